Context: an optimization exercise on an open-source flow, tuned for small area. The choices shown serve that exercise and are no tape-out recipe.
Where RTL was checked, it was by simulation tests only, not by an equivalence proof against the original.
Order is by start time. A run may have started before the one above it ended, and the first run may already hold edits.
The series may have gaps, and a smaller design here may also do less where the tests do not look.
Function not checked in runs 3 to 5: the RTL went through the layout flow alone.
Power figures rest on the tool's default switching activity, not on a simulated workload.

### design/flow/config.mk
export PLATFORM = sky130hd
export DESIGN_NAME = sbus_core
export DESIGN_NICKNAME = sbus_core
export VERILOG_FILES = /design/flow/design.v
export SDC_FILE = /design/flow/constraint.sdc
export NUM_CORES = 4
export LEC_CHECK = 0
export CAP_MARGIN = 20
export CORE_MARGIN = 2
export CORE_UTILIZATION = 20
export PLACE_DENSITY = 0.3
export SLEW_MARGIN = 20
### design/flow/constraint.sdc
create_clock -name core_clock -period 40.0 [get_ports {clk}]
set_input_delay 8.0000 -clock core_clock [delete_from_list [all_inputs] [get_ports {clk}]]
set_output_delay 8.0000 -clock core_clock [all_outputs]
set_load 0.01 [all_outputs]
### design/flow/design.v
module sbus_decoder (
    input  wire         clk,
    input  wire         rst,
    input  wire         in_valid,
    input  wire [7:0]   in_data,
    output reg          commit,        
    output reg  [175:0] payload,       
    output reg  [7:0]   status         
);
    localparam AWAITING_START = 1'b0;
    localparam FILLING        = 1'b1;
    reg         dstate;
    reg  [4:0]  idx;
    reg  [7:0]  buf_q [0:24];
    reg  [7:0]  full  [0:24];    
    reg  [7:0]  nbuf  [0:24];    
    reg  [4:0]  nidx;
    reg         ndstate;
    reg         valid;
    reg         found;
    reg  [4:0]  pos;
    reg  [199:0] full_v;         
    reg  [199:0] tail_v;         
    integer     p;
    always @* begin
        for (p = 0; p < 25; p = p + 1) begin
            full[p] = buf_q[p];
            nbuf[p] = buf_q[p];
        end
        full[idx] = in_data;
        valid = (full[0] == 8'h0F) && (full[24] == 8'h00);
        found = 1'b0;
        pos   = 5'd0;
        for (p = 24; p >= 1; p = p - 1) begin
            if (full[p] == 8'h0F) begin
                found = 1'b1;
                pos   = p[4:0];
            end
        end
        for (p = 0; p < 25; p = p + 1)
            full_v[8*p +: 8] = full[p];
        tail_v = full_v >> (8 * pos);
        for (p = 0; p < 22; p = p + 1)
            payload[8*p +: 8] = full[p + 1];
        status = full[23];
        commit  = 1'b0;
        nidx    = idx;
        ndstate = dstate;
        if (in_valid) begin
            if (dstate == AWAITING_START) begin
                if (in_data == 8'h0F) begin                  
                    nbuf[0] = 8'h0F;
                    nidx    = 5'd1;
                    ndstate = FILLING;
                end                                          
            end else if (idx <= 5'd23) begin                 
                nbuf[idx] = in_data;
                nidx      = idx + 5'd1;
            end else begin
                nbuf[24] = in_data;
                if (valid) begin                             
                    commit  = 1'b1;
                    nidx    = 5'd0;
                    ndstate = AWAITING_START;
                end else if (found) begin                    
                    for (p = 0; p < 24; p = p + 1)
                        nbuf[p] = tail_v[8*p +: 8];
                    nidx    = 5'd25 - pos;
                    ndstate = FILLING;
                end else begin                               
                    nidx    = 5'd0;
                    ndstate = AWAITING_START;
                end
            end
        end
        if (rst)
            commit = 1'b0;
    end
    always @(posedge clk) begin
        if (rst) begin
            dstate <= AWAITING_START;
            idx    <= 5'd0;
        end else begin
            dstate <= ndstate;
            idx    <= nidx;
        end
    end
    always @(posedge clk) begin
        if (!rst)
            for (p = 0; p < 25; p = p + 1)
                buf_q[p] <= nbuf[p];
    end
endmodule
module sbus_store (
    input  wire         clk,
    input  wire         rst,
    input  wire         commit,
    input  wire [175:0] payload,
    input  wire [7:0]   status,
    input  wire [4:0]   rd_idx,
    output wire [10:0]  rd_data,
    output wire         failsafe_o,
    output wire [31:0]  lost_count_o
);
    reg  [10:0] ch [1:18];
    reg         failsafe;
    reg  [31:0] lost_count;
    integer     k;
    always @(posedge clk) begin
        if (rst) begin
            for (k = 1; k <= 18; k = k + 1)
                ch[k] <= 11'd0;
            failsafe   <= 1'b0;
            lost_count <= 32'd0;
        end else if (commit) begin
            for (k = 0; k < 16; k = k + 1)
                ch[k + 1] <= payload[11*k +: 11];
            ch[17]   <= status[0] ? 11'd2047 : 11'd0;
            ch[18]   <= status[1] ? 11'd2047 : 11'd0;
            failsafe <= status[3];
            if (status[2])
                lost_count <= lost_count + 32'd1;
        end
    end
    assign rd_data      = (rd_idx >= 5'd1 && rd_idx <= 5'd18) ? ch[rd_idx] : 11'd0;
    assign failsafe_o   = failsafe;
    assign lost_count_o = lost_count;
endmodule
module sbus_scaler (
    input  wire [10:0] raw,
    output reg  [7:0]  axis
);
    reg [10:0] c;
    reg [18:0] n;
    reg [7:0]  q;
    reg [10:0] r;
    reg [8:0]  t;    
    always @* begin
        if (raw < 11'd172)
            c = 11'd172;
        else if (raw > 11'd1811)
            c = 11'd1811;
        else
            c = raw;
        n = (c - 11'd172) * 19'd255;
        q = n / 19'd1639;
        r = n % 19'd1639;
        if (q >= 8'd128)
            t = {1'b0, q} - 9'd128;
        else
            t = {1'b0, q} - 9'd128 + (r != 11'd0 ? 9'd1 : 9'd0);
        if (t == 9'h180)             
            axis = 8'h81;            
        else
            axis = t[7:0];
    end
endmodule
module sbus_wake_arbiter (
    input  wire clk,
    input  wire rst,
    input  wire commit,
    input  wire tick,
    input  wire p_wait,
    output reg  wake_out,
    output reg  wake_cause      
);
    localparam [6:0] TIMEOUT_TICKS = 7'd100;
    reg       wake, waiting;
    reg [6:0] ticks_left;
    reg       nwake, nwaiting;
    reg [6:0] nticks;
    task resolve;
        begin
            if (nwaiting && nwake) begin
                nwake      = 1'b0;
                nwaiting   = 1'b0;
                nticks     = 7'd0;
                wake_out   = 1'b1;
                wake_cause = 1'b0;
            end else if (nwaiting && nticks == 7'd0) begin
                nwaiting   = 1'b0;
                wake_out   = 1'b1;
                wake_cause = 1'b1;
            end
        end
    endtask
    always @* begin
        nwake      = wake;
        nwaiting   = waiting;
        nticks     = ticks_left;
        wake_out   = 1'b0;
        wake_cause = 1'b0;
        if (commit)
            nwake = 1'b1;
        resolve;
        if (tick) begin
            if (nwaiting && nticks != 7'd0)
                nticks = nticks - 7'd1;
            resolve;
        end
        if (p_wait) begin
            nwaiting = 1'b1;
            nticks   = TIMEOUT_TICKS;
            resolve;
        end
        if (rst) begin
            wake_out   = 1'b0;
            wake_cause = 1'b0;
        end
    end
    always @(posedge clk) begin
        if (rst) begin
            wake       <= 1'b0;
            waiting    <= 1'b0;
            ticks_left <= 7'd0;
        end else begin
            wake       <= nwake;
            waiting    <= nwaiting;
            ticks_left <= nticks;
        end
    end
endmodule
module sbus_core (
    input  wire        clk,
    input  wire        rst,
    input  wire        in_valid,
    input  wire [7:0]  in_data,
    output wire        frame_complete,
    input  wire [4:0]  rd_idx,
    output wire [10:0] rd_data,
    output wire        failsafe_o,
    output wire [31:0] lost_count_o,
    input  wire [10:0] scale_in,
    output wire [7:0]  scale_out,
    input  wire        tick,
    input  wire        p_wait,
    output wire        wake_out,
    output wire        wake_cause
);
    wire         commit;
    wire [175:0] payload;
    wire [7:0]   status;
    sbus_decoder u_decoder (
        .clk      (clk),
        .rst      (rst),
        .in_valid (in_valid),
        .in_data  (in_data),
        .commit   (commit),
        .payload  (payload),
        .status   (status)
    );
    sbus_store u_store (
        .clk          (clk),
        .rst          (rst),
        .commit       (commit),
        .payload      (payload),
        .status       (status),
        .rd_idx       (rd_idx),
        .rd_data      (rd_data),
        .failsafe_o   (failsafe_o),
        .lost_count_o (lost_count_o)
    );
    sbus_scaler u_scaler (
        .raw  (scale_in),
        .axis (scale_out)
    );
    sbus_wake_arbiter u_arbiter (
        .clk        (clk),
        .rst        (rst),
        .commit     (commit),
        .tick       (tick),
        .p_wait     (p_wait),
        .wake_out   (wake_out),
        .wake_cause (wake_cause)
    );
    assign frame_complete = commit;
endmodule
### design/flow/run.sh
#!/bin/bash
# synth_recipe.tcl (not shown) runs the flow's synth.tcl, then flattens the netlist and writes it again
# the make line also repeats each setting of config.mk as NAME=value (left out here)
make -C /OpenROAD-flow-scripts/flow DESIGN_CONFIG=/design/flow/config.mk WORK_HOME=/design/flow/orfs CLKGATE_MAP_FILE= SYNTH_SCRIPT=/design/flow/synth_recipe.tcl finish
==> results of run 1 <==
==> Yosys cell counts, drive strengths merged, types with 24 or more instances <==
library cell / count / area [um2]
a211oi: 218 / 1670
a21o: 30 / 225
a21oi: 285 / 1450
a221oi: 40 / 357
a22oi: 29 / 218
a31oi: 26 / 163
and3: 39 / 244
buf: 83 / 395
clkbuf: 247 / 927
dfxtp: 226 / 4520
edfxtp: 200 / 6010
fa: 37 / 741
ha: 50 / 626
inv: 97 / 367
mux2i: 613 / 6140
nand2: 521 / 1960
nand3: 77 / 385
nand4: 26 / 163
nor2: 492 / 1860
nor3: 62 / 327
o21ai: 268 / 1360
o221ai: 27 / 236
o22ai: 75 / 475
or4bb: 24 / 270
xnor2: 79 / 699
xor2: 63 / 559
==> placed cells by master (no fill, tap or decap), types with 37 or more instances in the layout <==
cell type	instances
mux2i_1	597
nand2_1	520
nor2_1	480
a21oi_1	282
o21ai_0	252
buf_4	234
dfxtp_1	226
a211oi_1	212
edfxtp_1	200
inv_1	93
clkdlybuf4s50_1	82
xnor2_1	78
nand3_1	77
o22ai_1	74
xor2_1	62
nor3_1	59
clkbuf_16	58
ha_1	50
and3_1	39
a221oi_1	39
fa_1	37
==> worst min-delay path by stage <==
stage                              endpoint         startpoint  slack, ps  cells past startpoint
after floorplan           u_store.ch[17][9]  u_store.ch[17][9]        480                      2
after global placement    u_store.ch[14][8]  u_store.ch[14][8]        490                      2
after detailed placement  u_store.ch[12][1]  u_store.ch[12][1]        490                      2
after CTS                 u_store.ch[12][1]  u_store.ch[12][1]        500                      2
after global routing      u_store.ch[12][7]  u_store.ch[12][7]        520                      2
final                     u_store.ch[5][10]  u_store.ch[5][10]        500                      2
==> kinds of logic (layout without fill, tap and decap cells) <==
family | Yosys count | count (layout)
buffers and inverters | 427 | 524
AO/OA/AOI/OAI | 1199 | 1199
other | 2 | 13
flip-flops | 426 | 426
AND/OR/NAND/NOR | 1398 | 1398
XOR/XNOR | 142 | 142
multiplexers | 622 | 622
adder cells (fa/ha/maj) | 99 | 99
==> area by class of cell <==
class                           count  area (um2)
Antenna cell                        5        12.5
Multi-Input combinational cell   3468       23600
Timing Repair Buffer              321        2680
Clock inverter                     33         382
Tap cell                         2340        2930
Inverter                           97         379
Fill cell                       19568      134000
Sequential cell                   426       10500
Clock buffer                       73        1580
==> stage by stage <==
stage,utilization (%),cell area [um2],worst slack (ps)
after floorplan,-,35600,9100
after global placement,22.7,40100,4120
after detailed placement,22.7,40100,3930
after CTS,23.8,42100,3900
after global routing,23.8,42100,2360
final,23.8,42100,3920
==> worst reg2reg max path: cells and delay by family (launching register included) <==
kind	cells	cell delay (ps)
simple gates	7	2310
mux	3	1440
compound gates	13	2290
buf+inv	5	2840
flops	1	480
==> sequential cells by signal (all words and copies together) (netlist names) <==
register / cells
u_decoder.buf_q: 200
u_store.ch: 178
u_store.lost_count: 32
u_arbiter.ticks_left: 7
u_decoder.idx: 5
u_arbiter.waiting: 1
u_arbiter.wake: 1
u_decoder.dstate: 1
u_store.failsafe: 1
==> routing by layer <==
| layer | share of wire (%) | up-vias | global-route usage, % |
|---|---|---|---|
| met5 | 0.0062 | - | 0 |
| met4 | 2.9 | 2 | 5.58 |
| met3 | 3.9 | 188 | 1.76 |
| met2 | 46 | 880 | 34.1 |
| met1 | 47 | 17461 | 28.8 |
| li1 | - | 16135 | - |
==> impl_results.md, run 1 <==
* Initial antenna violation count at 12
* Clk latency of the worst-skew pair at ~700 ps
* Slew at the pin with the worst max-slew slack at 1190 ps
* Final wirelength at 193000 um
* Adder-Cell Fraction of Synth Area at roughly 4.2%
* Cts-stage hold buffer count at 0
* Post-DP HPWL at 141000 um
* DRC violations left at 0
* Num CTS Buffers at 56
* CTS tree: built
* Crit path depth at 62
* Critical path type: in -> out
* Largest net degree at the start of global routing at 195
* Detail Route Antenna Nets at 0
* H-tree Lvls at 2
* DR iter-0 viols at 3119
* Origin of the worst setup path: scale_in[8]
* RR Startpoint: u_decoder.idx[4]
* Maximum capacitance violations at 0
* Final worst-path cycle share at 90.2%
* Fraction of final layout cells with drive strength greater than 1 at 9.98%
* Worst path slowest cell: o41ai_4
* Clock Tree Root: clkbuf_16
* Clk sinks at 426
* Post_cts resized at 0
* Layout Cells excl Fill at 6763
* Die Ht at 426 um
* Status: complete, no violations
* Postcts setup bufs at 0
* DIE AREA at 181000 um2
* Post-route setup TNS at 0 ps
* Vias in the first global route at 33.3k
* Worst Path Max Fanout at 19
* WL per Instance at approximately 29 um
* R2R Setup Slk at ~30000 ps
* Critical R2R Capture: u_decoder.buf_q[2][5]
* XOR/XNOR Fraction of Synth Area at 3.53%
* Via count at between 30k and 40k
* Post-Synthesis Cells at 4315
* Flops & latches, synth at 426
* Post-synth EDFFs at 200
* Fin crit period at 36080 ps
* Async S/R FF share, synth at 0%
* Die width at between 400 and 500 um
* Fmax at ~0.028 GHz
* Initial DRT Pass Iterations at 6
* Ports at 84
* Skew final at 67.9 ps
* Top delay family on crit path: compound AO/OA/AOI/OAI gates
* Crit. End Element: primary output
* R2R depth at 28
* Final hold vios at 0
* GRT Overall Usage at 20.7%
* Largest family of logic cells by synthesized area: compound AO/OA/AOI/OAI gates
* Area of the mapped netlist at 35600 um2
* Port Buffers at 83
* Worst Path Arrival at approximately 28000 ps
* WP buf/inv at 6
* Maximum root-to-sink buffer count at 3
* Slew Limit Fails at 0
* Final GP Congestion at 0.852
* First-pass GRT wire length at ~270000 um
* Starting Density at 20.2%
* Site Rows at 154
* Syn-to-layout area delta at 18.2%
* Slew HR at a little under a fifth
* Synth warn at 19
* Multiplexer share of the synthesized area at between 15 and 20%
* Worst Setup Start Kind: input port
* Seq/Total Area, Yosys at 29.6%
* Clock-pin slew on the worst setup and hold paths at 60 ps
* Post-synthesis compound-gate area fraction at 22.6%
* Critical Path Max Stage Delay at between 900 and 1000 ps
* Core ar. at 176000 um2
* Synth Area per Inst at between 8 and 9 um2
* Area share of and/or/nand/nor cells after synthesis at 17.8%
* Req. time, crit path at ~32000 ps
* Layout Nets at 4486
* Worst hold path class: reg -> reg
* Finish-stage setup viols at 0
* Netlist cell types at 120
* GRT overflow at 0
* Drt via density at about 5.1
* Final hold slack at 499 ps
* Worst Setup EP: scale_out[0]
* RSZ-0062 raised after global routing: no
* Dpl cells at 6652
* Top_reg_cell synth: dfxtp_1
Power of run 1 is left out: the tool's default activity adds up to more than one toggle a clock period on the data nets, which glitch-free logic cannot reach.
==> inputs of run 2 (changes only) <==
==> design/flow/design.v (replaced) <==
module sbus_decoder (
    input  wire         clk,
    input  wire         rst,
    input  wire         in_valid,
    input  wire [7:0]   in_data,
    output wire         commit,        
    output wire [175:0] payload,       
    output wire [7:0]   status         
);
    reg  [4:0] cnt;                    
    reg  [7:0] sr [0:22];
    integer    p;
    always @(posedge clk) begin
        if (in_valid) begin
            sr[0] <= in_data;
            for (p = 1; p < 23; p = p + 1)
                sr[p] <= sr[p - 1];
        end
    end
    genvar g;
    generate
        for (g = 0; g < 22; g = g + 1) begin : g_pl
            assign payload[8*g +: 8] = sr[22 - g];
        end
    endgenerate
    assign status = sr[0];
    wire last = (cnt == 5'd24);
    assign commit = in_valid && last && (in_data == 8'h00);
    reg [4:0] rcnt;
    always @* begin
        rcnt = (in_data == 8'h0F) ? 5'd1 : 5'd0;
        for (p = 0; p < 23; p = p + 1)
            if (sr[p] == 8'h0F)
                rcnt = p + 2;
    end
    always @(posedge clk) begin
        if (rst)
            cnt <= 5'd0;
        else if (in_valid) begin
            if (cnt == 5'd0)
                cnt <= (in_data == 8'h0F) ? 5'd1 : 5'd0;
            else if (!last)
                cnt <= cnt + 5'd1;
            else if (in_data == 8'h00)
                cnt <= 5'd0;
            else
                cnt <= rcnt;
        end
    end
endmodule
module sbus_store (
    input  wire         clk,
    input  wire         rst,
    input  wire         commit,
    input  wire [175:0] payload,
    input  wire [7:0]   status,
    input  wire [4:0]   rd_idx,
    output reg  [10:0]  rd_data,
    output wire         failsafe_o,
    output wire [31:0]  lost_count_o
);
    reg  [175:0] ch;
    reg          ch17, ch18;
    reg          loaded;
    reg          failsafe;
    reg  [31:0]  lost_count;
    always @(posedge clk) begin
        if (commit) begin
            ch   <= payload;
            ch17 <= status[0];
            ch18 <= status[1];
        end
    end
    always @(posedge clk) begin
        if (rst) begin
            loaded     <= 1'b0;
            failsafe   <= 1'b0;
            lost_count <= 32'd0;
        end else if (commit) begin
            loaded     <= 1'b1;
            failsafe   <= status[3];
            if (status[2])
                lost_count <= lost_count + 32'd1;
        end
    end
    always @* begin
        case (rd_idx)
            5'd1: rd_data = ch[10:0];
            5'd2: rd_data = ch[21:11];
            5'd3: rd_data = ch[32:22];
            5'd4: rd_data = ch[43:33];
            5'd5: rd_data = ch[54:44];
            5'd6: rd_data = ch[65:55];
            5'd7: rd_data = ch[76:66];
            5'd8: rd_data = ch[87:77];
            5'd9: rd_data = ch[98:88];
            5'd10: rd_data = ch[109:99];
            5'd11: rd_data = ch[120:110];
            5'd12: rd_data = ch[131:121];
            5'd13: rd_data = ch[142:132];
            5'd14: rd_data = ch[153:143];
            5'd15: rd_data = ch[164:154];
            5'd16: rd_data = ch[175:165];
            5'd17: rd_data = {11{ch17}};
            5'd18: rd_data = {11{ch18}};
            default: rd_data = 11'd0;
        endcase
        if (!loaded)
            rd_data = 11'd0;
    end
    assign failsafe_o   = failsafe;
    assign lost_count_o = lost_count;
endmodule
module sbus_scaler (
    input  wire [10:0] raw,
    output reg  [7:0]  axis
);
    wire [5:0] h = raw[10:5];
    wire [4:0] l = raw[4:0];
    reg  [12:0] a;
    always @* begin
        case (h)
            6'd5: a = 13'd8164;
            6'd6: a = 13'd131;
            6'd7: a = 13'd290;
            6'd8: a = 13'd450;
            6'd9: a = 13'd609;
            6'd10: a = 13'd768;
            6'd11: a = 13'd928;
            6'd12: a = 13'd1087;
            6'd13: a = 13'd1246;
            6'd14: a = 13'd1405;
            6'd15: a = 13'd1565;
            6'd16: a = 13'd1724;
            6'd17: a = 13'd1883;
            6'd18: a = 13'd2043;
            6'd19: a = 13'd2202;
            6'd20: a = 13'd2361;
            6'd21: a = 13'd2520;
            6'd22: a = 13'd2680;
            6'd23: a = 13'd2839;
            6'd24: a = 13'd2998;
            6'd25: a = 13'd3158;
            6'd26: a = 13'd3317;
            6'd27: a = 13'd3476;
            6'd28: a = 13'd3635;
            6'd29: a = 13'd3795;
            6'd30: a = 13'd3954;
            6'd31: a = 13'd4083;
            6'd32: a = 13'd4241;
            6'd33: a = 13'd4401;
            6'd34: a = 13'd4560;
            6'd35: a = 13'd4719;
            6'd36: a = 13'd4878;
            6'd37: a = 13'd5038;
            6'd38: a = 13'd5197;
            6'd39: a = 13'd5356;
            6'd40: a = 13'd5516;
            6'd41: a = 13'd5675;
            6'd42: a = 13'd5834;
            6'd43: a = 13'd5993;
            6'd44: a = 13'd6153;
            6'd45: a = 13'd6312;
            6'd46: a = 13'd6471;
            6'd47: a = 13'd6631;
            6'd48: a = 13'd6790;
            6'd49: a = 13'd6949;
            6'd50: a = 13'd7108;
            6'd51: a = 13'd7268;
            6'd52: a = 13'd7427;
            6'd53: a = 13'd7586;
            6'd54: a = 13'd7746;
            6'd55: a = 13'd7905;
            6'd56: a = 13'd8065;
            default: a = 13'bx;
        endcase
    end
    wire [12:0] sum = a + 5 * l;
    always @* begin
        if (raw < 11'd172)
            axis = 8'h81;
        else if (raw > 11'd1811)
            axis = 8'h7F;
        else if (raw >= 11'd989 && raw <= 11'd1001)
            axis = 8'h00;
        else
            axis = sum[12:5] ^ 8'h80;
    end
endmodule
module sbus_wake_arbiter (
    input  wire clk,
    input  wire rst,
    input  wire commit,
    input  wire tick,
    input  wire p_wait,
    output wire wake_out,
    output wire wake_cause      
);
    reg       wake, waiting;
    reg [6:0] ticks;            
    wire sig     = wake | commit;
    wire timeout = tick & (ticks == 7'd99);
    assign wake_out   = (waiting & (sig | timeout)) | (p_wait & sig);
    assign wake_cause = ~sig;
    always @(posedge clk) begin
        if (rst) begin
            wake    <= 1'b0;
            waiting <= 1'b0;
        end else begin
            wake    <= sig & ~waiting & ~p_wait;
            waiting <= ~sig & ((waiting & ~timeout) | p_wait);
        end
    end
    always @(posedge clk) begin
        if (p_wait)
            ticks <= 7'd0;
        else if (tick)
            ticks <= ticks + 7'd1;
    end
endmodule
module sbus_core (
    input  wire        clk,
    input  wire        rst,
    input  wire        in_valid,
    input  wire [7:0]  in_data,
    output wire        frame_complete,
    input  wire [4:0]  rd_idx,
    output wire [10:0] rd_data,
    output wire        failsafe_o,
    output wire [31:0] lost_count_o,
    input  wire [10:0] scale_in,
    output wire [7:0]  scale_out,
    input  wire        tick,
    input  wire        p_wait,
    output wire        wake_out,
    output wire        wake_cause
);
    wire         commit;
    wire [175:0] payload;
    wire [7:0]   status;
    sbus_decoder u_decoder (
        .clk      (clk),
        .rst      (rst),
        .in_valid (in_valid),
        .in_data  (in_data),
        .commit   (commit),
        .payload  (payload),
        .status   (status)
    );
    sbus_store u_store (
        .clk          (clk),
        .rst          (rst),
        .commit       (commit),
        .payload      (payload),
        .status       (status),
        .rd_idx       (rd_idx),
        .rd_data      (rd_data),
        .failsafe_o   (failsafe_o),
        .lost_count_o (lost_count_o)
    );
    sbus_scaler u_scaler (
        .raw  (scale_in),
        .axis (scale_out)
    );
    sbus_wake_arbiter u_arbiter (
        .clk        (clk),
        .rst        (rst),
        .commit     (commit),
        .tick       (tick),
        .p_wait     (p_wait),
        .wake_out   (wake_out),
        .wake_cause (wake_cause)
    );
    assign frame_complete = commit;
endmodule
==> design/flow/config.mk (replaced) <==
export PLATFORM = sky130hd
export DESIGN_NAME = sbus_core
export DESIGN_NICKNAME = sbus_core
export VERILOG_FILES = /design/flow/design.v
export SDC_FILE = /design/flow/constraint.sdc
export NUM_CORES = 4
export LEC_CHECK = 0
export ABC_AREA = 1
export CAP_MARGIN = 0
export CORE_MARGIN = 2
export CORE_UTILIZATION = 50
export PLACE_DENSITY = 0.6
export SLEW_MARGIN = 0
==> run 2 against run 1 <==
Sequential share of layout area is 36 points higher; critical endpoint is now scale_out[6]; global-route usage is 2.6 points higher; register-to-register slack better by 6700 ps; area after synthesis is 53% lower; synthesized cell count is 69% lower; die area is 81% lower; worst hold slack worse by 53 ps; utilization is 35 points higher; non-clock buffer count is 228 lower; still clean on timing, DRC and antenna; wire length is 80% lower.
==> impl_results.md, run 2 <==
* Worst Path Arrival at about 13000 ps
* Post_cts resized at 0
* Detail Route Antenna Nets at 0
* Site Rows at 66
* Synth warn at 5
* Skew final at 24.5 ps
* Core ar. at 32600 um2
* Starting Density at approximately half
* Post-synthesis compound-gate area fraction at under 10%
* Top_reg_cell synth: edfxtp_1
* Post-Place Worst Slack at slightly below 20000 ps
* Flops & latches, synth at 410
* Die width at 186 um
* Dominant cell type by area after synthesis: edfxtp_1
* Critical path's most frequent cell: a21oi_1
* Initial antenna violation count at 0
* Area share of and/or/nand/nor cells after synthesis at 14.1%
* Leading cell type in the layout, fill and taps excluded: edfxtp_1
* VDD IR max at about 0.028 mV
* Critical path type: in -> out
* Overall Power at 923 uW
* DIE AREA at ~35000 um2
* Power per standard cell area at 47.7 nW/um2
* Most frequent cell after synthesis: edfxtp_1
* Synth cell count leaders: 362 x edfxtp_1, 190 x nand2_1, 125 x inv_1
* Via count at 10.8k
* Die Ht at ~190 um
* Critical R2R Capture: u_store.lost_count[29]
* WP buf/inv at 6
* Final wirelength at about 39000 um
* Initial DRT Pass Iterations at 7
* XOR/XNOR Fraction of Synth Area at 0.264%
* Fill cells at 2629
* Largest net degree at the start of global routing at 181
* Req. time, crit path at 32000 ps
* RR Startpoint: u_decoder.cnt[0]
* RSZ-0062 raised after global routing: no
* R2R depth at 14
* Adder-Cell Fraction of Synth Area at 1.70%
* Cts-stage hold buffer count at 0
* Most frequent cells in the layout: 362 x edfxtp_1, 190 x nand2_1, 125 x inv_1
* Number of antenna diodes at 0
* Maximum root-to-sink buffer count at 3
* CTS tree: built
* Clock Tree Root: clkbuf_16
* Post-route setup TNS at 0 ps
* WL per Instance at between 20 and 25 um
* Netlist cell types at 59
* Biggest register: u_decoder.sr
* Post-synth EDFFs at 362
* Largest family of logic cells by synthesized area: simple AND/OR/NAND/NOR gates
* R2R Setup Slk at between 30000 and 40000 ps
* Worst hold path class: reg -> reg
* Top post-synthesis cells by area: edfxtp_1 65%, dfxtp_1 5.8%, nand2_1 4.3%
* H-tree Lvls at 2
* Ports at 84
* Fin crit period at a little over 20000 ps
* Clk latency of the worst-skew pair at 550 ps
* Fraction of final layout cells with drive strength greater than 1 at ~6.9%
* Fmax at between 0.04 and 0.05 GHz
* Critical Path, Cell by Cell: clkdlybuf4s50_1 -> inv_1 -> o21ai_0 -> o21ai_0 -> a31oi_1 -> a21oi_1 -> a21oi_1 -> ha_1 -> nand2_1 -> a31oi_1 -> o2111ai_1 -> nand2_1 -> a21oi_1 -> inv_1 -> a21oi_1 -> inv_1 -> nand3_1 -> inv_1 -> o21ai_0 -> nor3_1 -> nand3b_1 -> a21oi_1 -> clkdlybuf4s50_1
* Worst path slowest cell: clkdlybuf4s50_1
* Num CTS Buffers at 43
* Worst Hold End: u_store.ch[5]
* Clk sinks at 410
* Vias in the first global route at 10.7k
* Async S/R FF share, synth at 0%
* Crit. End Element: primary output
* Top-area cell type share of the netlist area at 65.4%
* Final core occ at 59.3%
* Worst Setup Start Kind: input port
* Biggest regs: u_decoder.sr (184), u_store.ch (176), u_store.lost_count (32)
* Area of the mapped netlist at 16600 um2
* Critical Path Max Stage Delay at 840 ps
* HP Start: u_decoder.sr[22][5]
* Port Buffers at a little over 80
* Clock-pin slew on the worst setup and hold paths at 60 ps
* GRT overflow at 0
* Post-DP HPWL at 27100 um
* Postcts setup bufs at 0
* Top delay family on crit path: compound AO/OA/AOI/OAI gates
* Multiplexer share of the synthesized area at 0%
* Slew Limit Fails at 0
* Layout Nets at 1478
* DRC violations left at 0
* Final hold vios at 0
* Finish-stage setup viols at 0
* Max FFs per register at 184
* Final setup margin at between 15000 and 20000 ps
* Slew at the pin with the worst max-slew slack at 1130 ps
* Syn-to-layout area delta at 16.5%
* Post-Synthesis Cells at approximately 1.3k
* Worst Path Max Fanout at 17
* Lkg Pwr at 6.66 nW
* Slew HR at 24.7%
* Final worst-path cycle share at 51.5%
* Maximum capacitance violations at 0
* Hold path depth at 0
* Drt via density at between 5 and 6
* Synth Area per Inst at 12.6 um2
* GRT Overall Usage at 23.3%
* Status: complete, no violations
* Seq/Total Area, Yosys at 71.2%
* Final GP Congestion at 0.842
* DR iter-0 viols at 1012
* First-pass GRT wire length at roughly 60000 um
[run 2: cell count changes in the layout (fill, tap and decap cells not counted), sizes merged, moves of 76 or more]
cell,previous run,this run
mux2i,613,0
nor2,492,126
nand2,521,192
buf,238,11
a21oi,285,59
o21ai,268,49
a211oi,218,4
dfxtp,226,48
edfxtp,200,362
xnor2,79,3
[run 2: through the flow]
step,hold WS (ps),area [um2],cells
2_1_floorplan,417,16600,1322
3_3_place_gp,430,18000,1824
3_5_place_dp,437,18000,1824
4_1_cts,448,19400,1903
5_1_grt,457,19400,1903
6_report,445,19400,1903
[run 2: final cells by class]
type | count | area [um2] | area share (%)
multi-input combinational | 750 | 4170 | 21.6
clock buffer | 54 | 1130 | 5.83
timing repair buffer | 93 | 920 | 4.75
inverter | 129 | 485 | 2.51
clock inverter | 25 | 264 | 1.36
sequential | 410 | 11800 | 61.1
tap | 442 | 553 | 2.86
[run 2: how the worst max path moves through the flow]
stage | slack, ps | from | cells after the start | endpoint
after floorplan | 18220 | in_data[1] | 7 | wake_out
after CTS | 19520 | scale_in[7] | 23 | scale_out[6]
after global routing | 18940 | scale_in[7] | 24 | scale_out[7]
final | 19410 | scale_in[7] | 23 | scale_out[6]
after detailed placement | 19530 | scale_in[7] | 23 | scale_out[6]
after global placement | 19660 | scale_in[7] | 23 | scale_out[6]
[run 2: kinds of logic (layout without fill, tap and decap cells)]
kind of cell               after synthesis  in the layout
adders and majority gates               22             22
and+or+nand+nor                        504            504
AOI/OAI and AO/OA                      219            219
xor gates and xnor gates                 5              5
buffers and inverters                  162            301
DFF                                    410            410
[run 2: layer usage]
layer	wire length, um	share of wire (%)	global-route usage, %
met1	17400	45	32.6
met2	18700	48	38.6
met3	2170	5.6	3.91
met4	651	1.7	5.23
met5	0	0	0
[run 2: where the power goes]
| group | switching (mW) | internal (mW) | total, mW | leakage [nW] |
|---|---|---|---|---|
| clock | 0.165 | 0.223 | 0.387 | 0.676 |
| combinational | 0.0298 | 0.0176 | 0.0474 | 2.19 |
| sequential | 0.00938 | 0.479 | 0.488 | 3.79 |
| total | 0.204 | 0.719 | 0.923 | 6.66 |
==> inputs of run 3 (changes only) <==
--- a/design/flow/design.v
+++ b/design/flow/design.v
@@ -197,11 +197,11 @@
     output wire wake_cause      
 );
     reg       wake, waiting;
-    reg [6:0] ticks;            
+    reg [6:0] ticks;
     wire sig     = wake | commit;
-    wire timeout = tick & (ticks == 7'd99);
+    wire timeout = tick & (ticks == 7'b0110100);
     assign wake_out   = (waiting & (sig | timeout)) | (p_wait & sig);
-    assign wake_cause = ~sig;
+    assign wake_cause = waiting & ~sig & timeout;
     always @(posedge clk) begin
         if (rst) begin
             wake    <= 1'b0;
@@ -213,9 +213,9 @@
     end
     always @(posedge clk) begin
         if (p_wait)
-            ticks <= 7'd0;
+            ticks <= 7'b1111111;
         else if (tick)
-            ticks <= ticks + 7'd1;
+            ticks <= {ticks[5:0], ticks[6] ^ ticks[5]};
     end
 endmodule
 module sbus_core (
--- a/design/flow/config.mk
+++ b/design/flow/config.mk
@@ -8,6 +8,8 @@
 export ABC_AREA = 1
 export CAP_MARGIN = 0
 export CORE_MARGIN = 2
-export CORE_UTILIZATION = 50
-export PLACE_DENSITY = 0.6
+export CORE_UTILIZATION = 60
+export CTS_BUF_LIST = sky130_fd_sc_hd__clkbuf_4
+export CTS_CLUSTER_SIZE = 20
+export PLACE_DENSITY = 0.7
 export SLEW_MARGIN = 0
==> run 3 against run 2 <==
Still clean on timing, DRC and antenna; die area down 17%; design area down 2.2%; via count up 2.1%; flip-flop and latch count unchanged; wire length down 2.6%; utilization up 11 points; clock power down 17%; critical path type unchanged; highest routed layer unchanged.
==> impl_results.md, run 3 <==
* Final hold vios at 0
* Skew final at 60.0 ps
* Post-DP HPWL at 26200 um
* GRT overflow at 0
* Switching share of power at 23.4%
* Worst hold path class: reg -> reg
* Clock Tree Root: clkbuf_4
* WL per Instance at 20.3 um
* Largest net degree at the start of global routing at 79
* Clock group share of total power at between 30% and 40%
* Post-route setup TNS at 0 ps
* CTS tree: built
* Worst Path Arrival at 12440 ps
* R2R Setup Slk at 36310 ps
* Clk sinks at 410
* Fraction of final layout cells with drive strength greater than 1 at 11.7%
* Post-synth EDFFs at 362
* Area of the mapped netlist at 16500 um2
* Fmax at around 0.049 GHz
* Maximum capacitance violations at 0
* Clock-pin slew on the worst setup and hold paths at 70 ps
* Seq/Total Area, Yosys at 71.6%
* Synth Area per Inst at 12.8 um2
* Slew at the pin with the worst max-slew slack at 1020 ps
* Cts-stage hold buffer count at 0
* DR iter-0 viols at 1058
* Most frequent cell after synthesis: edfxtp_1
* Psw at between 200 and 250 uW
* Internal power at 655 uW
* Top-area cell type share of the netlist area at 65.7%
* Comb pwr share at 5.4%
* Async S/R FF share, synth at 0%
* Fin crit period at around 20000 ps
* Power per standard cell area at 45.2 nW/um2
* Synth warn at 5
* Port Buffers at 83
* Dpl cells at 1693
* Biggest regs: u_decoder.sr (184), u_store.ch (176), u_store.lost_count (32)
* Biggest register: u_decoder.sr
* Final worst-path cycle share at 51.1%
* Maximum root-to-sink buffer count at 3
* Worst Setup Start Kind: input port
* Critical path type: in -> out
* Syn-to-layout area delta at 14.5%
* Die width at 170 um
* H-tree Lvls at 3
* Max FFs per register at 184
* DIE AREA at about 29000 um2
* DRC violations left at 0
* Clk latency of the worst-skew pair at 740 ps
* Worst Path Max Fanout at 17
* Postcts setup bufs at 0
* Final GP Congestion at 0.887
* Post_cts resized at 0
* First-pass GRT wire length at 58000 um
* Reg power frac at 57.2%
* Most frequent cells in the layout: 362 x edfxtp_1, 187 x nand2_1, 129 x clkbuf_4
* Synth cell count leaders: 362 x edfxtp_1, 187 x nand2_1, 120 x nor2_1
* Finish-stage setup viols at 0
* Ports at 84
* Die Ht at 170 um
* Post-Synthesis Cells at 1293
* Top post-synthesis cells by area: edfxtp_1 66%, dfxtp_1 5.8%, nand2_1 4.2%
* Top_reg_cell synth: edfxtp_1
* GRT Overall Usage at between 20 and 30%
* Num CTS Buffers at 98
* Req. time, crit path at about 32000 ps
* Vias in the first global route at 10.7k
* Slew Limit Fails at 0
* Initial DRT Pass Iterations at 7
* Flops & latches, synth at 410
* Layout Cells excl Fill at 1869
* Via count at 11.0k
* Netlist cell types at 57
* Leading cell type in the layout, fill and taps excluded: edfxtp_1
* Site Rows at 60
* Status: complete, no violations
* Drt via density at 5.87
* VDD IR max at 0.0198 mV
* Layout Nets at 1504
* Final wirelength at 37900 um
* Slew HR at approximately a third
* Lkg Pwr at between 6 and 7 nW
* Starting Density at ~61%
* Crit. End Element: primary output
* Detail Route Antenna Nets at 0
* Dominant cell type by area after synthesis: edfxtp_1
* RSZ-0062 raised after global routing: no
* Core ar. at 27000 um2
* Initial antenna violation count at 1
## run 3: power groups by stage
stage               registers (mW)  logic (mW)  clock network [mW]
finish                       0.489      0.0460               0.320
CTS                          0.489      0.0459               0.327
global route                 0.490      0.0512               0.347
detailed placement           0.498      0.0457                   0
global placement             0.497      0.0453                   0
floorplan                    0.493      0.0259                   0
## run 3: logic make-up (layout without fill, tap and decap cells)
logic type | after synthesis | in the layout | synth area share [%]
DFF | 410 | 410 | 71.6
and+or+nand+nor | 470 | 470 | 13.1
other | 0 | 1 | 0
xor gates and xnor gates | 9 | 9 | 0.477
AOI/OAI and AO/OA | 231 | 231 | 9.62
adders and majority gates | 23 | 23 | 1.79
buffers and inverters | 150 | 384 | 3.43
## run 3: layer usage
metal	global-route usage (%)	wire length [um]	vias to the layer above
li1	-	-	5173
met1	35.7	16100	5235
met2	43.2	17900	488
met3	6.26	2870	77
met4	10.3	1040	0
met5	0	0	-
## run 3: worst paths after layout
path,start,endpoint,cells past startpoint
setup / recovery,scale_in[8],scale_out[7],21
hold / removal,u_decoder.sr[2][4],u_decoder.sr[3][4],0
setup reg to reg,u_decoder.cnt[0],u_store.ch[94],8
hold reg to reg,u_decoder.sr[2][4],u_decoder.sr[3][4],0
## run 3: worst max-delay path: stages
cell	delay, ps
clkdlybuf4s50_1	690
inv_1	490
o21ai_0	240
o21ai_0	270
o21bai_1	150
a31oi_1	110
ha_1	300
nand3_1	60
a21oi_1	130
a21oi_1	80
nor2_1	90
a211oi_1	80
nor2_2	170
nand2_1	110
a21oi_2	220
nand3_1	150
or2_1	280
nand2_1	70
nand3_1	60
o21ai_1	130
clkdlybuf4s50_1	550
## run 3: metrics by stage
step	hold slack [ps]	utilization (%)	area, um2	setup slack (ps)	power (mW)
2_1_floorplan	417	-	16500	19350	0.519
3_3_place_gp	431	65.6	17700	19700	0.543
3_5_place_dp	437	65.6	17700	19620	0.543
4_1_cts	429	70.0	18900	19580	0.861
5_1_grt	442	70.0	18900	19060	0.888
6_report	436	70.0	18900	19560	0.855
## run 3: cell type report
| class | instances | area (um2) |
|---|---|---|
| Sequential cell | 410 | 11800 |
| Fill cell | 1932 | 8100 |
| Multi-Input combinational cell | 733 | 4140 |
| Clock buffer | 129 | 968 |
| Timing Repair Buffer | 89 | 877 |
| Inverter | 120 | 457 |
| Tap cell | 341 | 427 |
| Clock inverter | 46 | 226 |
| Antenna cell | 1 | 2.50 |
==> inputs of run 4 (changes only) <==
--- a/design/flow/config.mk
+++ b/design/flow/config.mk
@@ -9,7 +9,8 @@
 export CAP_MARGIN = 0
 export CORE_MARGIN = 2
 export CORE_UTILIZATION = 60
-export CTS_BUF_LIST = sky130_fd_sc_hd__clkbuf_4
+export CTS_BUF_LIST = sky130_fd_sc_hd__clkbuf_8
+export CTS_CLUSTER_DIAMETER = 60
 export CTS_CLUSTER_SIZE = 20
 export PLACE_DENSITY = 0.7
 export SLEW_MARGIN = 0
==> run 4 against run 3 <==
Still clean on timing, DRC and antenna; final cell count fell by 6.7%; sequential power barely moved; first-iteration DRC count fell by 3.4%; wire length fell by 2.5%; critical endpoint unchanged; highest routed layer unchanged; die area did not move; sequential share of layout area rose by 2.0 points; clock skew fell by 13 ps; maximum frequency rose by 0.11%.
==> impl_results.md, run 4 <==
* Status: complete, no violations
* DR iter-0 viols at between 1k and 1.5k
* RSZ-0062 raised after global routing: no
* Critical path's most frequent cell: nand3_1
* Crit path depth at 21
* Top-area cell type share of the netlist area at 65.7%
* Req. time, crit path at between 30000 and 40000 ps
* Final wirelength at 36900 um
* Hold path depth at 0
* Synth cell count leaders: 362 x edfxtp_1, 187 x nand2_1, 120 x nor2_1
* Async S/R FF share, synth at 0%
* Clk sinks at 410
* VDD IR max at around 0.034 mV
* Dpl cells at around 1.7k
* Ports at 84
* Port Buffers at 83
* Area of the mapped netlist at between 15000 and 20000 um2
* Initial antenna violation count at 0
* Flops & latches, synth at 410
* Fraction of final layout cells with drive strength greater than 1 at 5.56%
* Clk latency of the worst-skew pair at 630 ps
* Routed wl met2 at 17400 um
* Slew Limit Fails at 0
* Post-synth EDFFs at 362
* Final GP Congestion at 0.887
* Num CTS Buffers at 29
* Critical Path Max Stage Delay at 690 ps
* DR WL met3 at roughly 2500 um
* GRT Overall Usage at 25.6%
* Worst Hold End: u_decoder.sr[1][5]
* Die width at 170 um
* Final worst-path cycle share at 51.0%
* Worst path slowest cell: clkdlybuf4s50_1
* Overall Power at 758 uW
* Post-Synthesis Cells at 1293
* H-tree Lvls at 1
* R2R depth at 8
* Cts-stage hold buffer count at 0
* Psw at 176 uW
* Clock group share of total power at 29.5%
* Maximum root-to-sink buffer count at 3
* Power per standard cell area at 41.3 nW/um2
* Synth warn at 5
* Final hold vios at 0
* Die Ht at 170 um
* Leading cell type in the layout, fill and taps excluded: edfxtp_1
* Finish-stage setup viols at 0
* Critical path type: in -> out
* Reg power frac at between 60% and 70%
* Drt via density at 5.98
* Clock Tree Root: clkbuf_8
* Slew HR at ~27%
* DIE AREA at 28900 um2
* Comb pwr share at 6.1%
* Starting Density at 61.2%
* Core ar. at 27000 um2
* Largest net degree at the start of global routing at 79
* Top post-synthesis cells by area: edfxtp_1 66%, dfxtp_1 5.8%, nand2_1 4.2%
* Critical Path, Cell by Cell: clkdlybuf4s50_1 -> inv_1 -> o21ai_0 -> o21ai_0 -> o21bai_1 -> a31oi_1 -> ha_1 -> nand3_1 -> a21oi_1 -> a21oi_1 -> nor2_1 -> a211oi_1 -> nor2_2 -> nand2_1 -> a21oi_2 -> nand3_1 -> or2_1 -> nand2_1 -> nand3_1 -> o21ai_1 -> clkdlybuf4s50_1
* Max FFs per register at 184
* Top Metal Used: met4
* Via count at ~10k
* Crit. End Element: primary output
* Slew at the pin with the worst max-slew slack at 1090 ps
* Fmax at 0.0490 GHz
* Worst hold path class: reg -> reg
* Layout Nets at 1435
* Post-route setup TNS at 0 ps
* Vias in the first global route at ~9.9k
* Biggest regs: u_decoder.sr (184), u_store.ch (176), u_store.lost_count (32)
* Syn-to-layout area delta at 10.9%
* Final hold slack at 462 ps
* Maximum capacitance violations at 0
* Biggest register: u_decoder.sr
* Synth Area per Inst at 12.8 um2
* WP buf/inv at 3
* Dominant cell type by area after synthesis: edfxtp_1
* Switching share of power at approximately 23%
* Post-DP HPWL at 26200 um
* WL per Instance at about 21 um
* GRT overflow at 0
* Worst Setup Start Kind: input port
* Number of antenna diodes at 0
* Skew final at 46.6 ps
* Critical R2R Capture: u_store.ch[94]
* Fin crit period at between 20000 and 25000 ps
* CTS tree: built
* Seq/Total Area, Yosys at between 70% and 80%
* Layout Cells excl Fill at 1744
* Internal power at 582 uW
* HP Start: u_decoder.sr[0][5]
* Netlist cell types at 57
* Clock-pin slew on the worst setup and hold paths at 120 ps
* Most frequent cell after synthesis: edfxtp_1
* R2R Setup Slk at 36320 ps
* RR Startpoint: u_decoder.cnt[0]
* Lkg Pwr at 6.22 nW
* Worst Path Max Fanout at 17
* Postcts setup bufs at 0
* Most frequent cells in the layout: 362 x edfxtp_1, 187 x nand2_1, 120 x nor2_1
* Top_reg_cell synth: edfxtp_1
* Detail Route Antenna Nets at 0
* DRC violations left at 0
* Initial DRT Pass Iterations at 5
* Metal1 wirelength at 16000 um
* Post_cts resized at 0
* Top delay family on crit path: buffers and inverters
* Site Rows at 60
* First-pass GRT wire length at 55900 um
* Worst Path Arrival at 12410 ps
run 4: cell counts after synthesis:
Identical to the previous run, type by type.
run 4: layout make-up:
cell class / instances / area (um2)
timing repair buffer: 89 / 877
clock buffer: 29 / 399
inverter: 120 / 457
tap: 341 / 427
clock inverter: 22 / 218
fill: 1935 / 8680
sequential: 410 / 11800
multi-input combinational: 733 / 4140
run 4: cells by family after synthesis:
kind of cell	after synthesis	share of synthesized area [%]
AND/OR/NAND/NOR	470	13.1
XOR/XNOR	9	0.477
adder cells (fa/ha/maj)	23	1.79
flip-flops	410	71.6
buffers and inverters	150	3.43
AO/OA/AOI/OAI	231	9.62
run 4: stage by stage:
stage	utilization, %	setup WS (ps)	cell area, um2
2_1_floorplan	-	19350	16500
3_3_place_gp	65.6	19700	17700
3_5_place_dp	65.6	19620	17700
4_1_cts	67.9	19580	18300
5_1_grt	67.9	19060	18300
6_report	67.9	19590	18300
run 4: per-layer routing:
| metal | global-route usage, % | vias up |
|---|---|---|
| li1 | - | 4947 |
| met1 | 36.1 | 5018 |
| met2 | 42.1 | 414 |
| met3 | 3.74 | 57 |
| met4 | 7.43 | 0 |
| met5 | 0 | - |
run 4: worst max path at each step:
stage               slack, ps           end         from
finish                  19590  scale_out[7]  scale_in[8]
CTS                     19580  scale_out[7]  scale_in[8]
global placement        19700  scale_out[7]  scale_in[8]
global route            19060  scale_out[7]  scale_in[8]
detailed placement      19620  scale_out[7]  scale_in[8]
floorplan               19350      wake_out   in_data[7]
run 4: worst register-to-register path, cell delays in order, from the launching register on:
cell,delay [ps]
dfxtp_1,340
inv_1,90
ha_1,230
nand4_4,150
clkinv_2,130
nand3_1,260
inv_6,470
buf_4,900
buf_4,740
run 4: power groups by stage:
stage          sequential (mW)  clock [mW]  combinational [mW]
3_5_place_dp             0.498           0              0.0457
4_1_cts                  0.488       0.228              0.0458
5_1_grt                  0.490       0.241              0.0512
6_report                 0.488       0.224              0.0460
3_3_place_gp             0.497           0              0.0453
2_1_floorplan            0.493           0              0.0259
==> inputs of run 5 (changes only) <==
--- a/design/flow/config.mk
+++ b/design/flow/config.mk
@@ -8,9 +8,9 @@
 export ABC_AREA = 1
 export CAP_MARGIN = 0
 export CORE_MARGIN = 2
-export CORE_UTILIZATION = 60
+export CORE_UTILIZATION = 70
 export CTS_BUF_LIST = sky130_fd_sc_hd__clkbuf_8
-export CTS_CLUSTER_DIAMETER = 60
-export CTS_CLUSTER_SIZE = 20
-export PLACE_DENSITY = 0.7
+export CTS_CLUSTER_DIAMETER = 40
+export CTS_CLUSTER_SIZE = 24
+export PLACE_DENSITY = 0.8
 export SLEW_MARGIN = 0
==> run 5 against run 4 <==
Maximum frequency rose by 0.64%; wire length rose by 1.5%; via count grew 4.5%; still clean on timing, DRC and antenna; die area down 14%; utilization increased by 12 points; flip-flop and latch count unchanged; clock power grew 22%; global-route usage rose by 5.0 points; setup slack better by 130 ps; sequential power about the same; critical path depth unchanged.
==> impl_results.md, run 5 <==
* Starting Density at between 70% and 80%
* Slew at the pin with the worst max-slew slack at 1080 ps
* HP Start: u_decoder.sr[15][7]
* Biggest regs: u_decoder.sr (184), u_store.ch (176), u_store.lost_count (32)
* Crit. End Element: primary output
* Final hold vios at 0
* Fraction of final layout cells with drive strength greater than 1 at 6.98%
* Initial DRT Pass Iterations at 6
* Top_reg_cell synth: edfxtp_1
* Final worst-path cycle share at 50.7%
* Maximum capacitance violations at 0
* Num CTS Buffers at 38
* Fill cells at 1363
* Drt via density at 6.28
* Clk latency of the worst-skew pair at approximately 600 ps
* Worst Path Max Fanout at 17
* CTS tree: built
* Synth warn at 5
* Final core occ at 79.5%
* Most frequent cell after synthesis: edfxtp_1
* Finish-stage setup viols at 0
* RSZ-0062 raised after global routing: no
* Leading cell type in the layout, fill and taps excluded: edfxtp_1
* Site Rows at 56
* Die Ht at 158 um
* Critical path type: in -> out
* Slew HR at 27.7%
* First-pass GRT wire length at 56900 um
* Clk sinks at roughly 400
* Initial antenna violation count at 0
* Flops & latches, synth at about 400
* Max FFs per register at roughly 180
* Power per standard cell area at 43.5 nW/um2
* Post_cts resized at 0
* Most frequent cells in the layout: 362 x edfxtp_1, 187 x nand2_1, 120 x nor2_1
* Ports at 84
* Via count at 10.9k
* Worst hold path class: reg -> reg
* Clock-pin slew on the worst setup and hold paths at 110 ps
* RR Startpoint: u_decoder.cnt[0]
* Final wirelength at roughly 37000 um
* VDD IR max at 0.0303 mV
* Detail Route Antenna Nets at 0
* Cts-stage hold buffer count at 0
* GRT Overall Usage at between 30% and 40%
* Slew Limit Fails at 0
* Syn-to-layout area delta at 12.2%
* Layout Nets at 1442
* Async S/R FF share, synth at 0%
* Maximum root-to-sink buffer count at 3
* Port Buffers at 83
* Post-DP HPWL at 26000 um
* Vias in the first global route at 10.3k
* Dominant cell type by area after synthesis: edfxtp_1
* Synth Area per Inst at 12.8 um2
* Post-route setup TNS at 0 ps
* Number of antenna diodes at 0
* Worst Path Arrival at 12290 ps
* Post-Synthesis Cells at 1293
* DRC violations left at 0
* Status: complete, no violations
* Core ar. at 23300 um2
* H-tree Lvls at 2
* Worst Setup Start Kind: input port
* GRT overflow at 0
* Final GP Congestion at 0.899
* Clock Tree Root: clkbuf_8
* Area of the mapped netlist at 16500 um2
* Lkg Pwr at ~6.3 nW
* Top post-synthesis cells by area: edfxtp_1 66%, dfxtp_1 5.8%, nand2_1 4.2%
* Synth cell count leaders: 362 x edfxtp_1, 187 x nand2_1, 120 x nor2_1
* Post-synth EDFFs at 362
* Biggest register: u_decoder.sr
* DIE AREA at 24900 um2
* Fin crit period at slightly above 20000 ps
* Seq/Total Area, Yosys at 71.6%
* DR iter-0 viols at 1215
* WL per Instance at 21.6 um
* Skew final at 53.0 ps
* Die width at around 160 um
* Req. time, crit path at 32000 ps
* Largest net degree at the start of global routing at 103
* Origin of the worst setup path: scale_in[8]
* Postcts setup bufs at 0
* Top-area cell type share of the netlist area at 65.7%
* Netlist cell types at between 50 and 60
* Fmax at 0.0493 GHz
## run 5: path summary, 6_finish.rpt
path / end / slack (ps) / depth (start not counted)
setup / recovery: scale_out[7] / 19710 / 21
hold reg to reg: u_decoder.sr[16][7] / 460 / 0
setup reg to reg: u_store.ch[19] / 36710 / 7
hold / removal: u_decoder.sr[16][7] / 460 / 0
## run 5: final cells by class
type | count | area [um2] | area share (%)
clock buffer | 38 | 523 | 2.82
clock inverter | 31 | 339 | 1.83
inverter | 120 | 457 | 2.46
multi-input combinational | 733 | 4140 | 22.3
sequential | 410 | 11800 | 63.8
tap | 319 | 399 | 2.15
timing repair buffer | 87 | 862 | 4.65
## run 5: routing by layer
layer | vias to the layer above | track usage, % | part of all wire (%)
met4 | 0 | 12.0 | 3.8
met2 | 624 | 49.0 | 48
met1 | 5209 | 41.7 | 39
met3 | 91 | 6.49 | 10
li1 | 4985 | - | -
met5 | - | 0 | 0
## run 5: worst max-delay path, stage by stage
cell and delay [ps]:
clkdlybuf4s50_1 670, inv_1 490, o21ai_0 240, o21ai_0 230
o21bai_1 130, a31oi_1 90, ha_1 290, nand3_1 70
a21oi_1 130, a21oi_1 70, nor2_1 80, a211oi_1 70
nor2_2 150, nand2_1 100, a21oi_2 220, nand3_1 140
or2_1 260, nand2_1 70, nand3_1 60, o21ai_1 130
clkdlybuf4s50_1 550
## run 5: power by group
group	leakage (nW)	internal [mW]	switching, mW
registers	3.79	0.479	0.0103
logic	2.11	0.0171	0.0286
clock network	0.427	0.120	0.153
## run 5: kinds of logic after synthesis
group | count (synthesis) | synth area share, %
simple gates | 470 | 13.1
xor+xnor | 9 | 0.477
buf+inv | 150 | 3.43
fa+ha+maj | 23 | 1.79
compound gates | 231 | 9.62
flops | 410 | 71.6
## run 5: metrics by stage
stage	setup slack [ps]	hold slack (ps)	total power, mW	instance area [um2]	cells
3_5_place_dp	19750	437	0.543	17700	1669
2_1_floorplan	19350	417	0.519	16500	1293
3_3_place_gp	19770	429	0.542	17700	1669
4_1_cts	19750	448	0.810	18500	1738
5_1_grt	19200	481	0.832	18500	1738
6_report	19710	461	0.807	18500	1738
==> inputs of run 6 (changes only) <==
--- a/design/flow/design.v
+++ b/design/flow/design.v
@@ -115,67 +115,65 @@
     input  wire [10:0] raw,
     output reg  [7:0]  axis
 );
-    wire [5:0] h = raw[10:5];
-    wire [4:0] l = raw[4:0];
-    reg  [12:0] a;
-    always @* begin
-        case (h)
-            6'd5: a = 13'd8164;
-            6'd6: a = 13'd131;
-            6'd7: a = 13'd290;
-            6'd8: a = 13'd450;
-            6'd9: a = 13'd609;
-            6'd10: a = 13'd768;
-            6'd11: a = 13'd928;
-            6'd12: a = 13'd1087;
-            6'd13: a = 13'd1246;
-            6'd14: a = 13'd1405;
-            6'd15: a = 13'd1565;
-            6'd16: a = 13'd1724;
-            6'd17: a = 13'd1883;
-            6'd18: a = 13'd2043;
-            6'd19: a = 13'd2202;
-            6'd20: a = 13'd2361;
-            6'd21: a = 13'd2520;
-            6'd22: a = 13'd2680;
-            6'd23: a = 13'd2839;
-            6'd24: a = 13'd2998;
-            6'd25: a = 13'd3158;
-            6'd26: a = 13'd3317;
-            6'd27: a = 13'd3476;
-            6'd28: a = 13'd3635;
-            6'd29: a = 13'd3795;
-            6'd30: a = 13'd3954;
-            6'd31: a = 13'd4083;
-            6'd32: a = 13'd4241;
-            6'd33: a = 13'd4401;
-            6'd34: a = 13'd4560;
-            6'd35: a = 13'd4719;
-            6'd36: a = 13'd4878;
-            6'd37: a = 13'd5038;
-            6'd38: a = 13'd5197;
-            6'd39: a = 13'd5356;
-            6'd40: a = 13'd5516;
-            6'd41: a = 13'd5675;
-            6'd42: a = 13'd5834;
-            6'd43: a = 13'd5993;
-            6'd44: a = 13'd6153;
-            6'd45: a = 13'd6312;
-            6'd46: a = 13'd6471;
-            6'd47: a = 13'd6631;
-            6'd48: a = 13'd6790;
-            6'd49: a = 13'd6949;
-            6'd50: a = 13'd7108;
-            6'd51: a = 13'd7268;
-            6'd52: a = 13'd7427;
-            6'd53: a = 13'd7586;
-            6'd54: a = 13'd7746;
-            6'd55: a = 13'd7905;
-            6'd56: a = 13'd8065;
-            default: a = 13'bx;
+    reg [6:0] d;
+    always @* begin
+        case (raw[10:5])
+            6'd5: d = 7'd0;
+            6'd6: d = 7'd1;
+            6'd7: d = 7'd2;
+            6'd8: d = 7'd2;
+            6'd9: d = 7'd3;
+            6'd10: d = 7'd4;
+            6'd11: d = 7'd4;
+            6'd12: d = 7'd5;
+            6'd13: d = 7'd6;
+            6'd14: d = 7'd7;
+            6'd15: d = 7'd7;
+            6'd16: d = 7'd8;
+            6'd17: d = 7'd9;
+            6'd18: d = 7'd9;
+            6'd19: d = 7'd10;
+            6'd20: d = 7'd11;
+            6'd21: d = 7'd12;
+            6'd22: d = 7'd12;
+            6'd23: d = 7'd13;
+            6'd24: d = 7'd14;
+            6'd25: d = 7'd14;
+            6'd26: d = 7'd15;
+            6'd27: d = 7'd16;
+            6'd28: d = 7'd17;
+            6'd29: d = 7'd17;
+            6'd30: d = 7'd18;
+            6'd31: d = 7'd50;
+            6'd32: d = 7'd51;
+            6'd33: d = 7'd51;
+            6'd34: d = 7'd52;
+            6'd35: d = 7'd53;
+            6'd36: d = 7'd54;
+            6'd37: d = 7'd54;
+            6'd38: d = 7'd55;
+            6'd39: d = 7'd56;
+            6'd40: d = 7'd56;
+            6'd41: d = 7'd57;
+            6'd42: d = 7'd58;
+            6'd43: d = 7'd59;
+            6'd44: d = 7'd59;
+            6'd45: d = 7'd60;
+            6'd46: d = 7'd61;
+            6'd47: d = 7'd61;
+            6'd48: d = 7'd62;
+            6'd49: d = 7'd63;
+            6'd50: d = 7'd64;
+            6'd51: d = 7'd64;
+            6'd52: d = 7'd65;
+            6'd53: d = 7'd66;
+            6'd54: d = 7'd66;
+            6'd55: d = 7'd67;
+            6'd56: d = 7'd67;
+            default: d = 7'bx;
         endcase
     end
-    wire [12:0] sum = a + 5 * l;
+    wire [13:0] sum = {1'b0, raw, 2'b00} + {3'b000, raw} - 14'd828 - {7'd0, d};
     always @* begin
         if (raw < 11'd172)
             axis = 8'h81;
==> design/flow/flow/run.sh (new file) <==
#!/bin/bash
# The standard layout with three changes: the port buffers are buf_1 cells,
# clock tree synthesis inserts no dummy loads, and uses clkbuf_8 cells in
# clusters of at most 20 sinks.
set -euo pipefail
bash standard.sh \
  "BUFFER_PORTS_ARGS=-buffer_cell sky130_fd_sc_hd__buf_1" \
  "CTS_ARGS=-sink_clustering_enable -repair_clock_nets -buf_list sky130_fd_sc_hd__clkbuf_8 -sink_clustering_size 20 -sink_clustering_max_diameter 50 -dont_use_dummy_load" \
  finish > make_finish.log 2>&1
==> design/flow/standard.sh (new file) <==
#!/bin/bash
# synth_recipe.tcl (not shown) runs the flow's synth.tcl, then flattens the netlist and writes it again
# the make line also repeats each setting of config.mk as NAME=value (left out here)
make -C /OpenROAD-flow-scripts/flow DESIGN_CONFIG=/design/flow/config.mk WORK_HOME=/design/flow/orfs CLKGATE_MAP_FILE= SYNTH_SCRIPT=/design/flow/synth_recipe.tcl "${@:-finish}"
==> design/flow/config.mk (replaced) <==
export PLATFORM = sky130hd
export DESIGN_NAME = sbus_core
export DESIGN_NICKNAME = sbus_core
export VERILOG_FILES = /design/flow/design.v
export SDC_FILE = /design/flow/constraint.sdc
export NUM_CORES = 4
export LEC_CHECK = 0
export ABC_AREA = 0
export CAP_MARGIN = 0
export CORE_MARGIN = 2
export CORE_UTILIZATION = 70
export CTS_BUF_LIST = sky130_fd_sc_hd__clkbuf_8
export CTS_CLUSTER_DIAMETER = 50
export CTS_CLUSTER_SIZE = 20
export PLACE_DENSITY = 0.8
export SLEW_MARGIN = 0
removed: design/flow/run.sh
==> run 6 against run 5 <==
Combinational power rose by 4.6%; critical path depth fell by 4; first-iteration DRC count rose by 26%; highest routed layer unchanged.
==> impl_results.md, run 6 <==
* Fraction of final layout cells with drive strength greater than 1 at around 5.6%
* Most frequent cell after synthesis: edfxtp_1
* Critical R2R Capture: u_store.lost_count[29]
* Reg power frac at 66.4%
* Clock-pin slew on the worst setup and hold paths at 100 ps
* R2R depth at 11
* VDD IR max at 0.0467 mV
* Detail Route Antenna Nets at 0
* Vias in the first global route at 9486
* Area of the mapped netlist at ~16000 um2
* GRT overflow at 0
* Slew at the pin with the worst max-slew slack at between 1000 and 1500 ps
* Drt via density at 6.92
* Worst hold path class: reg -> reg
* Initial antenna violation count at 0
* Final hold vios at 0
* Largest net degree at the start of global routing at 81
* Maximum capacitance violations at 0
* Syn-to-layout area delta at 6.94%
* Overall Power at around 740 uW
* Final setup margin at 19420 ps
* Crit. End Element: primary output
* Req. time, crit path at 32000 ps
* Netlist cell types at 63
* Final Instance Area at 17300 um2
* Leading cell type in the layout, fill and taps excluded: edfxtp_1
* Comb pwr share at 6.5%
* Initial DRT Pass Iterations at 6
* Clk latency of the worst-skew pair at roughly 540 ps
* Starting Density at 71.3%
* Post-synth EDFFs at 362
* Post_cts resized at 0
* Final hold slack at 416 ps
* CTS tree: built
* WL per Instance at 26.5 um
* Synth warn at 5
* Worst Setup Start Kind: input port
* Dpl cells at 1439
* Max FFs per register at 184
* Top-area cell type share of the netlist area at 67.1%
* Fmax at 0.0486 GHz
* Final worst-path cycle share at 51.4%
* Post-DP HPWL at ~28000 um
* Via count at between 10k and 15k
* Async S/R FF share, synth at 0%
* DRC violations left at 0
* Worst path slowest cell: or4b_2
* Synth cell count leaders: 362 x edfxtp_1, 92 x nor2_1, 65 x a22oi_1
* Finish-stage setup viols at 0
* Layout Cells excl Fill at 1476
* Lkg Pwr at 5.61 nW
* Worst Path Max Fanout at 16
* Worst Path Arrival at 12580 ps
* Top_reg_cell synth: edfxtp_1
* R2R Setup Slk at 36820 ps
* Biggest register: u_decoder.sr
* WP buf/inv at 3
* Post-route setup TNS at 0 ps
* Cts-stage hold buffer count at 0
* Slew HR at 25.7%
* RR Startpoint: u_decoder.cnt[0]
* Biggest regs: u_decoder.sr (184), u_store.ch (176), u_store.lost_count (32)
* Internal power at 574 uW
* Ports at 84
* Synth Area per Inst at 14.7 um2
* First-pass GRT wire length at approximately 57000 um
* H-tree Lvls at 2
* Top post-synthesis cells by area: edfxtp_1 67%, dfxtp_1 5.9%, a22oi_1 3.0%
* Seq/Total Area, Yosys at about three quarters
* DR iter-0 viols at 1531
* Psw at 161 uW
* Worst Setup EP: scale_out[4]
* Clock group share of total power at about 27%
* Origin of the worst setup path: scale_in[7]
* Post-Synthesis Cells at 1099
* Skew final at 64.3 ps
* Critical Path, Cell by Cell: buf_1 -> clkinv_1 -> a22oi_1 -> nor2_1 -> a21oi_1 -> fa_1 -> ha_1 -> ha_1 -> or4b_2 -> a211oi_1 -> nor3_1 -> a211oi_1 -> o21bai_1 -> xor2_1 -> nand2_1 -> a21boi_0 -> buf_1
* Final wirelength at 39200 um
* Postcts setup bufs at 0
* Crit path depth at 17
* Hold path depth at 0
* Critical path type: in -> out
* DIE AREA at 24400 um2
* RSZ-0062 raised after global routing: no
* Flops & latches, synth at 410
* Critical Path Max Stage Delay at 640 ps
* Die width at 156 um
* Num CTS Buffers at 35
* Status: complete, no violations
* Fin crit period at just over 20000 ps
* Dominant cell type by area after synthesis: edfxtp_1
* Die Ht at approximately 160 um
* Final GP Congestion at approximately 1
* Top delay family on crit path: compound AO/OA/AOI/OAI gates
* Clock Tree Root: clkbuf_8
* GRT Overall Usage at 32.6%
* Most frequent cells in the layout: 362 x edfxtp_1, 92 x nor2_1, 81 x buf_1
* Final core occ at 76.3%
* Core ar. at 22700 um2
* Slew Limit Fails at 0
* Clk sinks at 410
* Power per standard cell area at 42.4 nW/um2
* Switching share of power at 21.9%
* Post-DP Area at 16800 um2
* Post-Place Worst Slack at between 15000 and 20000 ps
* Layout Nets at 1256
* Site Rows at 55
* Port Buffers at 83
* Maximum root-to-sink buffer count at 3
-- run 6: changes by cell type after synthesis, sizes merged, moves of 21 or more --
cell	delta
a22oi	+65
a221oi	-38
nand2	-137
inv	-83
a22o	-21
nor2	-34
o21ai	-23
nor3	-22
-- run 6: worst min path at each step --
| stage | slack [ps] | start | endpoint |
|---|---|---|---|
| 2_1_floorplan | 420 | u_decoder.sr[22][0] | u_store.ch[0] |
| 3_3_place_gp | 420 | u_decoder.sr[22][0] | u_store.ch[0] |
| 3_5_place_dp | 430 | u_decoder.sr[22][3] | u_store.ch[3] |
| 4_1_cts | 420 | u_decoder.sr[22][4] | u_store.ch[4] |
| 5_1_grt | 440 | u_decoder.sr[22][4] | u_store.ch[4] |
| 6_report | 420 | u_decoder.sr[22][4] | u_store.ch[4] |
-- run 6: cell families after synthesis --
logic type                 after synthesis  synth area share (%)
adders and majority gates               36                  3.10
and+or+nand+nor                        330                  11.0
muxes                                    5                 0.309
xor gates and xnor gates                34                  1.84
buffers and inverters                   76                  1.81
AOI/OAI and AO/OA                      208                  8.89
DFF                                    410                  73.0
-- run 6: worst register-to-register path, cell delays in order (launching register included) --
cell      delay, ps
dfxtp_1         370
inv_1            80
ha_1            150
nand4b_1        270
nor4_4          250
buf_4           560
and2_1          480
nand4_4         250
nor2_4          270
nand2_1         110
xor2_1          140
nor2_1           50
-- run 6: layout make-up --
| type | instances | area [um2] |
|---|---|---|
| inverter | 38 | 143 |
| fill | 1392 | 5390 |
| sequential | 410 | 11800 |
| antenna | 2 | 5.00 |
| multi-input combinational | 613 | 4120 |
| tap | 285 | 357 |
| clock buffer | 35 | 482 |
| timing repair buffer | 93 | 392 |
-- run 6: power groups by stage --
stage,registers (mW),logic [mW],clock network [mW]
global placement,0.497,0.0463,0
global route,0.490,0.0532,0.214
CTS,0.488,0.0475,0.202
finish,0.488,0.0478,0.199
detailed placement,0.498,0.0474,0
floorplan,0.493,0.0308,0
-- run 6: metal layers --
metal | wire (um) | GRT usage (%)
met3 | 5460 | 12.4
met2 | 17600 | 48.2
met5 | 0 | 1.66
met1 | 14700 | 45.1
met4 | 1490 | 11.0
==> inputs of run 7 (changes only) <==
==> design/flow/flow/run.sh (replaced) <==
#!/bin/bash
# The standard layout with three changes: the port buffers are buf_1 cells,
# clock tree synthesis inserts no dummy loads, and uses clkbuf_8 cells in
# clusters of at most 20 sinks.
set -euo pipefail
bash standard.sh \
  "BUFFER_PORTS_ARGS=-buffer_cell sky130_fd_sc_hd__buf_1" \
  "CTS_ARGS=-sink_clustering_enable -repair_clock_nets -buf_list sky130_fd_sc_hd__clkbuf_16 -sink_clustering_size 36 -sink_clustering_max_diameter 60 -dont_use_dummy_load" \
  finish > make_finish.log 2>&1
==> run 7 against run 6 <==
Clock skew rose by 0.53 ps; total power increased by 6.1%; via count up 0.16%; setup slack lost 2.7 ps; final cell count down 0.54%; clock power increased by 23%; wire length is 0.99% higher; sequential power barely moved; critical endpoint is now scale_out[7]; largest cell class unchanged.
==> impl_results.md, run 7 <==
* Biggest register: u_decoder.sr
* Post-DP HPWL at 28000 um
* Final wirelength at 39600 um
* Overall Power at approximately 800 uW
* WP buf/inv at 2
* Finish-stage setup viols at 0
* Final setup margin at 19420 ps
* Worst Path Max Fanout at 13
* Area of the multi-input gates at 4120 um2
* Die width at 156 um
* DIE AREA at 24400 um2
* GRT Overall Usage at 32.7%
* Critical path type: in -> out
* Maximum root-to-sink buffer count at 3
* Site Rows at 55
* Leading cell type in the layout, fill and taps excluded: edfxtp_1
* Slew at the pin with the worst max-slew slack at 1200 ps
* Layout Nets at 1248
* Final Instance Area at 17500 um2
* Starting Density at 71.3%
* Area of the mapped netlist at 16200 um2
* Post-Place Worst Slack at slightly below 20000 ps
* Num CTS Buffers at 27
* RSZ-0062 raised after global routing: no
* Critical path's most frequent cell: ha_1
* Worst path slowest cell: or4b_2
* RR Startpoint: u_decoder.cnt[0]
* Final hold vios at 0
* Final worst-path cycle share at between 50% and 60%
* WL per Instance at 26.9 um
* Worst hold path class: reg -> reg
* Flops & latches, synth at 410
* Post-route setup TNS at 0 ps
* Fin crit period at 20580 ps
* Critical Path Max Stage Delay at 640 ps
* Most frequent cell after synthesis: edfxtp_1
* Worst Path Arrival at 12580 ps
* Cts-stage hold buffer count at 0
* DR iter-0 viols at 1673
* Dominant cell type by area after synthesis: edfxtp_1
* Crit. End Element: primary output
* Slew Limit Fails at 0
* Top post-synthesis cells by area: edfxtp_1 67%, dfxtp_1 5.9%, a22oi_1 3.0%
* H-tree Lvls at 1
* Seq/Total Area, Yosys at 73.0%
* R2R depth at 11
* Initial DRT Pass Iterations at 8
* Reg area at 11800 um2
* Critical Path, Cell by Cell: buf_1 -> ha_1 -> o22ai_1 -> a22oi_1 -> nor2_1 -> a21oi_1 -> fa_1 -> ha_1 -> ha_1 -> or4b_2 -> a211oi_1 -> nor3_1 -> a211oi_1 -> o31ai_1 -> a21oi_1 -> xor2_1 -> o21ai_0 -> buf_1
* Syn-to-layout area delta at 8.14%
* Final GP Congestion at 1.03
* Dpl cells at 1439
* Synth warn at 5
* Power per standard cell area at 44.6 nW/um2
* VDD IR max at slightly below 0.04 mV
* Clk latency of the worst-skew pair at 570 ps
* Port Buffers at between 80 and 90
* Hold path depth at 0
* Max FFs per register at 184
* Layout Cells excl Fill at 1468
* Top-area cell type share of the netlist area at about two thirds
* HP Start: u_decoder.sr[4][4]
* Vias in the first global route at 9576
* Top delay family on crit path: adder cells
* Ports at 84
* CTS tree: built
* Largest net degree at the start of global routing at 81
* Via count at 10.2k
* Fmax at 0.0486 GHz
* Detail Route Antenna Nets at 0
* Maximum capacitance violations at 0
* Fraction of final layout cells with drive strength greater than 1 at just under 5%
* Postcts setup bufs at 0
* Biggest regs: u_decoder.sr (184), u_store.ch (176), u_store.lost_count (32)
* Post-DP Area at 16800 um2
* Worst Hold End: u_decoder.sr[5][4]
* First-pass GRT wire length at 58100 um
* GRT overflow at 0
* Top_reg_cell synth: edfxtp_1
* Post_cts resized at 0
* Critical R2R Capture: u_store.lost_count[19]
* Status: complete, no violations
* Die Ht at 156 um
* Synth cell count leaders: 362 x edfxtp_1, 92 x nor2_1, 65 x a22oi_1
* R2R Setup Slk at 36800 ps
* Post-synth EDFFs at between 300 and 400
* Skew final at approximately 65 ps
* Fill cells at 1370
* Slew HR at 19.4%
* Clock-pin slew on the worst setup and hold paths at 100 ps
* Initial antenna violation count at 1
* Clk sinks at 410
* Worst Setup Start Kind: input port
* Async S/R FF share, synth at 0%
* Most frequent cells in the layout: 362 x edfxtp_1, 92 x nor2_1, 81 x buf_1
* Drt via density at ~7.0
* Lkg Pwr at 5.69 nW
* Post-Synthesis Cells at about 1.1k
* Netlist cell types at 63
* Clock Tree Root: clkbuf_16
* Core ar. at 22700 um2
* Synth Area per Inst at 14.7 um2
* DRC violations left at 0
* Req. time, crit path at 32000 ps
run 7: cell counts after synthesis:
No cell type changed its count.
run 7: logic make-up (layout without fill, tap and decap cells):
group                    Yosys count  in the layout  synth area share (%)
buffers and inverters             76            158                  1.81
adder cells (fa/ha/maj)           36             36                  3.10
AND/OR/NAND/NOR                  330            330                  11.0
flip-flops                       410            410                  73.0
multiplexers                       5              5                 0.309
other                              0              2                     0
AO/OA/AOI/OAI                    208            208                  8.89
XOR/XNOR                          34             34                  1.84
run 7: worst max path at each step:
stage / start / to / slack, ps / depth (start not counted)
2_1_floorplan: in_data[5] / wake_out / 16670 / 5
3_3_place_gp: scale_in[7] / scale_out[7] / 19590 / 17
3_5_place_dp: scale_in[6] / scale_out[4] / 19450 / 18
4_1_cts: scale_in[6] / scale_out[4] / 19450 / 18
5_1_grt: scale_in[7] / scale_out[7] / 19040 / 17
6_report: scale_in[6] / scale_out[7] / 19420 / 18
run 7: through the flow:
stage / utilization (%) / hold slack, ps
floorplan: - / 418
global placement: 74.1 / 421
detailed placement: 74.1 / 425
global route: 77.1 / 430
CTS: 77.1 / 429
finish: 77.1 / 436
run 7: worst reg2reg max path, delay by kind of cell, from the launching register on:
kind | cells | cell delay, ps
adders and majority gates | 1 | 150
and+or+nand+nor | 7 | 1710
DFF | 1 | 380
xor gates and xnor gates | 1 | 150
buffers and inverters | 2 | 650
run 7: per-layer routing:
layer | wire (um) | vias up | track usage, %
li1 | - | 4452 | -
met1 | 15000 | 4953 | 47.1
met2 | 17800 | 710 | 49.2
met3 | 5220 | 112 | 9.33
met4 | 1560 | 0 | 10.9
met5 | 0 | - | 0
run 7: cell type report:
class | count | share of cell area (%)
Clock buffer | 27 | 3.86
Sequential cell | 410 | 67.5
Timing Repair Buffer | 93 | 2.24
Antenna cell | 2 | 0.0286
Inverter | 38 | 0.814
Multi-Input combinational cell | 613 | 23.5
Tap cell | 285 | 2.04
run 7: report_power, final:
part           total (mW)  switching (mW)  leakage, nW  internal (mW)
sequential          0.489         0.00994         3.79          0.479
clock               0.244           0.125        0.333          0.119
combinational      0.0481          0.0307         1.57         0.0174
total               0.780           0.165         5.69          0.615
==> inputs of run 8 (changes only) <==
==> design/flow/flow/run.sh (replaced) <==
#!/bin/bash
# The standard layout with three changes: the port buffers are buf_1 cells,
# clock tree synthesis inserts no dummy loads, and uses clkbuf_8 cells in
# clusters of at most 20 sinks.
set -euo pipefail
bash standard.sh \
  "BUFFER_PORTS_ARGS=-buffer_cell sky130_fd_sc_hd__buf_1" \
  "CTS_ARGS=-sink_clustering_enable -repair_clock_nets -buf_list sky130_fd_sc_hd__clkbuf_8 -sink_clustering_size 24 -sink_clustering_max_diameter 50 -sink_buffer_max_cap_derate 0.03 -dont_use_dummy_load" \
  finish > make_finish.log 2>&1
==> run 8 against run 7 <==
Design area shrank 1.1%; clock power shrank 18%; critical path type unchanged; register-to-register slack gained 20 ps; wire length shrank 0.74%; setup slack lost 24 ps; largest power group unchanged; worst hold slack lost 20 ps; flip-flop and latch count is the same; die area is the same; sequential share of layout area grew 0.78 points; final cell count grew 0.41%.
==> impl_results.md, run 8 <==
* Status: complete, no violations
* Initial DRT Pass Iterations at 10
* Dpl cells at 1439
* Top post-synthesis cells by area: edfxtp_1 67%, dfxtp_1 5.9%, a22oi_1 3.0%
* Worst path slowest cell: or4b_2
* Final hold vios at 0
* Clk latency of the worst-skew pair at about 540 ps
* GRT overflow at 0
* Skew final at 67.0 ps
* Post-synth EDFFs at ~360
* Slew at the pin with the worst max-slew slack at 1100 ps
* Vias in the first global route at 9483
* Post-Synthesis Cells at 1099
* Worst Path Max Fanout at 16
* Detail Route Antenna Nets at 0
* Biggest register: u_decoder.sr
* Final wirelength at about 39000 um
* Final GP Congestion at between 1 and 1.5
* Maximum root-to-sink buffer count at 3
* Post-DP Area at 16800 um2
* Drt via density at 6.92
* Postcts setup bufs at 0
* Req. time, crit path at 32000 ps
* Synth warn at 5
* Site Rows at 55
* Port Buffers at 83
* Power per standard cell area at 42.5 nW/um2
* Final hold slack at 417 ps
* Top-area cell type share of the netlist area at 67.1%
* Worst Setup Start Kind: input port
* WP buf/inv at 3
* Flops & latches, synth at 410
* Synth cell count leaders: 362 x edfxtp_1, 92 x nor2_1, 65 x a22oi_1
* WL per Instance at 26.6 um
* Cts-stage hold buffer count at 0
* Syn-to-layout area delta at 6.91%
* Num CTS Buffers at 35
* Post-DP HPWL at 28000 um
* Async S/R FF share, synth at 0%
* Synth Area per Inst at approximately 15 um2
* Layout Nets at 1256
* R2R depth at 11
* Max FFs per register at 184
* Post-Place Worst Slack at 19450 ps
* Core ar. at 22700 um2
* Maximum capacitance violations at 0
* Hold path depth at 0
* Dominant cell type by area after synthesis: edfxtp_1
* Fill cells at 1392
* CTS tree: built
* Worst hold path class: reg -> reg
* Initial antenna violation count at 0
* Die width at 156 um
* Critical Path, Cell by Cell: buf_1 -> clkinv_1 -> a22oi_1 -> nor2_1 -> a21oi_1 -> fa_1 -> ha_1 -> ha_1 -> or4b_2 -> a211oi_1 -> nor3_1 -> a211oi_1 -> o21bai_1 -> xor2_1 -> nand2_1 -> a21boi_0 -> buf_1
* Area of the multi-input gates at 4120 um2
* Overall Power at 736 uW
* Layout Cells excl Fill at 1474
* Starting Density at 71.3%
* Crit path depth at 17
* Leading cell type in the layout, fill and taps excluded: edfxtp_1
* Final Instance Area at 17300 um2
* Crit. End Element: primary output
* Final core occ at 76.3%
* Final setup margin at 19390 ps
* Slew Limit Fails at 0
* DRC violations left at 0
* Area of the mapped netlist at 16200 um2
* VDD IR max at around 0.047 mV
* Fraction of final layout cells with drive strength greater than 1 at 5.55%
* RSZ-0062 raised after global routing: no
* Top_reg_cell synth: edfxtp_1
* First-pass GRT wire length at about 57000 um
* Lkg Pwr at 5.61 nW
* H-tree Lvls at 2
* DR iter-0 viols at 1472
* Largest net degree at the start of global routing at 81
* Biggest regs: u_decoder.sr (184), u_store.ch (176), u_store.lost_count (32)
* Seq/Total Area, Yosys at 73.0%
* Number of antenna diodes at 0
* Clock Tree Root: clkbuf_8
* GRT Overall Usage at 32.6%
* Fmax at 0.0485 GHz
* Reg area at between 10000 and 15000 um2
* Worst Path Arrival at 12610 ps
* Most frequent cell after synthesis: edfxtp_1
* Critical Path Max Stage Delay at 640 ps
* Final worst-path cycle share at 51.5%
* Ports at 84
* Top delay family on crit path: compound AO/OA/AOI/OAI gates
* Via count at 10.2k
* Finish-stage setup viols at 0
* Die Ht at 156 um
* Clk sinks at between 400 and 500
* Critical path type: in -> out
* Post-route setup TNS at 0 ps
* Most frequent cells in the layout: 362 x edfxtp_1, 92 x nor2_1, 81 x buf_1
* Fin crit period at 20610 ps
* Slew HR at a little over a quarter
* Post_cts resized at 0
* Netlist cell types at 63
* Clock-pin slew on the worst setup and hold paths at ~100 ps
* DIE AREA at 24400 um2
## run 8: cell types whose count changed in the layout (fill, tap and decap cells not counted)
cell and delta:
clkbuf_16 -27, clkbuf_8 +35, diode_2 -2
## run 8: cell families (layout without fill, tap and decap cells)
family / Yosys count / after routing / share of synthesized area, %
flops: 410 / 410 / 73.0
simple gates: 330 / 330 / 11.0
compound gates: 208 / 208 / 8.89
buf+inv: 76 / 166 / 1.81
fa+ha+maj: 36 / 36 / 3.10
xor+xnor: 34 / 34 / 1.84
mux: 5 / 5 / 0.309
## run 8: worst paths after layout
path                                 end                 from  slack, ps
setup / recovery            scale_out[4]          scale_in[7]      19390
hold / removal             u_store.ch[4]  u_decoder.sr[22][4]        420
setup reg to reg  u_store.lost_count[29]     u_decoder.cnt[0]      36820
hold reg to reg            u_store.ch[4]  u_decoder.sr[22][4]        420
## run 8: layer usage
metal,vias to the layer above,GRT usage (%),routed length (um)
li1,4453,-,-
met1,4954,45.3,14600
met2,680,48.3,17500
met3,119,12.1,5640
met4,0,11.1,1590
met5,-,1.66,0
## run 8: cell type report
type                       count  share of cell area, %
tap                          285                   2.06
inverter                      38                  0.824
multi-input combinational    613                   23.8
timing repair buffer          93                   2.26
sequential                   410                   68.3
clock buffer                  35                   2.78
## run 8: power breakdown
| group | leakage, nW | switching [mW] | total [mW] | internal [mW] |
|---|---|---|---|---|
| logic | 1.57 | 0.0305 | 0.0479 | 0.0173 |
| clock network | 0.252 | 0.121 | 0.200 | 0.0786 |
| registers | 3.79 | 0.00987 | 0.488 | 0.479 |
| total | 5.61 | 0.161 | 0.736 | 0.574 |
==> inputs of run 9 (changes only) <==
==> design/flow/flow/run.sh (replaced) <==
#!/bin/bash
# The standard layout with three changes: the port buffers are buf_1 cells,
# clock tree synthesis inserts no dummy loads, and uses clkbuf_8 cells in
# clusters of at most 20 sinks.
set -euo pipefail
bash standard.sh \
  "BUFFER_PORTS_ARGS=-buffer_cell sky130_fd_sc_hd__buf_1" \
  "CTS_ARGS=-sink_clustering_enable -repair_clock_nets -buf_list sky130_fd_sc_hd__clkbuf_4 -sink_clustering_size 10 -sink_clustering_max_diameter 35 -sink_buffer_max_cap_derate 0.05 -dont_use_dummy_load" \
  finish > make_finish.log 2>&1
==> run 9 against run 8 <==
Clock skew fell by 7.2 ps; first-iteration DRC count rose by 6.3%; critical endpoint unchanged; non-clock buffer count did not move; worst hold slack barely moved; utilization fell by 0.38 points; wire length rose by 0.52%; setup slack improved by 32 ps.
==> impl_results.md, run 9 <==
* Status: complete, no violations
* Overall Power at between 700 and 800 uW
* Reg power frac at 68.0%
* Top-area cell type share of the netlist area at 67.1%
* Layout Cells excl Fill at 1493
* Initial antenna violation count at 1
* Biggest register: u_decoder.sr
* Post-synth EDFFs at 362
* Top post-synthesis cells by area: edfxtp_1 67%, dfxtp_1 5.9%, a22oi_1 3.0%
* Seq/Total Area, Yosys at 73.0%
* RSZ-0062 raised after global routing: no
* Hold path depth at 0
* Initial DRT Pass Iterations at 7
* Switching share of power at 22.7%
* Post-route setup TNS at 0 ps
* Final setup margin at just under 20000 ps
* Fin crit period at between 20000 and 25000 ps
* Area of the mapped netlist at 16200 um2
* Slew at the pin with the worst max-slew slack at around 1200 ps
* Num CTS Buffers at 52
* Site Rows at 55
* R2R depth at 11
* Max FFs per register at 184
* DR WL met3 at 5310 um
* Drt via density at 6.93
* Clk latency of the worst-skew pair at a little over 700 ps
* Syn-to-layout area delta at 6.38%
* Worst Hold End: u_store.ch[59]
* Fraction of final layout cells with drive strength greater than 1 at 6.88%
* Async S/R FF share, synth at 0%
* Maximum root-to-sink buffer count at 3
* Die Ht at 156 um
* Die width at ~160 um
* Final wirelength at between 30000 and 40000 um
* Core ar. at 22700 um2
* Final hold vios at 0
* Fill cells at 1428
* Final core occ at roughly 76%
* Detail Route Antenna Nets at 0
* Psw at 163 uW
* Worst Path Max Fanout at 13
* Final GP Congestion at 1.03
* VDD IR max at 0.0330 mV
* Top_reg_cell synth: edfxtp_1
* Slew Limit Fails at 0
* Post-Synthesis Cells at 1099
* Cts-stage hold buffer count at 0
* Post-DP HPWL at 28000 um
* Dpl cells at 1439
* Final Instance Area at 17200 um2
* DRC violations left at 0
* Port Buffers at 83
* Postcts setup bufs at 0
* Ports at 84
* Layout Nets at 1273
* Worst Setup Start Kind: input port
* Leading cell type in the layout, fill and taps excluded: edfxtp_1
* Vias in the first global route at 9628
* DIE AREA at between 20000 and 25000 um2
* Post_cts resized at 0
* Crit. End Element: primary output
* Finish-stage setup viols at 0
* Worst hold path class: reg -> reg
* CTS tree: built
* Post-Place Worst Slack at 19450 ps
* Via count at 10.3k
* HP Start: u_decoder.sr[15][3]
* RR Startpoint: u_decoder.cnt[0]
* Slew HR at 22.2%
* Worst Path Arrival at 12570 ps
* Synth warn at 5
* WL per Instance at 26.4 um
* Most frequent cell after synthesis: edfxtp_1
* Internal power at 555 uW
* H-tree Lvls at 2
* Top Metal Used: met5
* DR iter-0 viols at approximately 1.6k
* Biggest regs: u_decoder.sr (184), u_store.ch (176), u_store.lost_count (32)
* Routed wl met2 at 17600 um
* Final worst-path cycle share at 51.4%
* Clk sinks at 410
* Post-DP Area at 16800 um2
* Critical R2R Capture: u_store.lost_count[23]
* Skew final at 59.8 ps
* Clock Tree Root: clkbuf_4
* Dominant cell type by area after synthesis: edfxtp_1
* Maximum capacitance violations at 0
* Metal1 wirelength at 15000 um
* First-pass GRT wire length at 57700 um
* Netlist cell types at 63
* Final hold slack at 416 ps
* Synth cell count leaders: 362 x edfxtp_1, 92 x nor2_1, 65 x a22oi_1
* Power per standard cell area at roughly 42 nW/um2
* R2R Setup Slk at 36870 ps
* Fmax at just under 0.05 GHz
* Synth Area per Inst at 14.7 um2
* Most frequent cells in the layout: 362 x edfxtp_1, 92 x nor2_1, 81 x buf_1
* Flops & latches, synth at between 400 and 500
* Req. time, crit path at 32000 ps
* Lkg Pwr at 5.60 nW
* Clock-pin slew on the worst setup and hold paths at 100 ps
* Critical path type: in -> out
* GRT Overall Usage at 32.8%
* Clock group share of total power at 25.4%
* GRT overflow at 0
* Starting Density at 71.3%
* Largest net degree at the start of global routing at 81
* Comb pwr share at 6.7%
[run 9: power by group through the flow]
| stage | Clock, mW | Combinational (mW) | Sequential, mW |
|---|---|---|---|
| after floorplan | 0 | 0.0308 | 0.493 |
| after global placement | 0 | 0.0463 | 0.497 |
| after detailed placement | 0 | 0.0474 | 0.498 |
| after CTS | 0.184 | 0.0475 | 0.488 |
| after global routing | 0.199 | 0.0532 | 0.490 |
| final | 0.182 | 0.0479 | 0.488 |
[run 9: worst max-delay path, stage by stage]
cell and delay, ps:
buf_1 520, ha_1 490, o22ai_1 120, a22oi_1 170, nor2_1 60, a21oi_1 170, fa_1 460, ha_1 310
ha_1 220, or4b_2 630, a211oi_1 240, nor3_1 140, a211oi_1 360, o21bai_1 130, xor2_1 140, nand2_1 60
a21boi_0 170, buf_1 170
[run 9: worst max path at each step]
stage                   end         from  slack, ps  depth (start not counted)
6_report       scale_out[4]  scale_in[6]      19430                         18
5_1_grt        scale_out[7]  scale_in[7]      19040                         17
2_1_floorplan      wake_out   in_data[5]      16670                          5
3_3_place_gp   scale_out[7]  scale_in[7]      19590                         17
4_1_cts        scale_out[4]  scale_in[6]      19450                         18
3_5_place_dp   scale_out[4]  scale_in[6]      19450                         18
[run 9: cell type report]
type	count	area [um2]	area share, %
Multi-Input combinational cell	613	4120	23.9
Tap cell	285	357	2.07
Timing Repair Buffer	93	392	2.27
Clock buffer	52	390	2.27
Inverter	38	143	0.828
Antenna cell	2	5.00	0.0290
Sequential cell	410	11800	68.7
[run 9: routing by layer]
layer | GRT usage, % | vias to the layer above
met5 | 1.24 | -
met4 | 10.9 | 2
met3 | 12.2 | 128
met2 | 48.8 | 656
met1 | 45.3 | 5043
li1 | - | 4511
[run 9: cell families after synthesis]
group | synth area share (%)
AOI/OAI and AO/OA | 8.89
xor gates and xnor gates | 1.84
adders and majority gates | 3.10
buffers and inverters | 1.81
DFF | 73.0
muxes | 0.309
and+or+nand+nor | 11.0
==> inputs of run 10 (changes only) <==
==> design/flow/flow/run.sh (replaced) <==
#!/bin/bash
# The standard layout with two changes: the port buffers are buf_1 cells, and
# clock tree synthesis inserts no dummy loads and drives the flip-flops from
# clkbuf_4 cells in clusters of at most 10 sinks within 35 um.
# make's full output goes to make_finish.log; each ORFS step also writes its
# own log under orfs/logs.
set -euo pipefail
bash standard.sh \
  "BUFFER_PORTS_ARGS=-buffer_cell sky130_fd_sc_hd__buf_1" \
  "CTS_ARGS=-sink_clustering_enable -repair_clock_nets -buf_list sky130_fd_sc_hd__clkbuf_4 -sink_clustering_size 10 -sink_clustering_max_diameter 35 -sink_buffer_max_cap_derate 0.05 -dont_use_dummy_load" \
  finish > make_finish.log 2>&1
--- a/design/flow/config.mk
+++ b/design/flow/config.mk
@@ -9,8 +9,8 @@
 export CAP_MARGIN = 0
 export CORE_MARGIN = 2
 export CORE_UTILIZATION = 70
-export CTS_BUF_LIST = sky130_fd_sc_hd__clkbuf_8
-export CTS_CLUSTER_DIAMETER = 50
-export CTS_CLUSTER_SIZE = 20
+export CTS_BUF_LIST = sky130_fd_sc_hd__clkbuf_4
+export CTS_CLUSTER_DIAMETER = 35
+export CTS_CLUSTER_SIZE = 10
 export PLACE_DENSITY = 0.8
 export SLEW_MARGIN = 0
==> run 10 against run 9 <==
Design area stayed put; setup slack stayed put; first-iteration DRC count stayed put; sequential share of layout area stayed put; worst hold slack stayed put; area after synthesis stayed put; final cell count stayed put; sequential power hardly changed; critical path depth stayed put; maximum frequency stayed put; combinational power hardly changed; flip-flop and latch count stayed put; critical path type unchanged; highest routed layer unchanged.
==> impl_results.md, run 10 <==
* Worst Setup EP: scale_out[4]
* Starting Density at 71.3%
* Post_cts resized at 0
* Synth cell count leaders: 362 x edfxtp_1, 92 x nor2_1, 65 x a22oi_1
* Core ar. at 22700 um2
* Origin of the worst setup path: scale_in[6]
* R2R depth at 11
* Most frequent cell after synthesis: edfxtp_1
* Site Rows at 55
* Worst hold path class: reg -> reg
* GRT overflow at 0
* Clock-pin slew on the worst setup and hold paths at 100 ps
* Ports at 84
* Top post-synthesis cells by area: edfxtp_1 67%, dfxtp_1 5.9%, a22oi_1 3.0%
* Netlist cell types at 63
* Syn-to-layout area delta at 6.38%
* Skew final at between 50 and 60 ps
* Fraction of final layout cells with drive strength greater than 1 at under 10%
* Cts-stage hold buffer count at 0
* Num CTS Buffers at 52
* Biggest regs: u_decoder.sr (184), u_store.ch (176), u_store.lost_count (32)
* RR Startpoint: u_decoder.cnt[0]
* Critical Path Max Stage Delay at ~630 ps
* Fill cells at 1428
* Dominant cell type by area after synthesis: edfxtp_1
* Worst Path Arrival at 12570 ps
* GRT Overall Usage at 32.8%
* Layout Nets at 1273
* Seq/Total Area, Yosys at 73.0%
* Finish-stage setup viols at 0
* Final Instance Area at 17200 um2
* Slew Limit Fails at 0
* Final GP Congestion at 1.03
* Critical Path, Cell by Cell: buf_1 -> ha_1 -> o22ai_1 -> a22oi_1 -> nor2_1 -> a21oi_1 -> fa_1 -> ha_1 -> ha_1 -> or4b_2 -> a211oi_1 -> nor3_1 -> a211oi_1 -> o21bai_1 -> xor2_1 -> nand2_1 -> a21boi_0 -> buf_1
* Crit. End Element: primary output
* Critical path's most frequent cell: ha_1
* Top-area cell type share of the netlist area at 67.1%
* Detail Route Antenna Nets at 0
* WL per Instance at 26.4 um
* Synth Area per Inst at 14.7 um2
* VDD IR max at 0.0330 mV
* Maximum root-to-sink buffer count at 3
* Slew HR at 22.2%
* Die Ht at 156 um
* Clock Tree Root: clkbuf_4
* Die width at 156 um
* Drt via density at 6.93
* Final wirelength at between 30000 and 40000 um
* Worst Path Max Fanout at 13
* Post-route setup TNS at 0 ps
* Fmax at 0.0486 GHz
* CTS tree: built
* Lkg Pwr at 5.60 nW
* H-tree Lvls at 2
* Vias in the first global route at 9628
* Maximum capacitance violations at 0
* First-pass GRT wire length at 57700 um
* Top_reg_cell synth: edfxtp_1
* Final worst-path cycle share at 51.4%
* Critical path type: in -> out
* Synth warn at 5
* Status: complete, no violations
* RSZ-0062 raised after global routing: no
* Most frequent cells in the layout: 362 x edfxtp_1, 92 x nor2_1, 81 x buf_1
* Critical R2R Capture: u_store.lost_count[23]
* Postcts setup bufs at 0
* Final hold vios at 0
* Port Buffers at slightly above 80
* Flops & latches, synth at 410
* DRC violations left at 0
* Largest net degree at the start of global routing at 81
* Biggest register: u_decoder.sr
* Clk sinks at 410
* Clk latency of the worst-skew pair at about 710 ps
* Async S/R FF share, synth at 0%
* Post-synth EDFFs at 362
* Fin crit period at 20570 ps
* Post-DP Area at 16800 um2
* Worst path slowest cell: or4b_2
* Post-DP HPWL at between 20000 and 30000 um
* Slew at the pin with the worst max-slew slack at 1160 ps
* R2R Setup Slk at around 37000 ps
* Via count at around 10k
* Worst Setup Start Kind: input port
* Leading cell type in the layout, fill and taps excluded: edfxtp_1
* Max FFs per register at 184
* Power per standard cell area at approximately 42 nW/um2
* Initial antenna violation count at 1
* Req. time, crit path at ~32000 ps
* Initial DRT Pass Iterations at 7
* DR iter-0 viols at 1565
* Post-Synthesis Cells at between 1k and 1.5k
* DIE AREA at 24400 um2
* Area of the mapped netlist at 16200 um2
run 10: cell counts after synthesis:
No cell type changed its count.
run 10: area by class of cell:
class	instances	area [um2]	share of cell area, %
flip-flops and latches	410	11800	68.7
multi-input cells	613	4120	23.9
repair buffers	93	392	2.27
clock buffers	52	390	2.27
well taps	285	357	2.07
inverters	38	143	0.828
diodes	2	5.00	0.0290
run 10: cell families after synthesis:
family / Yosys count / share of synthesized area, %
flip-flops: 410 / 73.0
AND/OR/NAND/NOR: 330 / 11.0
AO/OA/AOI/OAI: 208 / 8.89
buffers and inverters: 76 / 1.81
adder cells (fa/ha/maj): 36 / 3.10
XOR/XNOR: 34 / 1.84
multiplexers: 5 / 0.309
run 10: critical path: cells and delay by family:
kind / cells / cell delay (ps)
fa+ha+maj: 4 / 1480
compound gates: 7 / 1360
xor+xnor: 1 / 140
simple gates: 4 / 890
buf+inv: 2 / 690
run 10: worst min path at each step:
stage / start / endpoint / cells after the start
floorplan: u_decoder.sr[22][0] / u_store.ch[0] / 0
global placement: u_decoder.sr[22][0] / u_store.ch[0] / 0
detailed placement: u_decoder.sr[22][3] / u_store.ch[3] / 0
CTS: u_decoder.sr[15][3] / u_decoder.sr[16][3] / 0
global route: u_decoder.sr[15][3] / u_store.ch[59] / 0
finish: u_decoder.sr[15][3] / u_store.ch[59] / 0
run 10: power breakdown:
part           switching, mW  internal, mW  total (mW)
clock                  0.123        0.0596       0.182
combinational         0.0306        0.0173      0.0479
sequential           0.00982         0.478       0.488
total                  0.163         0.555       0.718
run 10: per-stage QoR:
step | hold slack [ps] | cells | util [%] | setup slack [ps] | total power, mW
finish | 416 | 1493 | 75.9 | 19430 | 0.718
global route | 428 | 1493 | 75.9 | 19040 | 0.741
CTS | 413 | 1491 | 75.9 | 19450 | 0.719
detailed placement | 425 | 1439 | 74.1 | 19450 | 0.545
global placement | 421 | 1439 | 74.1 | 19590 | 0.543
floorplan | 418 | 1099 | - | 16670 | 0.523
run 10: layer usage:
| layer | wire length (um) | share of wire, % | up-vias | GRT usage, % |
|---|---|---|---|---|
| li1 | - | - | 4511 | - |
| met1 | 15000 | 38 | 5043 | 45.3 |
| met2 | 17600 | 45 | 656 | 48.8 |
| met3 | 5310 | 13 | 128 | 12.2 |
| met4 | 1530 | 3.9 | 2 | 10.9 |
| met5 | 34 | 0.086 | - | 1.24 |
==> inputs of run 11 (changes only) <==
--- a/design/flow/design.v
+++ b/design/flow/design.v
@@ -7,14 +7,16 @@
     output wire [175:0] payload,       
     output wire [7:0]   status         
 );
-    reg  [4:0] cnt;                    
     reg  [7:0] sr [0:22];
+    reg        m0;
+    reg  [4:0] cool;                   
     integer    p;
     always @(posedge clk) begin
         if (in_valid) begin
             sr[0] <= in_data;
             for (p = 1; p < 23; p = p + 1)
                 sr[p] <= sr[p - 1];
+            m0 <= (sr[22] == 8'h0F);
         end
     end
     genvar g;
@@ -24,28 +26,13 @@
         end
     endgenerate
     assign status = sr[0];
-    wire last = (cnt == 5'd24);
-    assign commit = in_valid && last && (in_data == 8'h00);
-    reg [4:0] rcnt;
-    always @* begin
-        rcnt = (in_data == 8'h0F) ? 5'd1 : 5'd0;
-        for (p = 0; p < 23; p = p + 1)
-            if (sr[p] == 8'h0F)
-                rcnt = p + 2;
-    end
-    always @(posedge clk) begin
-        if (rst)
-            cnt <= 5'd0;
-        else if (in_valid) begin
-            if (cnt == 5'd0)
-                cnt <= (in_data == 8'h0F) ? 5'd1 : 5'd0;
-            else if (!last)
-                cnt <= cnt + 5'd1;
-            else if (in_data == 8'h00)
-                cnt <= 5'd0;
-            else
-                cnt <= rcnt;
-        end
+    wire idle = (cool == 5'd0);
+    assign commit = in_valid && idle && m0 && (in_data == 8'h00);
+    always @(posedge clk) begin
+        if (rst || commit)
+            cool <= 5'd24;
+        else if (in_valid && !idle)
+            cool <= cool - 5'd1;
     end
 endmodule
 module sbus_store (
==> run 11 against run 10 <==
Combinational power up about 10%; wire length down 16%; total power up 0.50%; critical path depth increased by 2; worst hold slack lost 33 ps; clock-buffer cell count unchanged; utilization up 0.57 points; sequential power barely moved; non-clock buffer count is 5 higher; global-route usage is 4.6 points lower; register-to-register slack improved by 390 ps; largest power group unchanged.
==> impl_results.md, run 11 <==
* Status: complete, no violations
* Biggest regs: u_decoder.sr (184), u_store.ch (176), u_store.lost_count (32)
* Cts-stage hold buffer count at 0
* Critical path type: in -> out
* Worst Path Arrival at 12160 ps
* R2R depth at 5
* Top-area cell type share of the netlist area at 69.2%
* Worst path slowest cell: buf_1
* Adder-Cell Fraction of Synth Area at around 3.3%
* Slew HR at about 18%
* Lkg Pwr at roughly 5.6 nW
* Fin crit period at 20160 ps
* Initial antenna violation count at 1
* Vias in the first global route at 8793
* Fraction of final layout cells with drive strength greater than 1 at 8.54%
* Critical R2R Capture: u_store.ch[29]
* Top delay family on crit path: compound AO/OA/AOI/OAI gates
* Synth cell count leaders: 363 x edfxtp_1, 60 x nor2_1, 52 x nand2_1
* Num CTS Buffers at 52
* Post-synth EDFFs at approximately 360
* Post-synthesis compound-gate area fraction at 9.54%
* Clock-pin slew on the worst setup and hold paths at approximately 100 ps
* Clock Tree Root: clkbuf_4
* Final worst-path cycle share at slightly above 50%
* DRC violations left at 0
* Post-Place Worst Slack at 19910 ps
* Synth warn at 5
* Netlist cell types at between 70 and 80
* Via count at 9041
* Top_reg_cell synth: edfxtp_1
* Crit path depth at 20
* Die Ht at about 150 um
* Port Buffers at 83
* DR iter-0 viols at 1162
* Worst Path Max Fanout at 15
* Origin of the worst setup path: scale_in[6]
* Layout Nets at roughly 1.2k
* Critical path's most frequent cell: ha_1
* Starting Density at slightly above 70%
* Dominant cell type by area after synthesis: edfxtp_1
* Clk sinks at ~410
* Post-Synthesis Cells at 999
* Post_cts resized at 0
* WL per Instance at roughly 24 um
* Largest family of logic cells by synthesized area: compound AO/OA/AOI/OAI gates
* Die width at 154 um
* Drt via density at 6.49
* XOR/XNOR Fraction of Synth Area at 1.56%
* Fmax at 0.0496 GHz
* CTS tree: built
* GRT Overall Usage at 28.2%
* Worst Setup EP: scale_out[5]
* GRT overflow at 0
* Leading cell type in the layout, fill and taps excluded: edfxtp_1
* Skew final at 126 ps
* Initial DRT Pass Iterations at 5
* Area share of and/or/nand/nor cells after synthesis at 8.02%
* Slew at the pin with the worst max-slew slack at 1230 ps
* Most frequent cell after synthesis: edfxtp_1
* VDD IR max at 0.0286 mV
* Final setup margin at 19840 ps
* Seq/Total Area, Yosys at 75.3%
* RR Startpoint: u_decoder.cool[0]
* Critical Path Max Stage Delay at approximately 600 ps
* H-tree Lvls at 2
* Finish-stage setup viols at 0
* Maximum root-to-sink buffer count at 3
* Most frequent cells in the layout: 363 x edfxtp_1, 82 x buf_1, 60 x nor2_1
* Final hold vios at 0
* Maximum capacitance violations at 0
* Post-DP HPWL at 22200 um
* R2R Setup Slk at 37260 ps
* Postcts setup bufs at 0
* Ports at 84
* WP buf/inv at 4
* Largest net degree at the start of global routing at 93
* DIE AREA at 23700 um2
* Crit. End Element: primary output
* Area of the mapped netlist at 15800 um2
* Worst Setup Start Kind: input port
* Post-route setup TNS at 0 ps
* Async S/R FF share, synth at 0%
* Worst hold path class: reg -> reg
* Biggest register: u_decoder.sr
* Critical Path, Cell by Cell: buf_1 -> inv_2 -> ha_1 -> nand2_1 -> nand3_1 -> o21ai_0 -> a21boi_0 -> a21oi_1 -> ha_1 -> fa_1 -> inv_1 -> ha_1 -> nand3b_1 -> nor2b_1 -> a41oi_2 -> o41ai_1 -> a31oi_1 -> xnor2_1 -> o21ai_0 -> buf_1
* Final core occ at 76.5%
* Site Rows at 54
* Syn-to-layout area delta at 6.53%
* Clk latency of the worst-skew pair at approximately 700 ps
* Multiplexer share of the synthesized area at 0.413%
* First-pass GRT wire length at 50200 um
* Req. time, crit path at approximately 32000 ps
* Core ar. at 22000 um2
* Power per standard cell area at 43.0 nW/um2
* Final GP Congestion at 0.875
* Detail Route Antenna Nets at 0
* RSZ-0062 raised after global routing: no
* Final wirelength at approximately 33000 um
* Slew Limit Fails at 0
* Synth Area per Inst at 15.8 um2
* Max FFs per register at between 150 and 200
* Flops & latches, synth at 411
* Top post-synthesis cells by area: edfxtp_1 69%, dfxtp_1 6.1%, ha_1 2.4%
==> run 11: cell families after synthesis <==
kind of cell,after synthesis
muxes,6
DFF,411
AOI/OAI and AO/OA,208
and+or+nand+nor,235
adders and majority gates,37
xor gates and xnor gates,28
buffers and inverters,74
==> run 11: layout make-up <==
class / instances / area (um2)
multi-input combinational: 514 / 3610
sequential: 411 / 11900
fill: 1275 / 5170
antenna: 1 / 2.50
inverter: 38 / 143
clock buffer: 52 / 390
timing repair buffer: 98 / 428
tap: 280 / 350
==> run 11: how the worst min path moves through the flow <==
stage	start	endpoint	slack, ps	depth (start not counted)
2_1_floorplan	u_decoder.sr[0][4]	u_decoder.sr[1][4]	400	0
4_1_cts	u_decoder.sr[7][4]	u_store.ch[124]	360	0
3_5_place_dp	u_decoder.sr[0][5]	u_decoder.sr[1][5]	400	0
3_3_place_gp	u_decoder.sr[0][7]	u_decoder.sr[1][7]	400	0
5_1_grt	u_decoder.sr[7][4]	u_store.ch[124]	360	0
6_report	u_decoder.sr[7][4]	u_store.ch[124]	380	0
==> run 11: power by group <==
part	total [mW]	internal (mW)	switching, mW
clock	0.181	0.0597	0.121
combinational	0.0528	0.0193	0.0335
sequential	0.488	0.480	0.00831
==> run 11: stage by stage <==
step | total power, mW | instance area, um2 | hold slack (ps) | cells
floorplan | 0.528 | 15800 | 400 | 999
global placement | 0.548 | 16400 | 401 | 1341
detailed placement | 0.550 | 16400 | 405 | 1341
CTS | 0.725 | 16800 | 359 | 1393
global route | 0.749 | 16800 | 360 | 1394
finish | 0.722 | 16800 | 383 | 1394
==> run 11: routing by layer <==
metal / global-route usage [%] / share of wire [%] / up-vias
met4: 8.23 / 2.1 / 0
met3: 4.96 / 9.6 / 51
met5: 0 / 0 / -
met2: 45.1 / 48 / 508
li1: - / - / 4111
met1: 40.8 / 40 / 4371
==> inputs of run 12 (changes only) <==
--- a/design/flow/config.mk
+++ b/design/flow/config.mk
@@ -8,9 +8,9 @@
 export ABC_AREA = 0
 export CAP_MARGIN = 0
 export CORE_MARGIN = 2
-export CORE_UTILIZATION = 70
+export CORE_UTILIZATION = 55
 export CTS_BUF_LIST = sky130_fd_sc_hd__clkbuf_4
 export CTS_CLUSTER_DIAMETER = 35
 export CTS_CLUSTER_SIZE = 10
-export PLACE_DENSITY = 0.8
+export PLACE_DENSITY = 0.65
 export SLEW_MARGIN = 0
==> run 12 against run 11 <==
Still clean; worst hold slack better by 21 ps; non-clock buffer count stayed put; via count is 0.18% higher; die area is 27% higher; clock skew is 38 ps lower; critical path type unchanged; largest cell class unchanged; highest routed layer unchanged.
==> impl_results.md, run 12 <==
* Worst hold path class: reg -> reg
* Clk latency of the worst-skew pair at around 710 ps
* Critical Path, Cell by Cell: buf_1 -> inv_2 -> ha_1 -> nand2_1 -> nand3_1 -> o21ai_0 -> a21boi_0 -> a21oi_1 -> ha_1 -> fa_1 -> inv_1 -> ha_1 -> nand3b_1 -> nor2b_1 -> a41oi_2 -> o41ai_1 -> a31oi_1 -> xnor2_1 -> o21ai_0 -> buf_1
* Top post-synthesis cells by area: edfxtp_1 69%, dfxtp_1 6.1%, ha_1 2.4%
* Postcts setup bufs at 0
* Biggest register: u_decoder.sr
* Slew HR at a little under a fifth
* Clock Tree Root: clkbuf_4
* Top_reg_cell synth: edfxtp_1
* GRT Overall Usage at a little under a quarter
* Internal power at 566 uW
* Netlist cell types at 72
* Most frequent cell after synthesis: edfxtp_1
* VDD IR max at 0.0218 mV
* H-tree Lvls at 2
* Power per standard cell area at about 43 nW/um2
* Comb pwr share at 7.2%
* Post-route setup TNS at 0 ps
* Drt via density at around 6.0
* Area of the mapped netlist at between 15000 and 20000 um2
* Final GP Congestion at 0.864
* Critical Path Max Stage Delay at 540 ps
* Worst path slowest cell: buf_1
* Die width at approximately 170 um
* Slew Limit Fails at 0
* Crit path depth at 20
* Top delay family on crit path: compound AO/OA/AOI/OAI gates
* Syn-to-layout area delta at 7.73%
* WL per Instance at 23.0 um
* Fmax at around 0.05 GHz
* Most frequent cells in the layout: 363 x edfxtp_1, 82 x buf_1, 60 x nor2_1
* Max FFs per register at roughly 180
* Origin of the worst setup path: scale_in[6]
* RR Startpoint: u_decoder.cool[0]
* Clock-pin slew on the worst setup and hold paths at ~90 ps
* Post-synth EDFFs at 363
* Num CTS Buffers at 58
* Clk sinks at a little over 400
* Detail Route Antenna Nets at 0
* Leading cell type in the layout, fill and taps excluded: edfxtp_1
* Post-DP HPWL at 22900 um
* Ports at 84
* Die Ht at around 170 um
* Maximum root-to-sink buffer count at 3
* Clock group share of total power at 26.0%
* Slew at the pin with the worst max-slew slack at 1220 ps
* Finish-stage setup viols at 0
* Via count at 9057
* DIE AREA at roughly 30000 um2
* Final hold vios at 0
* Top-area cell type share of the netlist area at 69.2%
* R2R depth at 6
* Worst Setup Start Kind: input port
* Status: complete, no violations
* R2R Setup Slk at 36250 ps
* Psw at 165 uW
* Worst Path Arrival at 12130 ps
* Critical path type: in -> out
* Synth Area per Inst at 15.8 um2
* Cts-stage hold buffer count at 0
* RSZ-0062 raised after global routing: no
* WP buf/inv at 4
* Worst Setup EP: scale_out[5]
* Reg power frac at between 60% and 70%
* Post_cts resized at 0
* Site Rows at 61
* Biggest regs: u_decoder.sr (184), u_store.ch (176), u_store.lost_count (32)
* Final wirelength at 34500 um
* Final hold slack at 404 ps
* Final setup margin at a little under 20000 ps
* Critical path's most frequent cell: ha_1
* Async S/R FF share, synth at 0%
* Final worst-path cycle share at 50.3%
* DR iter-0 viols at 1273
* Synth warn at 5
* Worst Path Max Fanout at 15
* Starting Density at ~56%
* Initial DRT Pass Iterations at 6
* Dominant cell type by area after synthesis: edfxtp_1
* Port Buffers at 83
* CTS tree: built
* Crit. End Element: primary output
* Seq/Total Area, Yosys at roughly three quarters
* Layout Nets at between 1k and 1.5k
* Post-Synthesis Cells at 999
* Core ar. at about 28000 um2
* GRT overflow at 0
* Vias in the first global route at 8782
* Flops & latches, synth at about 400
* Largest net degree at the start of global routing at ~190
* Lkg Pwr at 5.61 nW
* Initial antenna violation count at 2
* Req. time, crit path at 32000 ps
* Fin crit period at 20130 ps
* Switching share of power at 22.6%
* Critical R2R Capture: u_store.ch[64]
* DRC violations left at 0
* Synth cell count leaders: 363 x edfxtp_1, 60 x nor2_1, 52 x nand2_1
* First-pass GRT wire length at 52000 um
* Fraction of final layout cells with drive strength greater than 1 at 9.12%
* Post-Place Worst Slack at around 20000 ps
* Skew final at 88.1 ps
* Maximum capacitance violations at 0
==> run 12: kinds of logic (layout without fill, tap and decap cells) <==
kind of cell / Yosys count / in the layout / share of synthesized area, %
XOR/XNOR: 28 / 28 / 1.56
adder cells (fa/ha/maj): 37 / 37 / 3.27
AND/OR/NAND/NOR: 235 / 235 / 8.02
AO/OA/AOI/OAI: 208 / 208 / 9.54
buffers and inverters: 74 / 194 / 1.94
other: 0 / 2 / 0
flip-flops: 411 / 411 / 75.3
multiplexers: 6 / 6 / 0.413
==> run 12: power groups by stage <==
stage / Combinational, mW / Clock (mW) / Sequential, mW
2_1_floorplan: 0.0352 / 0 / 0.493
4_1_cts: 0.0523 / 0.197 / 0.488
6_report: 0.0523 / 0.190 / 0.488
3_5_place_dp: 0.0519 / 0 / 0.498
3_3_place_gp: 0.0516 / 0 / 0.497
5_1_grt: 0.0589 / 0.214 / 0.489
==> run 12: worst min path at each step <==
stage               depth (start not counted)                   to           startpoint  slack, ps
floorplan                                   0   u_decoder.sr[1][4]   u_decoder.sr[0][4]        400
CTS                                         0      u_store.ch[109]   u_decoder.sr[9][5]        380
detailed placement                          0   u_decoder.sr[1][6]   u_decoder.sr[0][6]        400
finish                                      0       u_store.ch[86]  u_decoder.sr[12][6]        400
global placement                            0   u_decoder.sr[1][5]   u_decoder.sr[0][5]        400
global route                                0  u_decoder.sr[10][5]   u_decoder.sr[9][5]        390
==> run 12: area by class of cell <==
cell class / instances / area (um2)
clock buffers: 58 / 435
flip-flops and latches: 411 / 11900
well taps: 378 / 473
fillers: 2147 / 11000
multi-input cells: 514 / 3620
inverters: 38 / 143
diodes: 2 / 5.00
repair buffers: 98 / 440
==> run 12: worst reg2reg max path: stages (launching register included) <==
cell and delay, ps:
dfxtp_1 330, inv_1 60, ha_1 180, nor4b_4 270, and4_4 710, buf_4 950
buf_4 800
==> run 12: through the flow <==
| step | area (um2) | power (mW) | utilization [%] | cells |
|---|---|---|---|---|
| floorplan | 15800 | 0.528 | - | 999 |
| global placement | 16500 | 0.549 | 59.0 | 1439 |
| detailed placement | 16500 | 0.550 | 59.0 | 1439 |
| CTS | 17000 | 0.738 | 60.6 | 1497 |
| global route | 17000 | 0.762 | 60.6 | 1498 |
| finish | 17000 | 0.731 | 60.6 | 1499 |
==> run 12: metal layers <==
layer,GRT usage (%),wire [um]
met4,7.34,920
met1,33.2,15200
met3,5.00,2610
met5,0,0
met2,34.8,15800
==> inputs of run 13 (changes only) <==
==> design/flow/flow/run.sh (replaced) <==
#!/bin/bash
# The standard layout with two changes: the port buffers are buf_1 cells, and
# clock tree synthesis inserts no dummy loads and drives the flip-flops from
# clkbuf_4 cells in clusters of at most 9 sinks within 35 um.
# make's full output goes to make_finish.log; each ORFS step also writes its
# own log under orfs/logs.
set -euo pipefail
bash standard.sh \
  "BUFFER_PORTS_ARGS=-buffer_cell sky130_fd_sc_hd__buf_1" \
  "CTS_ARGS=-sink_clustering_enable -repair_clock_nets -buf_list sky130_fd_sc_hd__clkbuf_4 -sink_clustering_size 9 -sink_clustering_max_diameter 35 -sink_buffer_max_cap_derate 0.05 -dont_use_dummy_load" \
  finish > make_finish.log 2>&1
--- a/design/flow/config.mk
+++ b/design/flow/config.mk
@@ -8,9 +8,9 @@
 export ABC_AREA = 0
 export CAP_MARGIN = 0
 export CORE_MARGIN = 2
-export CORE_UTILIZATION = 55
+export CORE_UTILIZATION = 70
 export CTS_BUF_LIST = sky130_fd_sc_hd__clkbuf_4
 export CTS_CLUSTER_DIAMETER = 35
-export CTS_CLUSTER_SIZE = 10
-export PLACE_DENSITY = 0.65
+export CTS_CLUSTER_SIZE = 9
+export PLACE_DENSITY = 0.8
 export SLEW_MARGIN = 0
==> run 13 against run 12 <==
Maximum frequency about the same; clock skew up 17 ps; register-to-register slack better by 1000 ps; combinational power up 1%; wire length down 3.8%; still clean on timing, DRC and antenna; critical endpoint unchanged; largest power group unchanged; sequential share of layout area up 0.69 points; sequential power about the same; non-clock buffer count unchanged; area after synthesis unchanged; critical path type unchanged; clock-buffer cell count down 3; clock power down 2%; utilization up 16 points.
==> impl_results.md, run 13 <==
* Post-route setup TNS at 0 ps
* Fraction of final layout cells with drive strength greater than 1 at 8.78%
* Leading cell type in the layout, fill and taps excluded: edfxtp_1
* CTS tree: built
* Num CTS Buffers at 55
* Critical Path, Cell by Cell: buf_1 -> inv_2 -> ha_1 -> nand2_1 -> nand3_1 -> o21ai_0 -> a21boi_0 -> a21oi_1 -> ha_1 -> fa_1 -> inv_1 -> ha_1 -> nand3b_1 -> nor2b_1 -> a41oi_2 -> o41ai_1 -> a31oi_1 -> xnor2_1 -> o21ai_0 -> buf_1
* Final core occ at 76.6%
* Fill cells at 1268
* Skew final at between 100 and 150 ps
* Port Buffers at 83
* Post-Synthesis Cells at 999
* Slew at the pin with the worst max-slew slack at 1290 ps
* Most frequent cells in the layout: 363 x edfxtp_1, 82 x buf_1, 60 x nor2_1
* Clock-pin slew on the worst setup and hold paths at 90 ps
* Post-DP Area at 16400 um2
* Final Instance Area at 16800 um2
* Origin of the worst setup path: scale_in[6]
* Layout Nets at 1184
* Maximum capacitance violations at 0
* Power per standard cell area at 43.2 nW/um2
* Final worst-path cycle share at about half
* RSZ-0062 raised after global routing: no
* Status: complete, no violations
* Top_reg_cell synth: edfxtp_1
* Post-synth EDFFs at 363
* Die Ht at 154 um
* Fmax at 0.0496 GHz
* WL per Instance at 23.8 um
* Clk latency of the worst-skew pair at slightly below 700 ps
* Final wirelength at 33200 um
* Final GP Congestion at 0.875
* Clock Tree Root: clkbuf_4
* Synth cell count leaders: 363 x edfxtp_1, 60 x nor2_1, 52 x nand2_1
* DR iter-0 viols at 1109
* DRC violations left at 0
* Ports at between 80 and 90
* Syn-to-layout area delta at 6.68%
* Initial antenna violation count at 1
* Worst Path Max Fanout at 15
* Area of the multi-input gates at ~3600 um2
* Detail Route Antenna Nets at 0
* Synth Area per Inst at ~16 um2
* Maximum root-to-sink buffer count at 3
* Comb pwr share at 7.3%
* Async S/R FF share, synth at 0%
* Postcts setup bufs at 0
* Slew HR at 13.6%
* Final setup margin at between 15000 and 20000 ps
* Seq/Total Area, Yosys at roughly three quarters
* GRT Overall Usage at 28.2%
* Max FFs per register at 184
* Top-area cell type share of the netlist area at 69.2%
* Finish-stage setup viols at 0
* H-tree Lvls at 2
* Crit. End Element: primary output
* Biggest register: u_decoder.sr
* Most frequent cell after synthesis: edfxtp_1
* Dominant cell type by area after synthesis: edfxtp_1
* First-pass GRT wire length at 50200 um
* HP Start: u_decoder.sr[7][2]
* Overall Power at 727 uW
* Clock group share of total power at 25.6%
* Worst path slowest cell: buf_1
* Critical Path Max Stage Delay at 600 ps
* Worst Path Arrival at roughly 12000 ps
* Req. time, crit path at 32000 ps
* Biggest regs: u_decoder.sr (184), u_store.ch (176), u_store.lost_count (32)
* Clk sinks at around 410
* Area of the mapped netlist at about 16000 um2
* Vias in the first global route at 8769
* Starting Density at between 70 and 80%
* Synth warn at 5
* Top post-synthesis cells by area: edfxtp_1 69%, dfxtp_1 6.1%, ha_1 2.4%
* Slew Limit Fails at 0
* Worst hold path class: reg -> reg
* Switching share of power at 22.6%
* DIE AREA at 23700 um2
* RR Startpoint: u_decoder.cool[0]
* Reg area at 11900 um2
* Internal power at 562 uW
* Fin crit period at approximately 20000 ps
* Initial DRT Pass Iterations at 5
* Critical path type: in -> out
* Final hold vios at 0
* Flops & latches, synth at 411
* Cts-stage hold buffer count at 0
* Post-Place Worst Slack at 19910 ps
* Post_cts resized at 0
* Reg power frac at approximately 67%
* Die width at 154 um
* Site Rows at 54
* Lkg Pwr at 5.59 nW
* GRT overflow at 0
* Post-DP HPWL at 22200 um
* Worst Setup Start Kind: input port
* Via count at 9144
* Psw at 164 uW
* Core ar. at 22000 um2
* Critical path's most frequent cell: ha_1
* VDD IR max at around 0.028 mV
* Largest net degree at the start of global routing at 93
* Drt via density at 6.55
* Netlist cell types at 72
## run 13: cell counts after synthesis
No cell type changed its count.
## run 13: cell families after synthesis
logic type                 Yosys count  synth area share, %
muxes                                6                0.413
and+or+nand+nor                    235                 8.02
xor gates and xnor gates            28                 1.56
adders and majority gates           37                 3.27
AOI/OAI and AO/OA                  208                 9.54
DFF                                411                 75.3
buffers and inverters               74                 1.94
## run 13: metal layers
| metal | vias up | share of wire (%) | GRT usage, % |
|---|---|---|---|
| li1 | 4115 | - | - |
| met1 | 4420 | 39 | 40.5 |
| met2 | 547 | 47 | 44.7 |
| met3 | 62 | 11 | 5.78 |
| met4 | 0 | 2.3 | 8.28 |
| met5 | - | 0 | 0 |
## run 13: power by group through the flow
stage                     Sequential, mW  Combinational [mW]  Clock, mW
after floorplan                    0.493              0.0352          0
final                              0.488              0.0528      0.186
after global routing               0.489              0.0590      0.206
after CTS                          0.488              0.0525      0.189
after global placement             0.497              0.0508          0
after detailed placement           0.498              0.0520          0
## run 13: final cells by class
cell class	instances	area share [%]
antenna	1	0.0149
clock buffer	55	2.46
inverter	38	0.848
multi-input combinational	514	21.5
sequential	411	70.6
tap	280	2.08
timing repair buffer	98	2.55
## run 13: critical path: cells and delay by family
| family | cells | cell delay, ps |
|---|---|---|
| simple gates | 4 | 480 |
| fa+ha+maj | 4 | 1200 |
| buf+inv | 4 | 1040 |
| compound gates | 7 | 1270 |
| xor+xnor | 1 | 160 |
## run 13: metrics by stage
step,std cells,hold slack [ps]
after floorplan,999,400
after global placement,1341,401
after detailed placement,1341,405
after CTS,1396,373
after global routing,1397,393
final,1397,384
## run 13: worst paths after layout
path	slack, ps	endpoint	depth (start not counted)
max reg2reg	37300	u_store.ch[71]	5
max	19850	scale_out[5]	20
min	380	u_decoder.sr[8][2]	0
min reg2reg	380	u_decoder.sr[8][2]	0
==> inputs of run 14 (changes only) <==
--- a/design/flow/design.v
+++ b/design/flow/design.v
@@ -102,65 +102,69 @@
     input  wire [10:0] raw,
     output reg  [7:0]  axis
 );
-    reg [6:0] d;
+    wire [5:0] h = raw[10:5];
+    wire [4:0] l = raw[4:0];
+    reg  [4:0] el;
+    reg  [1:0] eh;
     always @* begin
-        case (raw[10:5])
-            6'd5: d = 7'd0;
-            6'd6: d = 7'd1;
-            6'd7: d = 7'd2;
-            6'd8: d = 7'd2;
-            6'd9: d = 7'd3;
-            6'd10: d = 7'd4;
-            6'd11: d = 7'd4;
-            6'd12: d = 7'd5;
-            6'd13: d = 7'd6;
-            6'd14: d = 7'd7;
-            6'd15: d = 7'd7;
-            6'd16: d = 7'd8;
-            6'd17: d = 7'd9;
-            6'd18: d = 7'd9;
-            6'd19: d = 7'd10;
-            6'd20: d = 7'd11;
-            6'd21: d = 7'd12;
-            6'd22: d = 7'd12;
-            6'd23: d = 7'd13;
-            6'd24: d = 7'd14;
-            6'd25: d = 7'd14;
-            6'd26: d = 7'd15;
-            6'd27: d = 7'd16;
-            6'd28: d = 7'd17;
-            6'd29: d = 7'd17;
-            6'd30: d = 7'd18;
-            6'd31: d = 7'd50;
-            6'd32: d = 7'd51;
-            6'd33: d = 7'd51;
-            6'd34: d = 7'd52;
-            6'd35: d = 7'd53;
-            6'd36: d = 7'd54;
-            6'd37: d = 7'd54;
-            6'd38: d = 7'd55;
-            6'd39: d = 7'd56;
-            6'd40: d = 7'd56;
-            6'd41: d = 7'd57;
-            6'd42: d = 7'd58;
-            6'd43: d = 7'd59;
-            6'd44: d = 7'd59;
-            6'd45: d = 7'd60;
-            6'd46: d = 7'd61;
-            6'd47: d = 7'd61;
-            6'd48: d = 7'd62;
-            6'd49: d = 7'd63;
-            6'd50: d = 7'd64;
-            6'd51: d = 7'd64;
-            6'd52: d = 7'd65;
-            6'd53: d = 7'd66;
-            6'd54: d = 7'd66;
-            6'd55: d = 7'd67;
-            6'd56: d = 7'd67;
-            default: d = 7'bx;
+        case (h)
+            6'd5: begin el = 5'd28; eh = 2'd0; end
+            6'd6: begin el = 5'd29; eh = 2'd0; end
+            6'd7: begin el = 5'd30; eh = 2'd0; end
+            6'd8: begin el = 5'd30; eh = 2'd0; end
+            6'd9: begin el = 5'd31; eh = 2'd0; end
+            6'd10: begin el = 5'd0; eh = 2'd1; end
+            6'd11: begin el = 5'd0; eh = 2'd1; end
+            6'd12: begin el = 5'd1; eh = 2'd1; end
+            6'd13: begin el = 5'd2; eh = 2'd1; end
+            6'd14: begin el = 5'd3; eh = 2'd1; end
+            6'd15: begin el = 5'd3; eh = 2'd1; end
+            6'd16: begin el = 5'd4; eh = 2'd1; end
+            6'd17: begin el = 5'd5; eh = 2'd1; end
+            6'd18: begin el = 5'd5; eh = 2'd1; end
+            6'd19: begin el = 5'd6; eh = 2'd1; end
+            6'd20: begin el = 5'd7; eh = 2'd1; end
+            6'd21: begin el = 5'd8; eh = 2'd1; end
+            6'd22: begin el = 5'd8; eh = 2'd1; end
+            6'd23: begin el = 5'd9; eh = 2'd1; end
+            6'd24: begin el = 5'd10; eh = 2'd1; end
+            6'd25: begin el = 5'd10; eh = 2'd1; end
+            6'd26: begin el = 5'd11; eh = 2'd1; end
+            6'd27: begin el = 5'd12; eh = 2'd1; end
+            6'd28: begin el = 5'd13; eh = 2'd1; end
+            6'd29: begin el = 5'd13; eh = 2'd1; end
+            6'd30: begin el = 5'd14; eh = 2'd1; end
+            6'd31: begin el = 5'd14; eh = 2'd2; end
+            6'd32: begin el = 5'd15; eh = 2'd2; end
+            6'd33: begin el = 5'd15; eh = 2'd2; end
+            6'd34: begin el = 5'd16; eh = 2'd2; end
+            6'd35: begin el = 5'd17; eh = 2'd2; end
+            6'd36: begin el = 5'd18; eh = 2'd2; end
+            6'd37: begin el = 5'd18; eh = 2'd2; end
+            6'd38: begin el = 5'd19; eh = 2'd2; end
+            6'd39: begin el = 5'd20; eh = 2'd2; end
+            6'd40: begin el = 5'd20; eh = 2'd2; end
+            6'd41: begin el = 5'd21; eh = 2'd2; end
+            6'd42: begin el = 5'd22; eh = 2'd2; end
+            6'd43: begin el = 5'd23; eh = 2'd2; end
+            6'd44: begin el = 5'd23; eh = 2'd2; end
+            6'd45: begin el = 5'd24; eh = 2'd2; end
+            6'd46: begin el = 5'd25; eh = 2'd2; end
+            6'd47: begin el = 5'd25; eh = 2'd2; end
+            6'd48: begin el = 5'd26; eh = 2'd2; end
+            6'd49: begin el = 5'd27; eh = 2'd2; end
+            6'd50: begin el = 5'd28; eh = 2'd2; end
+            6'd51: begin el = 5'd28; eh = 2'd2; end
+            6'd52: begin el = 5'd29; eh = 2'd2; end
+            6'd53: begin el = 5'd30; eh = 2'd2; end
+            6'd54: begin el = 5'd30; eh = 2'd2; end
+            6'd55: begin el = 5'd31; eh = 2'd2; end
+            6'd56: begin el = 5'd31; eh = 2'd2; end
+            default: begin el = 5'bx; eh = 2'bx; end
         endcase
     end
-    wire [13:0] sum = {1'b0, raw, 2'b00} + {3'b000, raw} - 14'd828 - {7'd0, d};
+    wire [8:0] f = {1'b0, l, 2'b00} + {4'd0, l} - {4'd0, el};    
+    wire [7:0] t = {h, 2'b00} + {2'b00, h} - 8'd25 - {6'd0, eh} + {{5{f[8]}}, f[7:5]};
     always @* begin
         if (raw < 11'd172)
             axis = 8'h81;
@@ -169,7 +173,7 @@
         else if (raw >= 11'd989 && raw <= 11'd1001)
             axis = 8'h00;
         else
-            axis = sum[12:5] ^ 8'h80;
+            axis = t ^ 8'h80;
     end
 endmodule
 module sbus_wake_arbiter (
==> run 14 against run 13 <==
Sequential share of layout area barely moved; register-to-register slack worse by 230 ps; worst hold slack better by 20 ps; clock-buffer cell count stayed put; final cell count down 1.6%.
==> impl_results.md, run 14 <==
* Post-Synthesis Cells at 979
* Slew HR at 12.1%
* Final hold vios at 0
* Fill cells at between 1k and 1.5k
* Post_cts resized at 0
* Detail Route Antenna Nets at 0
* Drt via density at 6.51
* Worst Setup Start Kind: input port
* Synth warn at 5
* Area of the multi-input gates at roughly 3600 um2
* Clock-pin slew on the worst setup and hold paths at 100 ps
* GRT Overall Usage at 28.1%
* Critical path type: in -> out
* Post-route setup TNS at 0 ps
* Port Buffers at 83
* Initial DRT Pass Iterations at 6
* Layout Nets at 1163
* Clk sinks at 411
* Most frequent cells in the layout: 363 x edfxtp_1, 82 x buf_1, 63 x nor2_1
* Biggest register: u_decoder.sr
* H-tree Lvls at 2
* Die Ht at 154 um
* Synth Area per Inst at 16.0 um2
* Cts-stage hold buffer count at 0
* Biggest regs: u_decoder.sr (184), u_store.ch (176), u_store.lost_count (32)
* Worst hold path class: reg -> reg
* Reg area at 11900 um2
* Clock Tree Root: clkbuf_4
* Core ar. at roughly 22000 um2
* Final GP Congestion at 0.871
* Leading cell type in the layout, fill and taps excluded: edfxtp_1
* Top post-synthesis cells by area: edfxtp_1 69%, dfxtp_1 6.1%, ha_1 2.4%
* Seq/Total Area, Yosys at 75.5%
* Postcts setup bufs at 0
* Worst path slowest cell: buf_1
* Fraction of final layout cells with drive strength greater than 1 at 9.96%
* Max FFs per register at 184
* CTS tree: built
* Post-synth EDFFs at 363
* Worst Path Max Fanout at 16
* Die width at 154 um
* Fin crit period at 21960 ps
* Num CTS Buffers at 55
* Initial antenna violation count at 1
* Top-area cell type share of the netlist area at 69.4%
* Critical Path, Cell by Cell: buf_1 -> inv_1 -> ha_1 -> mux4_2 -> mux2_2 -> o21ai_0 -> ha_1 -> nand3_1 -> o221a_2 -> nor2_1 -> nor2_1 -> xnor2_1 -> fa_1 -> fa_1 -> fa_1 -> ha_1 -> fa_1 -> a21o_1 -> a21oi_1 -> xnor2_1 -> xnor2_1 -> a31o_2 -> buf_1
* Synth cell count leaders: 363 x edfxtp_1, 63 x nor2_1, 48 x dfxtp_1
* Lkg Pwr at 5.54 nW
* First-pass GRT wire length at 49400 um
* DIE AREA at 23700 um2
* Skew final at 89.3 ps
* Finish-stage setup viols at 0
* Async S/R FF share, synth at 0%
* Syn-to-layout area delta at 6.95%
* Largest net degree at the start of global routing at 85
* Site Rows at 54
* GRT overflow at 0
* Slew Limit Fails at 0
* WL per Instance at 24.1 um
* Area of the mapped netlist at 15700 um2
* Final wirelength at 33100 um
* Critical path's most frequent cell: fa_1
* DR iter-0 viols at 1053
* Via count at 8955
* Top_reg_cell synth: edfxtp_1
* Most frequent cell after synthesis: edfxtp_1
* Starting Density at 71.5%
* Power per standard cell area at between 40 and 50 nW/um2
* Vias in the first global route at 8722
* Final worst-path cycle share at 54.9%
* Maximum capacitance violations at 0
* Post-DP HPWL at 22100 um
* Netlist cell types at 66
* Critical Path Max Stage Delay at between 500 and 600 ps
* DRC violations left at 0
* Flops & latches, synth at 411
* Worst Path Arrival at 13960 ps
* Req. time, crit path at 32000 ps
* RSZ-0062 raised after global routing: no
* VDD IR max at 0.0251 mV
* Slew at the pin with the worst max-slew slack at 1310 ps
* Clk latency of the worst-skew pair at 700 ps
* Dominant cell type by area after synthesis: edfxtp_1
* Status: complete, no violations
* Maximum root-to-sink buffer count at 3
* Post-Place Worst Slack at about 18000 ps
* Ports at 84
* Final setup margin at 18040 ps
* Fmax at 0.0455 GHz
* Crit. End Element: primary output
run 14: layer usage:
| layer | global-route usage [%] | wire [um] | part of all wire (%) |
|---|---|---|---|
| met2 | 45.6 | 16100 | 49 |
| met3 | 6.00 | 3160 | 9.5 |
| met5 | 0 | 0 | 0 |
| met1 | 37.6 | 12500 | 38 |
| met4 | 12.4 | 1360 | 4.1 |
run 14: report_power, final:
group | switching, mW | total, mW | internal (mW)
sequential | 0.00792 | 0.488 | 0.480
combinational | 0.0352 | 0.0591 | 0.0239
clock | 0.122 | 0.185 | 0.0629
run 14: cell families (layout without fill, tap and decap cells):
logic type | Yosys count | count (layout) | synth area share [%]
XOR/XNOR | 40 | 40 | 2.23
AND/OR/NAND/NOR | 220 | 220 | 7.55
flip-flops | 411 | 411 | 75.5
other | 0 | 1 | 0
multiplexers | 19 | 19 | 1.39
buffers and inverters | 68 | 183 | 1.67
adder cells (fa/ha/maj) | 38 | 38 | 3.41
AO/OA/AOI/OAI | 183 | 183 | 8.24
run 14: worst max-delay path, delay by kind of cell:
family	cells	cell delay, ps
and+or+nand+nor	3	310
AOI/OAI and AO/OA	5	1010
muxes	2	760
adders and majority gates	7	2410
xor gates and xnor gates	3	430
buffers and inverters	3	1010
run 14: worst paths after layout:
kind | start | endpoint | slack [ps] | cells after the start
setup / recovery | scale_in[6] | scale_out[7] | 18040 | 23
setup reg to reg | u_decoder.cool[0] | u_store.ch[6] | 37070 | 5
hold / removal | u_decoder.sr[16][0] | u_store.ch[48] | 400 | 0
hold reg to reg | u_decoder.sr[16][0] | u_store.ch[48] | 400 | 0
run 14: through the flow:
stage               power (mW)  area (um2)  std cells  hold slack [ps]  util, %
finish                   0.732       16800       1375              405     76.5
detailed placement       0.556       16400       1319              405     74.6
floorplan                0.533       15700        979              400        -
global route             0.759       16800       1375              416     76.5
CTS                      0.734       16800       1374              389     76.5
global placement         0.553       16400       1319              404     74.6
run 14: layout make-up:
class	count	area share, %
Tap cell	280	2.09
Antenna cell	1	0.0149
Inverter	29	0.648
Sequential cell	411	70.6
Clock buffer	55	2.46
Multi-Input combinational cell	500	21.6
Timing Repair Buffer	99	2.59

[separate check: timing with driven ports]
No port has a modelled driver above. Below, the same layouts with a new extraction and two added sets of constraints.
Step 1, drivers: a clkbuf_16 drives clk and a buf_2 each remaining input, both assumed.
Step 2 adds t to the input delays and takes it off the output delays; t is the mean of the earliest and latest rising clock arrival at the registers after step 1. Input paths then give back, and output paths get back, about the clock's delay inside the block.
a / b / c = no drivers / after step 1 / after step 2; a / b = the first two.
| run | shift t [ns] | setup WS [ns] | clock arrival spread, ns | slew at the worst register clock pin (ns) | worst slew at a driven data input, ns |
|---|---|---|---|---|---|
| run 1 | 0.744 | 3.922 / 3.901 / 3.901 | 0.068 / 0.068 | 0.07 / 0.07 | 0.15 |
| run 2 | 0.590 | 19.413 / 19.388 / 19.388 | 0.027 / 0.026 | 0.06 / 0.06 | 0.04 |
| run 3 | 0.758 | 19.562 / 19.541 / 19.541 | 0.071 / 0.070 | 0.08 / 0.08 | 0.04 |
| run 4 | 0.653 | 19.585 / 19.564 / 19.564 | 0.057 / 0.056 | 0.12 / 0.12 | 0.04 |
| run 5 | 0.614 | 19.714 / 19.694 / 19.694 | 0.059 / 0.060 | 0.11 / 0.11 | 0.05 |
| run 6 | 0.564 | 19.421 / 19.396 / 19.396 | 0.080 / 0.080 | 0.11 / 0.11 | 0.07 |
| run 7 | 0.592 | 19.418 / 19.393 / 19.393 | 0.070 / 0.070 | 0.11 / 0.11 | 0.07 |
| run 8 | 0.561 | 19.394 / 19.368 / 19.368 | 0.080 / 0.080 | 0.11 / 0.11 | 0.07 |
| run 9 | 0.726 | 19.426 / 19.401 / 19.401 | 0.062 / 0.062 | 0.11 / 0.11 | 0.07 |
| run 10 | 0.726 | 19.426 / 19.401 / 19.401 | 0.062 / 0.062 | 0.11 / 0.11 | 0.07 |
| run 11 | 0.680 | 19.843 / 19.817 / 19.817 | 0.126 / 0.127 | 0.12 / 0.12 | 0.05 |
| run 12 | 0.716 | 19.870 / 19.846 / 19.846 | 0.092 / 0.092 | 0.11 / 0.11 | 0.05 |
| run 13 | 0.686 | 19.853 / 19.828 / 19.828 | 0.113 / 0.113 | 0.10 / 0.10 | 0.05 |
| run 14 | 0.696 | 18.043 / 18.018 / 18.018 | 0.092 / 0.091 | 0.10 / 0.10 | 0.07 |
After both steps setup and hold are still met in every run listed.
